This is an optimization exercise on Yosys and OpenROAD, whose aim is a short achievable clock period and few clock cycles, not a production implementation.
The RTL was checked by simulation tests, not by an equivalence proof against the original design.
Order is by start time. A run may have started before the one above it ended, and the first run may already hold edits.
Not every run is shown, and edits may drop behaviour that the tests do not exercise.

### design.v
module legv8_decode (
    input  wire [31:0] ir,
    output wire        legal,
    output wire        is_alu,      
    output wire        use_imm,     
    output reg  [2:0]  alu_op,
    output reg  [1:0]  flag_mode,
    output wire        is_b,
    output wire        is_bcond,
    output wire        is_cbnz,
    output wire        is_load,
    output wire        is_store,
    output reg  [1:0]  mem_size,    
    output wire        mem_signed
);
    localparam OP_ADD = 3'd0, OP_SUB = 3'd1, OP_AND = 3'd2, OP_OR = 3'd3,
               OP_XOR = 3'd4, OP_LSL = 3'd5, OP_LSR = 3'd6;
    localparam FM_NONE = 2'd0, FM_ADD_CV = 2'd1, FM_ADD_V = 2'd2, FM_SUB_CV = 2'd3;
    wire m_add    = (ir & 32'hFFE0FC00) == 32'h8B000000;
    wire m_adds   = (ir & 32'hFFE0FC00) == 32'hAB000000;
    wire m_sub    = (ir & 32'hFFE0FC00) == 32'hCB000000;
    wire m_subs   = (ir & 32'hFFE0FC00) == 32'hEB000000;
    wire m_and    = (ir & 32'hFFE0FC00) == 32'h8A000000;
    wire m_ands   = (ir & 32'hFFE0FC00) == 32'hEA000000;
    wire m_orr    = (ir & 32'hFFE0FC00) == 32'hAA000000;
    wire m_eor    = (ir & 32'hFFE0FC00) == 32'hCA000000;
    wire m_lsl    = (ir & 32'hFFFF0000) == 32'hD3600000;
    wire m_lsr    = (ir & 32'hFFFF0000) == 32'hD3400000;
    wire m_addi   = (ir & 32'hFFC00000) == 32'h91000000;
    wire m_addis  = (ir & 32'hFFC00000) == 32'hB1000000;
    wire m_subi   = (ir & 32'hFFC00000) == 32'hD1000000;
    wire m_subis  = (ir & 32'hFFC00000) == 32'hF1000000;
    wire m_andi   = (ir & 32'hFFC00000) == 32'h92000000;
    wire m_andis  = (ir & 32'hFFC00000) == 32'hF2000000;
    wire m_orri   = (ir & 32'hFFC00000) == 32'hB2000000;
    wire m_eori   = (ir & 32'hFFC00000) == 32'hD2000000;
    wire m_b      = (ir & 32'hFC000000) == 32'h14000000;
    wire m_bcond_op = (ir & 32'hFF000000) == 32'h54000000;
    wire cond_ok  = (ir[4:0] == 5'd0)  || (ir[4:0] == 5'd1)  || (ir[4:0] == 5'd4)  ||
                    (ir[4:0] == 5'd5)  || (ir[4:0] == 5'd6)  || (ir[4:0] == 5'd7)  ||
                    (ir[4:0] == 5'd10) || (ir[4:0] == 5'd11) || (ir[4:0] == 5'd12) ||
                    (ir[4:0] == 5'd13);
    wire m_bcond  = m_bcond_op && cond_ok;
    wire m_cbnz   = (ir & 32'hFF000000) == 32'hB5000000;
    wire m_ldur   = (ir & 32'hFFE00C00) == 32'hF8400000;
    wire m_stur   = (ir & 32'hFFE00C00) == 32'hF8000000;
    wire m_ldurb  = (ir & 32'hFFE00C00) == 32'h38400000;
    wire m_sturb  = (ir & 32'hFFE00C00) == 32'h38000000;
    wire m_ldurh  = (ir & 32'hFFE00C00) == 32'h78400000;
    wire m_sturh  = (ir & 32'hFFE00C00) == 32'h78000000;
    wire m_ldursw = (ir & 32'hFFE00C00) == 32'hB8800000;
    wire m_sturw  = (ir & 32'hFFE00C00) == 32'hB8000000;
    wire is_r = m_add | m_adds | m_sub | m_subs | m_and | m_ands | m_orr | m_eor | m_lsl | m_lsr;
    wire is_i = m_addi | m_addis | m_subi | m_subis | m_andi | m_andis | m_orri | m_eori;
    assign is_alu     = is_r | is_i;
    assign use_imm    = is_i;
    assign is_b       = m_b;
    assign is_bcond   = m_bcond;
    assign is_cbnz    = m_cbnz;
    assign is_load    = m_ldur | m_ldurb | m_ldurh | m_ldursw;
    assign is_store   = m_stur | m_sturb | m_sturh | m_sturw;
    assign mem_signed = m_ldursw;
    assign legal      = is_alu | is_b | is_bcond | is_cbnz | is_load | is_store;
    always @(*) begin
        alu_op = OP_ADD;
        if (m_sub | m_subs | m_subi | m_subis)       alu_op = OP_SUB;
        else if (m_and | m_ands | m_andi | m_andis)  alu_op = OP_AND;
        else if (m_orr | m_orri)                     alu_op = OP_OR;
        else if (m_eor | m_eori)                     alu_op = OP_XOR;
        else if (m_lsl)                              alu_op = OP_LSL;
        else if (m_lsr)                              alu_op = OP_LSR;
    end
    always @(*) begin
        flag_mode = FM_NONE;
        if (m_adds)               flag_mode = FM_ADD_CV;
        else if (m_addis)         flag_mode = FM_ADD_V;
        else if (m_subs | m_subis) flag_mode = FM_SUB_CV;
    end
    always @(*) begin
        mem_size = 2'd3;
        if (m_ldurb | m_sturb)        mem_size = 2'd0;
        else if (m_ldurh | m_sturh)   mem_size = 2'd1;
        else if (m_ldursw | m_sturw)  mem_size = 2'd2;
    end
endmodule
module legv8_alu (
    input  wire [63:0] a,
    input  wire [63:0] b,
    input  wire [5:0]  sh,
    input  wire [2:0]  alu_op,
    input  wire [1:0]  flag_mode,
    output reg  [63:0] y,
    output wire        fn,
    output wire        fz,
    output wire        fc,
    output wire        fv,
    output wire        fwe
);
    localparam OP_ADD = 3'd0, OP_SUB = 3'd1, OP_AND = 3'd2, OP_OR = 3'd3,
               OP_XOR = 3'd4, OP_LSL = 3'd5, OP_LSR = 3'd6;
    localparam FM_NONE = 2'd0, FM_ADD_CV = 2'd1, FM_ADD_V = 2'd2, FM_SUB_CV = 2'd3;
    wire [63:0] neg_b   = ~b + 64'd1;
    wire [64:0] add_sum = {1'b0, a} + {1'b0, b};
    wire [64:0] sub_sum = {1'b0, a} + {1'b0, neg_b};
    always @(*) begin
        case (alu_op)
            OP_ADD:  y = add_sum[63:0];
            OP_SUB:  y = sub_sum[63:0];
            OP_AND:  y = a & b;
            OP_OR:   y = a | b;
            OP_XOR:  y = a ^ b;
            OP_LSL:  y = a << sh;
            OP_LSR:  y = a >> sh;
            default: y = 64'd0;
        endcase
    end
    assign fn  = y[63];
    assign fz  = (y == 64'd0);
    assign fv  = (a[63] == b[63]) && (y[63] != a[63]);
    assign fc  = (flag_mode == FM_ADD_CV) ? add_sum[64] :
                 (flag_mode == FM_SUB_CV) ? sub_sum[64] : 1'b0;
    assign fwe = (flag_mode != FM_NONE);
endmodule
module legv8_regfile (
    input  wire        clk,
    input  wire [4:0]  ra1,
    input  wire [4:0]  ra2,
    output wire [63:0] rd1,
    output wire [63:0] rd2,
    input  wire        we,
    input  wire [4:0]  wa,
    input  wire [63:0] wd
);
    reg [63:0] x [0:30];
    assign rd1 = (ra1 == 5'd31) ? 64'd0 : x[ra1];
    assign rd2 = (ra2 == 5'd31) ? 64'd0 : x[ra2];
    always @(posedge clk) begin
        if (we && wa != 5'd31)
            x[wa] <= wd;
    end
endmodule
module legv8_core (
    input  wire        clk,
    input  wire        rst,
    output wire [63:0] imem_addr,
    input  wire [31:0] imem_data,
    input  wire        imem_valid,
    output wire        dmem_req,
    output wire        dmem_we,
    output wire [1:0]  dmem_size,
    output wire [11:0] dmem_addr,
    output wire [63:0] dmem_wdata,
    input  wire [63:0] dmem_rdata,
    input  wire        dmem_ready,
    output wire        done,
    output wire        faulted,
    output wire [2:0]  fault_code,
    output wire [63:0] fault_pc,
    output wire [63:0] fault_info,
    output wire [3:0]  flags
);
    localparam MEM_SIZE = 4096;
    localparam S_FETCH = 3'd0, S_EXEC = 3'd1, S_MEM = 3'd2, S_DONE = 3'd3, S_FAULT = 3'd4;
    reg [2:0]  state;
    reg [63:0] pc;
    reg [31:0] ir;
    reg [3:0]  nzcv;
    reg [11:0] ea_q;
    reg [2:0]  fcode_q;
    reg [63:0] fpc_q;
    reg [63:0] finfo_q;
    wire       legal, is_alu, use_imm, is_b, is_bcond, is_cbnz, is_load, is_store, mem_signed;
    wire [2:0] alu_op;
    wire [1:0] flag_mode, mem_size;
    legv8_decode u_dec (
        .ir(ir), .legal(legal), .is_alu(is_alu), .use_imm(use_imm),
        .alu_op(alu_op), .flag_mode(flag_mode),
        .is_b(is_b), .is_bcond(is_bcond), .is_cbnz(is_cbnz),
        .is_load(is_load), .is_store(is_store),
        .mem_size(mem_size), .mem_signed(mem_signed)
    );
    wire [4:0] rd_f = ir[4:0];
    wire [4:0] rn_f = ir[9:5];
    wire [4:0] rm_f = ir[20:16];
    wire [4:0]  ra1 = is_cbnz ? rd_f : rn_f;
    wire [4:0]  ra2 = is_store ? rd_f : rm_f;
    wire [63:0] rs1, rs2;
    reg         rf_we;
    reg  [63:0] rf_wd;
    legv8_regfile u_rf (
        .clk(clk), .ra1(ra1), .ra2(ra2), .rd1(rs1), .rd2(rs2),
        .we(rf_we), .wa(rd_f), .wd(rf_wd)
    );
    wire [63:0] imm12 = {{52{ir[21]}}, ir[21:10]};
    wire [63:0] alu_b = use_imm ? imm12 : rs2;
    wire [63:0] alu_y;
    wire        fn, fz, fc, fv, fwe;
    legv8_alu u_alu (
        .a(rs1), .b(alu_b), .sh(ir[15:10]), .alu_op(alu_op), .flag_mode(flag_mode),
        .y(alu_y), .fn(fn), .fz(fz), .fc(fc), .fv(fv), .fwe(fwe)
    );
    wire n_f = nzcv[3], z_f = nzcv[2], v_f = nzcv[0];
    reg  cond_true;
    always @(*) begin
        case (ir[4:0])
            5'd0:    cond_true = z_f;
            5'd1:    cond_true = !z_f;
            5'd4:    cond_true = n_f;
            5'd5:    cond_true = !n_f;
            5'd6:    cond_true = v_f;
            5'd7:    cond_true = !v_f;
            5'd10:   cond_true = (n_f == v_f);
            5'd11:   cond_true = (n_f != v_f);
            5'd12:   cond_true = !z_f && (n_f == v_f);
            5'd13:   cond_true = !(!z_f && (n_f == v_f));
            default: cond_true = 1'b0;
        endcase
    end
    wire [63:0] target_b  = pc + {{38{ir[25]}}, ir[25:0]};
    wire [63:0] target_cb = pc + {{45{ir[23]}}, ir[23:5]};
    wire [63:0] pc_next   = pc + 64'd1;
    wire [63:0] ea = rs1 + {{55{ir[20]}}, ir[20:12]};
    reg  [3:0]  nbytes;
    always @(*) begin
        case (mem_size)
            2'd0:    nbytes = 4'd1;
            2'd1:    nbytes = 4'd2;
            2'd2:    nbytes = 4'd4;
            default: nbytes = 4'd8;
        endcase
    end
    wire [12:0] ea_end   = {1'b0, ea[11:0]} + {9'd0, nbytes};
    wire        in_range = (ea[63:12] == 52'd0) && (ea_end <= MEM_SIZE);
    reg [63:0] load_val;
    always @(*) begin
        case (mem_size)
            2'd0:    load_val = {56'd0, dmem_rdata[7:0]};
            2'd1:    load_val = {48'd0, dmem_rdata[15:0]};
            2'd2:    load_val = mem_signed ? {{32{dmem_rdata[31]}}, dmem_rdata[31:0]}
                                           : {32'd0, dmem_rdata[31:0]};
            default: load_val = dmem_rdata;
        endcase
    end
    always @(*) begin
        rf_we = 1'b0;
        rf_wd = alu_y;
        if (state == S_EXEC && legal && is_alu) begin
            rf_we = 1'b1;
            rf_wd = alu_y;
        end else if (state == S_MEM && is_load && dmem_ready) begin
            rf_we = 1'b1;
            rf_wd = load_val;
        end
    end
    always @(posedge clk) begin
        if (rst) begin
            state   <= S_FETCH;
            pc      <= 64'd0;
            ir      <= 32'd0;
            nzcv    <= 4'd0;
            ea_q    <= 12'd0;
            fcode_q <= 3'd0;
            fpc_q   <= 64'd0;
            finfo_q <= 64'd0;
        end else begin
            case (state)
                S_FETCH: begin
                    if (imem_valid) begin
                        ir    <= imem_data;
                        state <= S_EXEC;
                    end else begin
                        state <= S_DONE;
                    end
                end
                S_EXEC: begin
                    if (!legal) begin
                        fcode_q <= 3'd1;
                        fpc_q   <= pc;
                        finfo_q <= {32'd0, ir};
                        state   <= S_FAULT;
                    end else if (is_load || is_store) begin
                        if (!in_range) begin
                            fcode_q <= 3'd3;
                            fpc_q   <= pc;
                            finfo_q <= ea;
                            state   <= S_FAULT;
                        end else begin
                            ea_q  <= ea[11:0];
                            state <= S_MEM;
                        end
                    end else begin
                        if (is_alu && fwe)
                            nzcv <= {fn, fz, fc, fv};
                        if (is_b)
                            pc <= target_b;
                        else if ((is_bcond && cond_true) || (is_cbnz && rs1 != 64'd0))
                            pc <= target_cb;
                        else
                            pc <= pc_next;
                        state <= S_FETCH;
                    end
                end
                S_MEM: begin
                    if (dmem_ready) begin
                        pc    <= pc_next;
                        state <= S_FETCH;
                    end
                end
                default: ;   
            endcase
        end
    end
    assign imem_addr  = pc;
    assign dmem_req   = (state == S_MEM);
    assign dmem_we    = is_store;
    assign dmem_size  = mem_size;
    assign dmem_addr  = ea_q;
    assign dmem_wdata = rs2;
    assign done       = (state == S_DONE);
    assign faulted    = (state == S_FAULT);
    assign fault_code = fcode_q;
    assign fault_pc   = fpc_q;
    assign fault_info = finfo_q;
    assign flags      = nzcv;
endmodule
### run.sh
#!/bin/bash
# synth_recipe.tcl (not shown) runs the flow's synth.tcl, then flattens the netlist and writes it again
# the make line also repeats each setting of config.mk as NAME=value (left out here)
make -C /OpenROAD-flow-scripts/flow DESIGN_CONFIG=/design/flow/config.mk WORK_HOME=/design/flow/orfs CLKGATE_MAP_FILE= SYNTH_SCRIPT=/design/flow/synth_recipe.tcl finish
### config.mk
export PLATFORM = sky130hd
export DESIGN_NAME = legv8_core
export DESIGN_NICKNAME = legv8_core
export VERILOG_FILES = /design/flow/design.v
export SDC_FILE = /design/flow/constraint.sdc
export NUM_CORES = 4
export LEC_CHECK = 0
export CAP_MARGIN = 20
export CORE_MARGIN = 2
export CORE_UTILIZATION = 20
export PLACE_DENSITY = 0.3
export SLEW_MARGIN = 20
### constraint.sdc
create_clock -name core_clock -period 18.0 [get_ports {clk}]
set_input_delay 3.6000 -clock core_clock [delete_from_list [all_inputs] [get_ports {clk}]]
set_output_delay 3.6000 -clock core_clock [all_outputs]
set_load 0.01 [all_outputs]
==> summary.md, run 1 <==
| Metric | Value |
|---|---|
| CP endpoint kind | register |
| Area grow syn2layout | 18.68% |
| Postcts setup bufs | 0 |
| Dominant cell by count in the synthesized netlist | nand2_1 |
| Yosys Warn Count | 4 |
| Synthesized Nets | 17138 |
| Setup CP Type | reg2reg |
| Total negative setup slack | 0 ns |
| Via/cell ratio | 5.776 |
| Worst reg2reg path startpoint | ir[28] |
| Ys flop type | edfxtp_1 |
| Setup crit start | ir[28] |
| Clk sinks | 2229 |
| Max Clock Freq | 0.07328 GHz |
| Max-slew violation count | 0 |
| Xor and xnor area share after synthesis | 0.01699 |
| Final nets | 17066 |
| Final hold vios | 0 |
| Post-synthesis adder-cell area fraction | 0.03214 |
| Area leader, netlist | edfxtp_1 |
| # DRC | 0 |
| Total die area | 775000 sq um |
| Relative slew slack | 0.06966 |
| CP Max Fanout | 53 |
| Simple-gate share of the synthesized area | 0.1813 |
| WL final | 1118000 um |
| DP HPWL | 751400 um |
| Root buf cell | clkbuf_16 |
| Max_cap viols | 0 |
| Antenna violations before repair | 135 |
| IO Count | 381 |
| Vias in the first global route | 147860 |
| Die H | 880.4 um |
| Final setup violation count | 0 |
| DP Worst Slack | 4.636 ns |
| Post-synth ARST share | 0 |
| Startpoint types | register |
| Die W | 880.4 um |
| CP arrival | 14.31 ns |
| Starting density of the core | 0.2009 |
| Setup Skew | 0.07077 ns |
| Final period util | 0.7581 |
| Mapped Cells | 16647 |
| CTS Hold Buffers Added | 0 |
| Time the worst path needs with I/O delays and setup | 13.65 ns |
| Hold Crit Class | reg2reg |
| Largest stage delay, worst path | 0.91 ns |
| Hold Crit Start | fcode_q[1] |
| Seq/Total Area, Yosys | 0.4198 |
| Yosys cell types | 120 |
| Slowest stage cell on the critical path | or4bb_1 |
| CTS resizes | 0 |
| CTS tree | built |
| Detailed Route Iter0 Violations | 20568 |
| Largest net degree at the start of global routing | 124 |
| Clk latency of the worst-skew pair | 1.04 ns |
| Share of post-route cells with drive strength above 1 | 0.1140 |
| Synth top cells by count | nand2_1 (2263), edfxtp_1 (1984), a21oi_1 (1201) |
| Vias post-DR | 156345 |
| H-Tree Depth | 5 |
| Cell mode on critical path | buf_4 |
| CTS max path bufs | 4 |
| Post-synth EDFFs | 1984 |
| Routed Antenna Nets | 0 |
| Status | timing/DRC/antenna clean |
| Row Count | 321 |
| #FFs+latches synth | 2229 |
| Worst slew pin tran | 1.381 ns |
| Overflow after GRT | 0 |
| Pre-Repair DR Iteration Count | 7 |
| IO buf count | 379 |
| Final worst slack | 4.354 ns |
| RSZ-0062 raised after global routing | false |
| Proportion of synthesized area in mux cells | 0.06889 |
| Largest family of logic cells by synthesized area | compound AO/OA/AOI/OAI gates |
| Core Region | 764700 sq um |
| GRT Total Usage | 0.2746 |
| Compound-Gate Fraction of Synth Area | 0.2312 |
| Avg Synthesized Cell Area | 9.227 sq um |
| Global-route wire length before repair | 1462000 um |
| FF-to-FF setup slack | 4.35 ns |
| Clock slew at reported path FFs | 0.06 ns |
| Top-area cell type share of the netlist area | 0.3879 |
| Wire per inst | 41.29 um |
| Post-synth design cell area | 153600 sq um |
| Final Wtd Congestion | 1.028 |
| Synth top area cells | edfxtp_1 (39%), nand2_1 (5.5%), a21oi_1 (3.9%) |
| Crit path required time | 18.66 ns |
| CTS buffer count | 305 |
==> cells in the final DEF (no fill, tap or decap), drive strengths merged, types with 62 or more instances in the layout <==
| cell | instances |
|---|---|
| nand2 | 2268 |
| edfxtp | 1984 |
| a21oi | 1205 |
| o21ai | 992 |
| nand3 | 892 |
| nor2 | 813 |
| buf | 766 |
| and3 | 625 |
| a211oi | 619 |
| mux2i | 519 |
| a311oi | 494 |
| clkbuf | 387 |
| ha | 385 |
| clkdlybuf4s50 | 378 |
| nor3 | 321 |
| inv | 315 |
| o22ai | 252 |
| dfxtp | 245 |
| nand2b | 219 |
| xnor2 | 194 |
| mux4 | 188 |
| a21o | 172 |
| nor4 | 159 |
| a31oi | 158 |
| nand4 | 139 |
| o211ai | 137 |
| o21a | 132 |
| clkinv | 126 |
| a22oi | 117 |
| xor2 | 104 |
| mux2 | 102 |
| a21boi | 97 |
| o31ai | 88 |
| diode | 81 |
| o221ai | 80 |
| a221oi | 79 |
| or4 | 63 |
| nor2b | 62 |
==> state kept, by name, indices dropped and copies added, names as in the netlist <==
name and cells:
ir 32, ea_q 12, fcode_q 2, u_rf.x 1984, finfo_q 64, fpc_q 64, state 3, nzcv 4
pc 64
==> metal layers <==
layer,vias up,global-route usage,wire length (um)
li1,64170,-,-
met1,81571,0.3688,478900
met2,8773,0.4220,486500
met3,1815,0.05399,88950
met4,16,0.1330,63080
met5,-,0,100
==> cell families (layout without fill, tap and decap cells) <==
group | count (synthesis) | count (layout)
simple gates | 5835 | 5835
compound gates | 5252 | 5252
flops | 2229 | 2229
buf+inv | 1832 | 1997
mux | 809 | 809
fa+ha+maj | 391 | 391
xor+xnor | 298 | 298
other cells | 1 | 82
==> final cells by class <==
type / count / area, sq um
clock inverter: 158 / 1394
inverter: 308 / 1177
timing repair buffer: 1145 / 10320
tap: 10174 / 12730
antenna: 81 / 202.7
clock buffer: 386 / 8177
fill: 82680 / 582400
multi-input combinational: 12586 / 83760
sequential: 2229 / 64540
==> through the flow <==
stage	cell area, sq um	cells	hold WS, ns	util
final	182300	27067	0.4696	0.2384
after global routing	182100	27005	0.4873	0.2382
after CTS	182000	26983	0.4726	0.2380
after detailed placement	172500	26439	0.4595	0.2255
after global placement	172200	26429	0.4477	0.2252
after floorplan	153600	16647	0.4802	-
==> worst max-delay path: cells and delay by family (launching register included) <==
kind            cells  cell delay (ns)
simple gates       13             4.74
xor+xnor            1             0.14
buf+inv             5             1.65
flops               1             0.65
compound gates     16             5.54
fa+ha+maj           1             0.40
==> final timing paths <==
kind | to | cells past startpoint
hold / removal | fcode_q[1] | 2
setup reg to reg | u_rf.x[12][63] | 36
hold reg to reg | fcode_q[1] | 2
setup / recovery | u_rf.x[12][63] | 36
Testbench counts, summed over its fixed seeds: cycles 99,070.
Power of run 1 is not shown: the default activity estimate is doubtful for this run.
==> run 2, diff against run 1 <==
==> design.v (replaced) <==
module legv8_core (
    input  wire        clk,
    input  wire        rst,
    output wire [63:0] imem_addr,
    input  wire [31:0] imem_data,
    input  wire        imem_valid,
    output wire        dmem_req,
    output wire        dmem_we,
    output wire [1:0]  dmem_size,
    output wire [11:0] dmem_addr,
    output wire [63:0] dmem_wdata,
    input  wire [63:0] dmem_rdata,
    input  wire        dmem_ready,
    output wire        done,
    output wire        faulted,
    output wire [2:0]  fault_code,
    output wire [63:0] fault_pc,
    output wire [63:0] fault_info,
    output wire [3:0]  flags
);
    reg        s_done, s_fault, s_fpend;
    reg [3:0]  nzcv;
    reg [2:0]  fcode_q;
    reg [63:0] fpc_q;
    reg [63:0] finfo_q;
    wire       run = ~(s_done | s_fault | s_fpend);
    reg  [63:0] pc_f;
    reg         dv, dend;
    reg  [31:0] d_ir;
    reg  [63:0] d_pc;
    reg  [31:0] d_rn_oh, d_rb_oh;           
    reg  [4:0]  d_rb;                       
    reg         d_pred;                     
    reg  [63:0] d_alt;                      
    reg         xv;
    reg         x_alu, x_setf, x_sub, x_arith, x_and, x_orr, x_eor, x_lsl, x_lsr;
    reg         x_addsc, x_subsc;           
    reg  [5:0]  x_sh;
    reg         x_load, x_store, x_sg, x_ill;
    reg  [1:0]  x_sz;
    reg  [8:0]  x_off;
    reg  [4:0]  x_rd;
    reg         x_wr;                       
    reg  [63:0] a_q, b_q;
    reg         fa, fb;                     
    reg         x_chk_bc, x_chk_cb;         
    reg  [3:0]  x_cond;
    reg         x_pred;                     
    reg  [63:0] x_alt;                      
    reg  [63:0] x_pc;
    reg  [31:0] x_ir;
    reg         aw_v;
    reg  [4:0]  aw_rd;
    reg  [63:0] aw_val;
    reg        m0v, m1v;
    reg        m0_we, m1_we;
    reg [1:0]  m0_sz, m1_sz;
    reg [11:0] m0_a, m1_a;
    reg [63:0] m0_d, m1_d;
    reg [4:0]  m0_rd, m1_rd;
    reg        m0_sg, m1_sg;
    reg        m0_kill, m1_kill;            
    reg        wv;
    reg [4:0]  w_rd;
    reg [1:0]  w_sz;
    reg        w_sg;
    reg [63:0] w_d;
    wire [31:0] ir = d_ir;
    wire m_add    = (ir & 32'hFFE0FC00) == 32'h8B000000;
    wire m_adds   = (ir & 32'hFFE0FC00) == 32'hAB000000;
    wire m_sub    = (ir & 32'hFFE0FC00) == 32'hCB000000;
    wire m_subs   = (ir & 32'hFFE0FC00) == 32'hEB000000;
    wire m_and    = (ir & 32'hFFE0FC00) == 32'h8A000000;
    wire m_ands   = (ir & 32'hFFE0FC00) == 32'hEA000000;
    wire m_orr    = (ir & 32'hFFE0FC00) == 32'hAA000000;
    wire m_eor    = (ir & 32'hFFE0FC00) == 32'hCA000000;
    wire m_lsl    = (ir & 32'hFFFF0000) == 32'hD3600000;
    wire m_lsr    = (ir & 32'hFFFF0000) == 32'hD3400000;
    wire m_addi   = (ir & 32'hFFC00000) == 32'h91000000;
    wire m_addis  = (ir & 32'hFFC00000) == 32'hB1000000;
    wire m_subi   = (ir & 32'hFFC00000) == 32'hD1000000;
    wire m_subis  = (ir & 32'hFFC00000) == 32'hF1000000;
    wire m_andi   = (ir & 32'hFFC00000) == 32'h92000000;
    wire m_andis  = (ir & 32'hFFC00000) == 32'hF2000000;
    wire m_orri   = (ir & 32'hFFC00000) == 32'hB2000000;
    wire m_eori   = (ir & 32'hFFC00000) == 32'hD2000000;
    wire m_b      = (ir & 32'hFC000000) == 32'h14000000;
    wire m_bcond_op = (ir & 32'hFF000000) == 32'h54000000;
    wire cond_ok  = (ir[4:0] == 5'd0)  || (ir[4:0] == 5'd1)  || (ir[4:0] == 5'd4)  ||
                    (ir[4:0] == 5'd5)  || (ir[4:0] == 5'd6)  || (ir[4:0] == 5'd7)  ||
                    (ir[4:0] == 5'd10) || (ir[4:0] == 5'd11) || (ir[4:0] == 5'd12) ||
                    (ir[4:0] == 5'd13);
    wire m_bcond  = m_bcond_op && cond_ok;
    wire m_cbnz   = (ir & 32'hFF000000) == 32'hB5000000;
    wire m_ldur   = (ir & 32'hFFE00C00) == 32'hF8400000;
    wire m_stur   = (ir & 32'hFFE00C00) == 32'hF8000000;
    wire m_ldurb  = (ir & 32'hFFE00C00) == 32'h38400000;
    wire m_sturb  = (ir & 32'hFFE00C00) == 32'h38000000;
    wire m_ldurh  = (ir & 32'hFFE00C00) == 32'h78400000;
    wire m_sturh  = (ir & 32'hFFE00C00) == 32'h78000000;
    wire m_ldursw = (ir & 32'hFFE00C00) == 32'hB8800000;
    wire m_sturw  = (ir & 32'hFFE00C00) == 32'hB8000000;
    wire is_rr    = m_add | m_adds | m_sub | m_subs | m_and | m_ands | m_orr | m_eor;
    wire is_r     = is_rr | m_lsl | m_lsr;
    wire is_i     = m_addi | m_addis | m_subi | m_subis | m_andi | m_andis | m_orri | m_eori;
    wire is_alu   = is_r | is_i;
    wire is_load  = m_ldur | m_ldurb | m_ldurh | m_ldursw;
    wire is_store = m_stur | m_sturb | m_sturh | m_sturw;
    wire is_mem   = is_load | is_store;
    wire legal    = is_alu | m_b | m_bcond | m_cbnz | is_mem;
    wire op_sub   = m_sub | m_subs | m_subi | m_subis;
    wire op_and   = m_and | m_ands | m_andi | m_andis;
    wire op_orr   = m_orr | m_orri;
    wire op_eor   = m_eor | m_eori;
    wire op_arith = m_add | m_adds | m_addi | m_addis | op_sub;
    wire set_f    = m_adds | m_addis | m_subs | m_subis;
    reg [1:0] msize;
    always @(*) begin
        msize = 2'd3;
        if (m_ldurb | m_sturb)        msize = 2'd0;
        else if (m_ldurh | m_sturh)   msize = 2'd1;
        else if (m_ldursw | m_sturw)  msize = 2'd2;
    end
    wire [4:0] f_rd = ir[4:0];
    wire [4:0] f_rn = ir[9:5];
    wire [4:0] f_rm = ir[20:16];
    reg  [63:0] rf [0:30];
    function automatic [63:0] rf_read(input [31:0] oh);
        integer k;
        begin
            rf_read = 64'd0;
            for (k = 0; k < 31; k = k + 1)
                rf_read = rf_read | ({64{oh[k]}} & rf[k]);
        end
    endfunction
    reg [63:0] w_val;
    always @(*) begin
        case (w_sz)
            2'd0:    w_val = {56'd0, w_d[7:0]};
            2'd1:    w_val = {48'd0, w_d[15:0]};
            2'd2:    w_val = w_sg ? {{32{w_d[31]}}, w_d[31:0]} : {32'd0, w_d[31:0]};
            default: w_val = w_d;
        endcase
    end
    wire aw_live = aw_v & (aw_rd != 5'd31);
    wire w_live  = wv & (w_rd != 5'd31);
    function automatic [63:0] rd_byp(input [31:0] oh, input [4:0] r);
        begin
            if (aw_live && aw_rd == r)     rd_byp = aw_val;
            else if (w_live && w_rd == r)  rd_byp = w_val;
            else                           rd_byp = rf_read(oh);
        end
    endfunction
    wire [63:0] ra = rd_byp(d_rn_oh, f_rn);
    wire [63:0] rb = rd_byp(d_rb_oh, d_rb);
    wire px = xv & x_load & (x_rd != 5'd31);
    wire p0 = m0v & ~m0_we & ~m0_kill & (m0_rd != 5'd31);
    wire p1 = m1v & ~m1_we & ~m1_kill & (m1_rd != 5'd31);
    function automatic hit(input [4:0] r);
        hit = (px && x_rd == r) || (p0 && m0_rd == r) || (p1 && m1_rd == r);
    endfunction
    wire use_rn = is_alu | is_mem;
    wire use_rm = is_rr;
    wire use_rt = is_store | m_cbnz;
    wire d_haz  = (use_rn & hit(f_rn)) | (use_rm & hit(f_rm)) | (use_rt & hit(f_rd));
    wire x_wlive = xv & x_wr & (x_rd != 5'd31);
    wire fwd_n   = x_wlive & (x_rd == f_rn);
    wire fwd_b   = x_wlive & (x_rd == d_rb);
    function automatic cond_eval(input [3:0] c, input [3:0] f);
        reg n, z, v;
        begin
            n = f[3]; z = f[2]; v = f[0];
            case (c)
                4'd0:    cond_eval = z;
                4'd1:    cond_eval = !z;
                4'd4:    cond_eval = n;
                4'd5:    cond_eval = !n;
                4'd6:    cond_eval = v;
                4'd7:    cond_eval = !v;
                4'd10:   cond_eval = (n == v);
                4'd11:   cond_eval = (n != v);
                4'd12:   cond_eval = !z && (n == v);
                4'd13:   cond_eval = !(!z && (n == v));
                default: cond_eval = 1'b0;
            endcase
        end
    endfunction
    wire        x_setf_live = xv & x_setf;
    wire        bc_guess = m_bcond & x_setf_live;
    wire        cb_guess = m_cbnz;
    wire        d_wrong  = m_bcond & ~x_setf_live & (cond_eval(ir[3:0], nzcv) != d_pred);
    wire [31:0] iw       = imem_data;
    wire        f_stable = ~(dv & set_f) & ~x_setf_live;
    wire [37:0] hb_inc, hb_dec;
    wire [44:0] hc_inc, hc_dec;
    legv8_incdec #(.W(38)) u_hb (.p(pc_f[63:26]), .inc(hb_inc), .dec(hb_dec));
    legv8_incdec #(.W(45)) u_hc (.p(pc_f[63:19]), .inc(hc_inc), .dec(hc_dec));
    wire [63:0] f_next   = pc_f + 64'd1;
    wire        f_pred;
    wire [63:0] f_alt, pc_next;
    wire        done_now = run & dv & dend & ~xv & q_empty;
    wire        use_f    = ~rst & run & ~done_now & ~x_redir & ~d_redir & f_adv;
    reg  [63:0] pc_other;
    always @(*) begin
        if (rst)               pc_other = 64'd0;
        else if (!run)         pc_other = pc_f;
        else if (done_now)     pc_other = d_pc;
        else if (x_redir)      pc_other = x_alt;
        else if (d_redir)      pc_other = d_alt;
        else if (f_adv)        pc_other = f_next;
        else                   pc_other = pc_f;
    end
    legv8_fetch_sel u_fs (
        .pc(pc_f), .iw(iw), .nzcv(nzcv), .stable(f_stable),
        .hb_inc(hb_inc), .hb_dec(hb_dec), .hc_inc(hc_inc), .hc_dec(hc_dec),
        .f_next(f_next), .other(pc_other), .use_f(use_f),
        .pred(f_pred), .alt(f_alt), .pc_next(pc_next)
    );
    wire        f_selrt  = (iw[31:24] == 8'hF8) || (iw[31:24] == 8'h38) || (iw[31:24] == 8'h78) ||
                           (iw[31:24] == 8'hB8) || (iw[31:24] == 8'hB5);
    wire [4:0]  f_rb     = f_selrt ? iw[4:0] : iw[20:16];
    wire [63:0] xa = fa ? aw_val : a_q;
    wire [63:0] xb = fb ? aw_val : b_q;       
    wire [63:0] opb_x = x_sub ? ~xb : xb;
    wire [65:0] sum_w = {1'b0, xa, 1'b1} + {1'b0, opb_x, x_sub};
    wire [64:0] sum   = sum_w[65:1];
    reg [63:0] y;
    always @(*) begin
        if (x_arith)     y = sum[63:0];
        else if (x_and)  y = xa & xb;
        else if (x_orr)  y = xa | xb;
        else if (x_eor)  y = xa ^ xb;
        else if (x_lsl)  y = xa << x_sh;
        else             y = xa >> x_sh;
    end
    wire f_n = sum[63];
    wire [63:0] zt  = xa ^ opb_x;
    wire [63:0] zo  = xa | opb_x;
    wire f_z = (zt[0] == x_sub) && (zt[63:1] == zo[62:0]);
    wire f_c = x_addsc ? sum[64] : x_subsc ? (sum[64] & (xb != 64'd0)) : 1'b0;
    wire f_v = (xa[63] == xb[63]) && (sum[63] != xa[63]);
    wire [63:0] ea = xa + {{55{x_off[8]}}, x_off};
    reg  [3:0]  nbytes;
    always @(*) begin
        case (x_sz)
            2'd0:    nbytes = 4'd1;
            2'd1:    nbytes = 4'd2;
            2'd2:    nbytes = 4'd4;
            default: nbytes = 4'd8;
        endcase
    end
    wire [13:0] lim      = 14'd4096 - {10'd0, nbytes} - {{5{x_off[8]}}, x_off};
    wire        le_lim   = (xa[63:14] == 50'd0) && (xa[13:0] <= lim);
    wire [8:0]  noff     = 9'd0 - x_off;
    wire        ge_noff  = (xa[63:9] == 55'd0) ? (xa[8:0] >= noff) : 1'b1;
    wire [8:0]  wlim     = 9'd256 - x_off;
    wire        wrap_ok  = (xa[63:8] == 56'hFFFFFFFFFFFFFF) && (x_off != 9'd0) &&
                           ({1'b0, xa[7:0]} >= wlim);
    wire        in_range = x_off[8] ? (le_lim && ge_noff) : (le_lim || wrap_ok);
    wire x_act    = run & xv;
    wire x_is_mem = x_load | x_store;
    wire actual   = x_chk_bc ? cond_eval(x_cond, nzcv) : (xb != 64'd0);
    wire x_redir  = x_act & (x_chk_bc | x_chk_cb) & (actual != x_pred);
    wire x_stall  = x_act & x_is_mem & m1v & ~x_ill;
    wire do_mem   = x_act & x_is_mem & ~x_ill & in_range & ~m1v;
    wire flt_ill  = x_act & x_ill;
    wire flt_rng  = x_act & x_is_mem & ~x_ill & ~in_range;
    wire pop     = m0v & dmem_ready;
    wire q_empty = ~m1v & (~m0v | dmem_ready);           
    wire d_act   = run & dv & ~dend;
    wire d_go    = d_act & ~d_haz & ~x_stall & ~x_redir;
    wire kill_ev = d_go & is_alu & (f_rd != 5'd31);
    wire kx      = kill_ev & (x_rd == f_rd);
    wire k0      = m0_kill | (kill_ev & (m0_rd == f_rd));
    wire k1      = m1_kill | (kill_ev & (m1_rd == f_rd));
    wire d_redir = d_go & d_wrong;
    wire f_adv   = run & (~dv | d_go);
    integer i;
    always @(posedge clk) begin
        for (i = 0; i < 31; i = i + 1) begin
            if (aw_live && aw_rd == i[4:0])
                rf[i] <= aw_val;
            else if (w_live && w_rd == i[4:0])
                rf[i] <= w_val;
        end
    end
    always @(posedge clk)
        pc_f <= pc_next;
    always @(posedge clk) begin
        w_d  <= dmem_rdata;
        w_rd <= m0_rd;
        w_sz <= m0_sz;
        w_sg <= m0_sg;
        if (rst) begin
            s_done  <= 1'b0;
            s_fault <= 1'b0;
            s_fpend <= 1'b0;
            dv      <= 1'b0;
            dend    <= 1'b0;
            xv      <= 1'b0;
            aw_v    <= 1'b0;
            nzcv    <= 4'd0;
            fcode_q <= 3'd0;
            fpc_q   <= 64'd0;
            finfo_q <= 64'd0;
            m0v     <= 1'b0;
            m1v     <= 1'b0;
            wv      <= 1'b0;
        end else begin
            wv <= pop & ~m0_we & ~k0;
            if (f_adv) begin
                d_pred  <= f_pred;
                d_alt   <= f_alt;
                dend    <= ~imem_valid;
                d_ir    <= imem_data;
                d_pc    <= pc_f;
                d_rn_oh <= 32'd1 << imem_data[9:5];
                d_rb_oh <= 32'd1 << f_rb;
                d_rb    <= f_rb;
            end
            if (run) begin
                if (x_redir | d_redir)
                    dv <= 1'b0;
                else if (f_adv)
                    dv <= 1'b1;
            end
            if (!x_stall) begin
                xv <= d_go;
                x_alu   <= is_alu;
                x_setf  <= set_f;
                x_sub   <= op_sub;
                x_arith <= op_arith;
                x_and   <= op_and;
                x_orr   <= op_orr;
                x_eor   <= op_eor;
                x_lsl   <= m_lsl;
                x_lsr   <= m_lsr;
                x_addsc <= m_adds;
                x_subsc <= m_subs | m_subis;
                x_sh    <= ir[15:10];
                x_load  <= is_load;
                x_store <= is_store;
                x_sg    <= m_ldursw;
                x_ill   <= ~legal;
                x_sz    <= msize;
                x_off   <= ir[20:12];
                x_rd    <= f_rd;
                x_wr    <= is_alu;
                a_q     <= ra;
                b_q     <= is_i ? {{52{ir[21]}}, ir[21:10]} : rb;
                fa      <= fwd_n;
                fb      <= fwd_b & ~is_i;
                x_chk_bc <= bc_guess;
                x_chk_cb <= cb_guess;
                x_cond  <= ir[3:0];
                x_pred  <= d_pred;
                x_alt   <= d_alt;
                x_pc    <= d_pc;
                x_ir    <= ir;
            end
            aw_v   <= x_act & x_alu & ~x_ill;
            aw_rd  <= x_rd;
            if (x_act & x_alu & ~x_ill)
                aw_val <= y;
            if (x_act && x_alu && x_setf && !x_ill)
                nzcv <= {f_n, f_z, f_c, f_v};
            if (pop & m1v) begin
                m0_we <= m1_we; m0_sz <= m1_sz; m0_a <= m1_a; m0_d <= m1_d;
                m0_rd <= m1_rd; m0_sg <= m1_sg; m0_kill <= k1;
            end else if (!m0v | pop) begin
                m0_we <= x_store; m0_sz <= x_sz; m0_a <= ea[11:0]; m0_d <= xb;
                m0_rd <= x_rd; m0_sg <= x_sg; m0_kill <= kx;
            end
            if (!m1v) begin
                m1_we <= x_store; m1_sz <= x_sz; m1_a <= ea[11:0]; m1_d <= xb;
                m1_rd <= x_rd; m1_sg <= x_sg; m1_kill <= kx;
            end
            if (!(pop & m1v) && !(!m0v | pop))
                m0_kill <= k0;
            if (m1v && !(pop & m1v))
                m1_kill <= k1;
            if (pop & m1v) begin
                m0v <= 1'b1;
                m1v <= 1'b0;
            end else if (!m0v | pop) begin
                m0v <= do_mem;
            end else if (do_mem) begin
                m1v <= 1'b1;
            end
            if (run) begin
                fcode_q <= x_ill ? 3'd1 : 3'd3;
                fpc_q   <= x_pc;
                finfo_q <= x_ill ? {32'd0, x_ir} : ea;
            end
            if (run && dv && dend && !xv && q_empty) begin
                s_done <= 1'b1;
            end else if (run && (flt_ill || flt_rng)) begin
                s_fault <= q_empty;
                s_fpend <= ~q_empty;
            end else if (s_fpend && q_empty) begin
                s_fault <= 1'b1;
                s_fpend <= 1'b0;
            end
        end
    end
    assign imem_addr  = pc_f;
    assign dmem_req   = m0v;
    assign dmem_we    = m0_we;
    assign dmem_size  = m0_sz;
    assign dmem_addr  = m0_a;
    assign dmem_wdata = m0_d;
    assign done       = s_done;
    assign faulted    = s_fault;
    assign fault_code = fcode_q;
    assign fault_pc   = fpc_q;
    assign fault_info = finfo_q;
    assign flags      = nzcv;
endmodule
module legv8_incdec #(parameter W = 38) (
    input  wire [W-1:0] p,
    output wire [W-1:0] inc,
    output wire [W-1:0] dec
);
    assign inc = p + 1'b1;
    assign dec = p - 1'b1;
endmodule
module legv8_fetch_sel (
    input  wire [63:0] pc,
    input  wire [31:0] iw,
    input  wire [3:0]  nzcv,
    input  wire        stable,       
    input  wire [37:0] hb_inc,
    input  wire [37:0] hb_dec,
    input  wire [44:0] hc_inc,
    input  wire [44:0] hc_dec,
    input  wire [63:0] f_next,       
    input  wire [63:0] other,        
    input  wire        use_f,        
    output wire        pred,
    output wire [63:0] alt,          
    output wire [63:0] pc_next
);
    wire n = nzcv[3], z = nzcv[2], v = nzcv[0];
    reg  cond;
    always @(*) begin
        case (iw[3:0])
            4'd0:    cond = z;
            4'd1:    cond = !z;
            4'd4:    cond = n;
            4'd5:    cond = !n;
            4'd6:    cond = v;
            4'd7:    cond = !v;
            4'd10:   cond = (n == v);
            4'd11:   cond = (n != v);
            4'd12:   cond = !z && (n == v);
            4'd13:   cond = !(!z && (n == v));
            default: cond = 1'b0;
        endcase
    end
    wire is_b  = (iw[31:26] == 6'b000101);
    wire is_bc = (iw[31:24] == 8'h54) && (iw[4] == 1'b0) &&
                 (iw[3:0] != 4'd2) && (iw[3:0] != 4'd3) && (iw[3:0] != 4'd8) &&
                 (iw[3:0] != 4'd9) && (iw[3:0] != 4'd14) && (iw[3:0] != 4'd15);
    wire is_cb = (iw[31:24] == 8'hB5);
    assign pred = is_b | (is_bc & (stable ? cond : iw[23])) | is_cb;
    wire [25:0] lo_b = pc[25:0] + iw[25:0];
    wire [18:0] lo_c = pc[18:0] + iw[23:5];
    wire [37:0] hi_b;
    wire [44:0] hi_c;
    legv8_hi_pick #(.W(19), .L(26)) u_b0 (.a(pc[25:0]), .b(iw[25:0]),
        .p(pc[44:26]), .pinc(hb_inc[18:0]), .pdec(hb_dec[18:0]), .hi(hi_b[18:0]));
    legv8_hi_pick #(.W(19), .L(26)) u_b1 (.a(pc[25:0]), .b(iw[25:0]),
        .p(pc[63:45]), .pinc(hb_inc[37:19]), .pdec(hb_dec[37:19]), .hi(hi_b[37:19]));
    legv8_hi_pick #(.W(23), .L(19)) u_c0 (.a(pc[18:0]), .b(iw[23:5]),
        .p(pc[41:19]), .pinc(hc_inc[22:0]), .pdec(hc_dec[22:0]), .hi(hi_c[22:0]));
    legv8_hi_pick #(.W(22), .L(19)) u_c1 (.a(pc[18:0]), .b(iw[23:5]),
        .p(pc[63:42]), .pinc(hc_inc[44:23]), .pdec(hc_dec[44:23]), .hi(hi_c[44:23]));
    wire [63:0] tgt = is_b ? {hi_b, lo_b} : {hi_c, lo_c};
    assign alt     = pred ? f_next : tgt;
    assign pc_next = (use_f & pred) ? tgt : other;
endmodule
module legv8_hi_pick #(parameter W = 19, parameter L = 26) (
    input  wire [L-1:0] a,
    input  wire [L-1:0] b,
    input  wire [W-1:0] p,
    input  wire [W-1:0] pinc,
    input  wire [W-1:0] pdec,
    output wire [W-1:0] hi
);
    wire [L:0] s = {1'b0, a} + {1'b0, b};
    wire       neg = b[L-1];
    assign hi = s[L] ? (neg ? p : pinc) : (neg ? pdec : p);
endmodule
--- a/config.mk
+++ b/config.mk
@@ -7,6 +7,7 @@
 export LEC_CHECK = 0
-export CAP_MARGIN = 20
+export CAP_MARGIN = 50
 export CORE_MARGIN = 2
-export CORE_UTILIZATION = 20
-export PLACE_DENSITY = 0.3
-export SLEW_MARGIN = 20
+export CORE_UTILIZATION = 24
+export PLACE_DENSITY = 0.38
+export SLEW_MARGIN = 70
+export SYNTH_HIERARCHICAL = 1
==> run 2 against run 1 <==
Still clean on timing, DRC and antenna. Non-clock buffer count rose by 752. Synthesized area grew 19%. First-iteration DRC count up 64%.
==> summary.md, run 2 <==
| Metric | Value |
|---|---|
| Ys flop type | edfxtp_1 |
| Post-synth design cell area | 183100 sq um (+19%) |
| Mapped Cells | 18763 (+13%) |
| Root buf cell | clkbuf_16 |
| Dominant cell by count in the synthesized netlist | edfxtp_1 |
| Routed Antenna Nets | 0 (unchanged) |
| Time the worst path needs with I/O delays and setup | 6.207 ns (-7.439 ns) |
| Critical path, cell by cell | buf_6 > buf_4 > buf_16 > ha_1 > nand4_1 > inv_1 > a221oi_1 > clkdlybuf4s50_1 > o31ai_4 > buf_8 > buf_12 > buf_16 > nor3b_1 > a221oi_2 > mux2i_1 > a21oi_1 |
| Cell count of the worst reg-to-reg path | 21 (-42%) |
| Commonest non-fill, non-tap cells in the layout | edfxtp_1 (2762), nand2_1 (2355), nor2_1 (1753) |
| Status | timing/DRC/antenna clean |
| Final period util | 0.3448 (-0.4133) |
| #FFs+latches synth | 3042 (+36%) |
| Largest net degree at the start of global routing | 70 (-44%) |
| Share of post-route cells with drive strength above 1 | 0.1650 (+0.05093) |
| Slowest stage cell on the critical path | clkdlybuf4s50_1 |
| Delay-heaviest family, CP | buffers and inverters |
| Setup crit start | imem_data[23] |
| Final Wtd Congestion | 0.9561 (-7.0%) |
| Setup Skew | 0.09539 ns (+0.02462 ns) |
| Largest stage delay, worst path | 0.59 ns (-0.32 ns) |
| Total negative setup slack | 0 ns (unchanged) |
| Clk latency of the worst-skew pair | 1.11 ns (+0.07 ns) |
| Final hold vios | 0 (unchanged) |
| Setup CP Type | in2reg |
| Cell mode on critical path | buf_16 |
| CP arrival | 7.01 ns (-7.30 ns) |
| IO buf count | 379 (unchanged) |
| CTS resizes | 0 (unchanged) |
| IO Count | 381 (unchanged) |
| Fin area | 229800 sq um (+26%) |
| CTS max path bufs | 4 (unchanged) |
| Global-route wire length before repair | 1596000 um (+9.1%) |
| Wire per inst | 41.05 um (-0.57%) |
| R2r endpoint | aw_val[59] |
| CTS tree | built |
| Met3 usage | 0.07823 (+0.02424) |
| Final setup violation count | 0 (unchanged) |
| Clock slew at reported path FFs | 0.06 ns (about the same) |
| GRT Total Usage | 0.3006 (+0.02595) |
| Max_cap viols | 0 (unchanged) |
| H-Tree Depth | 5 (unchanged) |
| CTS buffer count | 386 (+27%) |
| Crit path required time | 18.80 ns (+0.14 ns) |
| Met1 Use GR | 0.3989 (+0.03015) |
| Worst slew pin tran | 0.5555 ns (-0.8255 ns) |
| Critical Path End | d_alt[40] |
| Yosys Warn Count | 9 (+5) |
| Core Region | 759900 sq um (-0.63%) |
| CTS Hold Buffers Added | 0 (unchanged) |
| Antenna violations before repair | 84 (-38%) |
| Row Count | 320 (-0.31%) |
| Overflow after GRT | 0 (unchanged) |
| Clk sinks | 3042 (+36%) |
| CP endpoint kind | register |
| Post-synth EDFFs | 2762 (+39%) |
| Total die area | 769800 sq um (-0.68%) |
| Worst path depth | 16 (-56%) |
| Starting density of the core | 0.2409 (+0.04004) |
| Relative slew slack | 0.6297 (+0.5600) |
| Die H | 877.4 um (-0.34%) |
| Postcts setup bufs | 0 (unchanged) |
| WL final | 1219000 um (+9.0%) |
| Via/cell ratio | 6.071 (+5.1%) |
| Die W | 877.4 um (-0.34%) |
| Synth top area cells | edfxtp_1 (45%), nand2_1 (4.9%), a21oi_1 (4.8%) |
| CP Max Fanout | 26 (-51%) |
| Vias in the first global route | 165540 (+12%) |
| Avg Synthesized Cell Area | 9.757 sq um (+5.7%) |
| RSZ-0062 raised after global routing | false |
| Detailed Route Iter0 Violations | 33658 (+64%) |
| FF-to-FF setup slack | 11.99 ns (+7.64 ns) |
| Area leader, netlist | edfxtp_1 |
| Dpl cell area | 215600 sq um (+25%) |
| Max Clock Freq | 0.1611 GHz (+120%) |
| Vias post-DR | 180192 (+15%) |
| Synth top cells by count | edfxtp_1 (2762), nand2_1 (2406), nor2_1 (1826) |
| Area grow syn2layout | 25.54% |
| Met2 Use GR | 0.4400 (+0.01803) |
| Yosys cell types | 122 (+1.7%) |
| Synthesized Nets | 19358 (+13%) |
| Seq/Total Area, Yosys | 0.4837 (+0.06386) |
| Most common cell after layout, fill and taps aside | edfxtp_1 |
| GRT busiest layer | met2 |
| Worst reg2reg path startpoint | fa |
| Hold Crit Class | reg2reg |
| Pre-Repair DR Iteration Count | 10 (+3) |
| Startpoint types | input port |
| Top-area cell type share of the netlist area | 0.4530 (+0.06518) |
| Final nets | 19744 (+16%) |
| Max-slew violation count | 0 (unchanged) |
| Largest register FFs | 1984 (unchanged) |
| DP HPWL | 845600 um (+13%) |
| Worst Path Buf+Inv | 8 (+3) |
| # DRC | 0 (unchanged) |
| Largest register by flop count | rf |
| Post-synth ARST share | 0 (unchanged) |
## run 2: per-module statistics from Yosys (local to each module, per instance), a selection
module / copies in the design / flops+latches / cells inside / cell area, sq um
legv8_fetch_sel: 1 / 0 / 695 / 4255
legv8_core: 1 / 3042 / 17063 / 170700
## run 2: stage by stage
stage | instances | hold slack (ns) | util | setup WS (ns)
CTS | 29576 | 0.4354 | 0.3006 | 11.82
global placement | 28207 | 0.4261 | 0.2629 | 10.31
finish | 29682 | 0.4356 | 0.3024 | 11.79
global route | 29638 | 0.4466 | 0.3023 | 11.69
floorplan | 18763 | 0.3233 | - | 2.863
detailed placement | 28859 | 0.4274 | 0.2838 | 10.96
## run 2: how the worst min path moves through the flow
stage / end / cells past startpoint / startpoint / slack (ns)
2_1_floorplan: w_sg / 0 / m0_sg / 0.32
3_3_place_gp: x_alt[21] / 0 / d_alt[21] / 0.43
3_5_place_dp: x_alt[0] / 0 / d_alt[0] / 0.43
4_1_cts: x_alt[21] / 0 / d_alt[21] / 0.44
5_1_grt: x_pc[27] / 0 / d_pc[27] / 0.45
6_report: x_alt[21] / 0 / d_alt[21] / 0.44
## run 2: cell type report
class / count / area (sq um)
diodes: 61 / 152.6
clock buffers: 501 / 10490
clock inverters: 216 / 2318
fillers: 78563 / 530100
inverters: 312 / 1192
multi-input cells: 13510 / 90460
flip-flops and latches: 3042 / 88610
well taps: 10143 / 12690
repair buffers: 1897 / 23910
## run 2: kinds of logic after synthesis
logic type                 after synthesis  synth area share
AOI/OAI and AO/OA                     5761            0.2064
xor gates and xnor gates               631           0.03019
adders and majority gates              495           0.03399
buffers and inverters                 2211           0.04818
DFF                                   3042            0.4837
muxes                                  917           0.06172
other                                    1        0.00002048
and+or+nand+nor                       5705            0.1359
## run 2: worst register-to-register path, stage by stage, from the launching register on
cell	delay (ns)
edfxtp_1	0.36
buf_8	0.36
buf_8	0.28
buf_12	0.24
buf_8	0.26
buf_12	0.26
buf_8	0.23
buf_12	0.25
clkbuf_8	0.43
mux2i_1	0.27
buf_4	0.21
inv_1	0.10
ha_1	0.43
and2_1	0.35
nand2_1	0.11
nor3_1	0.24
inv_1	0.12
a2111oi_4	0.46
nor3_2	0.16
o31ai_1	0.34
xor2_1	0.11
a21o_1	0.19
## run 2: layer usage
metal	part of all wire	wire length (um)
met1	0.40	482400
met2	0.42	507400
met5	0.00026	318
met4	0.073	88910
met3	0.11	139500
Testbench counts for the RTL of run 2, summed over its fixed seeds: cycles 42,726.
Power of run 2 is not shown: the default activity estimate is doubtful for this run.
==> run 3, diff against run 2 <==
--- a/design.v
+++ b/design.v
@@ -44,3 +44,2 @@
     reg  [63:0] a_q, b_q;
-    reg         fa, fb;                     
     reg         x_chk_bc, x_chk_cb;         
@@ -188,5 +187,2 @@
     wire        x_setf_live = xv & x_setf;
-    wire        bc_guess = m_bcond & x_setf_live;
-    wire        cb_guess = m_cbnz;
-    wire        d_wrong  = m_bcond & ~x_setf_live & (cond_eval(ir[3:0], nzcv) != d_pred);
     wire [31:0] iw       = imem_data;
@@ -221,4 +217,4 @@
     wire [4:0]  f_rb     = f_selrt ? iw[4:0] : iw[20:16];
-    wire [63:0] xa = fa ? aw_val : a_q;
-    wire [63:0] xb = fb ? aw_val : b_q;       
+    wire [63:0] xa = a_q;
+    wire [63:0] xb = b_q;                     
     wire [63:0] opb_x = x_sub ? ~xb : xb;
@@ -226,11 +222,11 @@
     wire [64:0] sum   = sum_w[65:1];
-    reg [63:0] y;
+    reg [63:0] y_oth;
     always @(*) begin
-        if (x_arith)     y = sum[63:0];
-        else if (x_and)  y = xa & xb;
-        else if (x_orr)  y = xa | xb;
-        else if (x_eor)  y = xa ^ xb;
-        else if (x_lsl)  y = xa << x_sh;
-        else             y = xa >> x_sh;
+        if (x_and)       y_oth = xa & xb;
+        else if (x_orr)  y_oth = xa | xb;
+        else if (x_eor)  y_oth = xa ^ xb;
+        else if (x_lsl)  y_oth = xa << x_sh;
+        else             y_oth = xa >> x_sh;
     end
+    wire [63:0] y = x_arith ? sum[63:0] : y_oth;
     wire f_n = sum[63];
@@ -241,2 +237,19 @@
     wire f_v = (xa[63] == xb[63]) && (sum[63] != xa[63]);
+    reg  [30:0] zf;                                    
+    wire aw_zero  = (aw_val == 64'd0);
+    wire w_zero   = (w_val == 64'd0);
+    wire x_lzero  = x_and ? ((xa & xb) == 64'd0) :
+                    x_orr ? ((xa | xb) == 64'd0) : (xa == xb);
+    wire x_zero   = x_arith ? f_z : x_lzero;            
+    wire rb_zero  = (aw_live && aw_rd == d_rb) ? aw_zero :
+                    (w_live && w_rd == d_rb)   ? w_zero  :
+                    (d_rb_oh[31] | (|(d_rb_oh[30:0] & zf)));
+    wire cb_known = ~(fwd_b & (x_lsl | x_lsr));
+    wire cb_taken = ~(fwd_b ? x_zero : rb_zero);
+    wire bc_known = ~x_setf_live | (ir[3:1] == 3'b000);   
+    wire bc_taken = x_setf_live ? (ir[0] ^ f_z) : cond_eval(ir[3:0], nzcv);
+    wire bc_guess = m_bcond & ~bc_known;
+    wire cb_guess = m_cbnz & ~cb_known;
+    wire d_wrong  = (m_bcond & bc_known & (bc_taken != d_pred)) |
+                    (m_cbnz & cb_known & (cb_taken != d_pred));
     wire [63:0] ea = xa + {{55{x_off[8]}}, x_off};
@@ -276,3 +289,3 @@
     wire d_redir = d_go & d_wrong;
-    wire f_adv   = run & (~dv | d_go);
+    wire f_adv   = run & (~dv | (d_act & ~d_haz & ~x_stall));
     integer i;
@@ -280,6 +293,9 @@
         for (i = 0; i < 31; i = i + 1) begin
-            if (aw_live && aw_rd == i[4:0])
+            if (aw_live && aw_rd == i[4:0]) begin
                 rf[i] <= aw_val;
-            else if (w_live && w_rd == i[4:0])
+                zf[i] <= aw_zero;
+            end else if (w_live && w_rd == i[4:0]) begin
                 rf[i] <= w_val;
+                zf[i] <= w_zero;
+            end
         end
@@ -289,6 +305,2 @@
     always @(posedge clk) begin
-        w_d  <= dmem_rdata;
-        w_rd <= m0_rd;
-        w_sz <= m0_sz;
-        w_sg <= m0_sg;
         if (rst) begin
@@ -298,3 +310,2 @@
             dv      <= 1'b0;
-            dend    <= 1'b0;
             xv      <= 1'b0;
@@ -310,12 +321,2 @@
             wv <= pop & ~m0_we & ~k0;
-            if (f_adv) begin
-                d_pred  <= f_pred;
-                d_alt   <= f_alt;
-                dend    <= ~imem_valid;
-                d_ir    <= imem_data;
-                d_pc    <= pc_f;
-                d_rn_oh <= 32'd1 << imem_data[9:5];
-                d_rb_oh <= 32'd1 << f_rb;
-                d_rb    <= f_rb;
-            end
             if (run) begin
@@ -326,40 +327,5 @@
             end
-            if (!x_stall) begin
+            if (!x_stall)
                 xv <= d_go;
-                x_alu   <= is_alu;
-                x_setf  <= set_f;
-                x_sub   <= op_sub;
-                x_arith <= op_arith;
-                x_and   <= op_and;
-                x_orr   <= op_orr;
-                x_eor   <= op_eor;
-                x_lsl   <= m_lsl;
-                x_lsr   <= m_lsr;
-                x_addsc <= m_adds;
-                x_subsc <= m_subs | m_subis;
-                x_sh    <= ir[15:10];
-                x_load  <= is_load;
-                x_store <= is_store;
-                x_sg    <= m_ldursw;
-                x_ill   <= ~legal;
-                x_sz    <= msize;
-                x_off   <= ir[20:12];
-                x_rd    <= f_rd;
-                x_wr    <= is_alu;
-                a_q     <= ra;
-                b_q     <= is_i ? {{52{ir[21]}}, ir[21:10]} : rb;
-                fa      <= fwd_n;
-                fb      <= fwd_b & ~is_i;
-                x_chk_bc <= bc_guess;
-                x_chk_cb <= cb_guess;
-                x_cond  <= ir[3:0];
-                x_pred  <= d_pred;
-                x_alt   <= d_alt;
-                x_pc    <= d_pc;
-                x_ir    <= ir;
-            end
-            aw_v   <= x_act & x_alu & ~x_ill;
-            aw_rd  <= x_rd;
-            if (x_act & x_alu & ~x_ill)
-                aw_val <= y;
+            aw_v <= x_act & x_alu & ~x_ill;
             if (x_act && x_alu && x_setf && !x_ill)
@@ -367,17 +333,2 @@
             if (pop & m1v) begin
-                m0_we <= m1_we; m0_sz <= m1_sz; m0_a <= m1_a; m0_d <= m1_d;
-                m0_rd <= m1_rd; m0_sg <= m1_sg; m0_kill <= k1;
-            end else if (!m0v | pop) begin
-                m0_we <= x_store; m0_sz <= x_sz; m0_a <= ea[11:0]; m0_d <= xb;
-                m0_rd <= x_rd; m0_sg <= x_sg; m0_kill <= kx;
-            end
-            if (!m1v) begin
-                m1_we <= x_store; m1_sz <= x_sz; m1_a <= ea[11:0]; m1_d <= xb;
-                m1_rd <= x_rd; m1_sg <= x_sg; m1_kill <= kx;
-            end
-            if (!(pop & m1v) && !(!m0v | pop))
-                m0_kill <= k0;
-            if (m1v && !(pop & m1v))
-                m1_kill <= k1;
-            if (pop & m1v) begin
                 m0v <= 1'b1;
@@ -404,2 +355,67 @@
         end
+    end
+    always @(posedge clk) begin
+        w_d  <= dmem_rdata;
+        w_rd <= m0_rd;
+        w_sz <= m0_sz;
+        w_sg <= m0_sg;
+        if (f_adv) begin
+            d_pred  <= f_pred;
+            d_alt   <= f_alt;
+            dend    <= ~imem_valid;
+            d_ir    <= imem_data;
+            d_pc    <= pc_f;
+            d_rn_oh <= 32'd1 << imem_data[9:5];
+            d_rb_oh <= 32'd1 << f_rb;
+            d_rb    <= f_rb;
+        end
+        if (!x_stall) begin
+            x_alu   <= is_alu;
+            x_setf  <= set_f;
+            x_sub   <= op_sub;
+            x_arith <= op_arith;
+            x_and   <= op_and;
+            x_orr   <= op_orr;
+            x_eor   <= op_eor;
+            x_lsl   <= m_lsl;
+            x_lsr   <= m_lsr;
+            x_addsc <= m_adds;
+            x_subsc <= m_subs | m_subis;
+            x_sh    <= ir[15:10];
+            x_load  <= is_load;
+            x_store <= is_store;
+            x_sg    <= m_ldursw;
+            x_ill   <= ~legal;
+            x_sz    <= msize;
+            x_off   <= ir[20:12];
+            x_rd    <= f_rd;
+            x_wr    <= is_alu;
+            a_q     <= fwd_n ? y : ra;
+            b_q     <= is_i ? {{52{ir[21]}}, ir[21:10]} : (fwd_b ? y : rb);
+            x_chk_bc <= bc_guess;
+            x_chk_cb <= cb_guess;
+            x_cond  <= ir[3:0];
+            x_pred  <= d_pred;
+            x_alt   <= d_alt;
+            x_pc    <= d_pc;
+            x_ir    <= ir;
+        end
+        aw_rd  <= x_rd;
+        if (x_act & x_alu & ~x_ill)
+            aw_val <= y;
+        if (pop & m1v) begin
+            m0_we <= m1_we; m0_sz <= m1_sz; m0_a <= m1_a; m0_d <= m1_d;
+            m0_rd <= m1_rd; m0_sg <= m1_sg; m0_kill <= k1;
+        end else if (!m0v | pop) begin
+            m0_we <= x_store; m0_sz <= x_sz; m0_a <= ea[11:0]; m0_d <= xb;
+            m0_rd <= x_rd; m0_sg <= x_sg; m0_kill <= kx;
+        end else begin
+            m0_kill <= k0;
+        end
+        if (!m1v) begin
+            m1_we <= x_store; m1_sz <= x_sz; m1_a <= ea[11:0]; m1_d <= xb;
+            m1_rd <= x_rd; m1_sg <= x_sg; m1_kill <= kx;
+        end else if (!pop) begin
+            m1_kill <= k1;
+        end
     end
==> flow/run.sh (new file) <==
#!/bin/bash
# Layout flow: the standard ORFS flow (standard.sh, unchanged synthesis,
# floorplan, power grid, placement, CTS and routing) with two repair settings:
#  - port buffers are sky130_fd_sc_hd__buf_4 (instead of the default pick,
#    a delay buffer); every input and output port still gets its own buffer
#  - timing repair works until 12.5 ns of setup slack against the design's
#    18 ns clock, on the worst 10% of the endpoints
# The constraints (constraint.sdc: clock period, I/O delays, output load) are
# the design's, unchanged.  make's output goes to make.log here; ORFS writes
# each step's full log under orfs/logs/.
set -euo pipefail
bash standard.sh 'BUFFER_PORTS_ARGS=-buffer_cell sky130_fd_sc_hd__buf_4' \
    SETUP_SLACK_MARGIN=12.5 TNS_END_PERCENT=10 finish > make.log 2>&1
==> standard.sh (new file) <==
#!/bin/bash
# synth_recipe.tcl (not shown) runs the flow's synth.tcl, then flattens the netlist and writes it again
# the make line also repeats each setting of config.mk as NAME=value (left out here)
make -C /OpenROAD-flow-scripts/flow DESIGN_CONFIG=/design/flow/config.mk WORK_HOME=/design/flow/orfs CLKGATE_MAP_FILE= SYNTH_SCRIPT=/design/flow/synth_recipe.tcl "${@:-finish}"
removed: run.sh
==> run 3 against run 2 <==
Fmax increased by 12%. Register-to-register slack improved by 0.48 ns. Routed wire length increased by 3.1%. Global-route usage increased by 0.69 points. Non-clock buffer count increased by 115. Critical path depth decreased by 15. Sequential cell count increased by 31.
==> summary.md, run 3 <==
| Metric | Value |
|---|---|
| CP arrival | 1.95 ns (-5.06 ns) |
| Routed Antenna Nets | 0 (unchanged) |
| Synthesized Nets | 19595 (+1.2%) |
| Post-synth ARST share | 0 (unchanged) |
| Wire per inst | 41.84 um (+1.9%) |
| Post-synth EDFFs | 2788 (+0.94%) |
| Via/cell ratio | 6.125 (+0.89%) |
| Time the worst path needs with I/O delays and setup | 5.549 ns (-0.6574 ns) |
| CP Max Fanout | 2 (-92%) |
| Total die area | 775300 sq um (+0.71%) |
| CP endpoint kind | primary output |
| Clock slew at reported path FFs | 0.06 ns (about the same) |
| CTS max path bufs | 4 (unchanged) |
| Worst reg2reg path startpoint | x_sub |
| Hold Crit Class | reg2reg |
| Die H | 880.5 um (+0.35%) |
| Post-synth design cell area | 184400 sq um (+0.71%) |
| Relative slew slack | 0.6414 (+0.01172) |
| Synth top cells by count | edfxtp_1 (2788), nand2_1 (2642), clkbuf_1 (1554) |
| RSZ-0062 raised after global routing | true |
| Max_cap viols | 0 (unchanged) |
| IO Count | 381 (unchanged) |
| Delay-heaviest family, CP | flip-flops |
| Cell count after placement | 29091 (+0.80%) |
| Max-slew violation count | 0 (unchanged) |
| Starting density of the core | 0.2411 (about the same) |
| Final period util | 0.3083 (-0.03652) |
| Global-route wire length before repair | 1631000 um (+2.2%) |
| Final hold vios | 0 (unchanged) |
| Cell count of the worst reg-to-reg path | 25 (+19%) |
| Top-area cell type share of the netlist area | 0.4541 (+0.001031) |
| Largest net degree at the start of global routing | 69 (-1.4%) |
| Total negative setup slack | 0 ns (unchanged) |
| Vias post-DR | 183833 (+2.0%) |
| # DRC | 0 (unchanged) |
| Dominant cell by count in the synthesized netlist | edfxtp_1 |
| Core Region | 764700 sq um (+0.63%) |
| Final Wtd Congestion | 0.9652 (+0.95%) |
| Clk latency of the worst-skew pair | 1.12 ns (about the same) |
| Slowest stage cell on the critical path | dfxtp_1 |
| Setup crit start | finfo_q[62] |
| IO buf count | 379 (unchanged) |
| #FFs+latches synth | 3073 (+1.0%) |
| Synth top area cells | edfxtp_1 (45%), nand2_1 (5.4%), o21ai_0 (4.1%) |
| Worst Path Buf+Inv | 1 (-7) |
| Yosys cell types | 114 (-6.6%) |
| Largest register FFs | 1984 (unchanged) |
| Critical path, cell by cell | buf_4 |
| Fillers | 78780 (+0.28%) |
| Fin cells | 30016 (+1.1%) |
| Final nets | 19984 (+1.2%) |
| Startpoint types | register |
| H-Tree Depth | 5 (unchanged) |
| Avg Synthesized Cell Area | 9.704 sq um (-0.54%) |
| DP HPWL | 871200 um (+3.0%) |
| Pre-Repair DR Iteration Count | 13 (+3) |
| Hold Crit Start | m0_sg |
| Largest register by flop count | rf |
| R2r endpoint | pc_f[23] |
| Ys flop type | edfxtp_1 |
| Setup Skew | 0.1140 ns (+0.01859 ns) |
| Hold Path Depth | 0 (unchanged) |
| Antenna violations before repair | 125 (+49%) |
| Status | timing/DRC/antenna clean |
| Mapped Cells | 19000 (+1.3%) |
| Min-Delay Endpoint | w_sg |
| FF-to-FF setup slack | 12.47 ns (+0.48 ns) |
| Area leader, netlist | edfxtp_1 |
| Die W | 880.5 um (+0.35%) |
| Yosys Warn Count | 9 (unchanged) |
| Root buf cell | clkbuf_16 |
| Crit path required time | 14.40 ns (-4.40 ns) |
| Row Count | 321 (+0.31%) |
| CTS buffer count | 377 (-2.3%) |
| Largest stage delay, worst path | 0.63 ns (+0.04 ns) |
| WL final | 1256000 um (+3.1%) |
| Overflow after GRT | 0 (unchanged) |
| Seq/Total Area, Yosys | 0.4850 (+0.001357) |
| Detailed Route Iter0 Violations | 34565 (+2.7%) |
| CTS tree | built |
| Share of post-route cells with drive strength above 1 | 0.1897 (+0.02477) |
| Clk sinks | 3073 (+1.0%) |
| GRT Total Usage | 0.3075 (+0.006885) |
| Commonest non-fill, non-tap cells in the layout | edfxtp_1 (2788), nand2_1 (2579), nor2_1 (1487) |
| Final setup violation count | 0 (unchanged) |
| Max Clock Freq | 0.1802 GHz (+12%) |
| Setup CP Type | reg2out |
| Worst slew pin tran | 0.5229 ns (-0.03253 ns) |
| Most common cell after layout, fill and taps aside | edfxtp_1 |
| Area grow syn2layout | 25.64% (about the same) |
| Vias in the first global route | 165898 (+0.22%) |
[run 3: changes by cell type after synthesis, moves of 62 or more]
cell	before	now
mux2_2	200	117
nand2_1	2406	2642
o21ai_0	1191	1505
nand4_1	366	428
xnor2_1	368	295
xor2_1	263	355
nor2_1	1826	1547
mux2i_1	563	426
clkbuf_1	1424	1554
a21oi_1	1749	1482
[run 3: per-layer routing]
metal	part of all wire	vias up	global-route usage
li1	-	72311	-
met1	0.40	92563	0.4134
met2	0.41	15291	0.4371
met3	0.12	3608	0.08501
met4	0.076	60	0.1859
met5	0.00041	-	0.0003691
[run 3: how the worst max path moves through the flow]
stage                                 to  depth (start not counted)
after floorplan                rf[12][0]                          4
after global placement          pc_f[25]                         21
after detailed placement        pc_f[25]                         25
after CTS                  imem_addr[27]                          2
after global routing            pc_f[57]                         25
final                     fault_info[62]                          1
[run 3: logic make-up (layout without fill, tap and decap cells)]
kind of cell,Yosys count,count (layout),share of synthesized area
compound gates,5915,5915,0.2118
xor+xnor,650,650,0.03088
fa+ha+maj,495,495,0.03375
buf+inv,2372,3076,0.05046
flops,3073,3073,0.4850
mux,703,703,0.04982
other cells,1,136,0.00002034
simple gates,5791,5794,0.1382
[run 3: cell type report]
cell class	instances	area (sq um)	area share
Antenna cell	135	337.8	0.001458
Clock buffer	481	10050	0.04340
Clock inverter	216	2586	0.01116
Inverter	367	1424	0.006147
Multi-Input combinational cell	13558	91920	0.3968
Sequential cell	3073	89470	0.3862
Tap cell	10174	12730	0.05495
Timing Repair Buffer	2012	23120	0.09981
[run 3: repair_timing]
action	4_1_cts	5_1_grt
setup buffers	12	29
hold buffers	0	0
cloned	7	6
resized for setup	50	64
endpoints found under the setup margin	140	149
pin swaps	8	12
[run 3: Yosys stat by module, one instance, submodules excluded, excerpt]
module | flip-flops and latches | copies in the design | cells
legv8_core | 3073 | 1 | 17267
legv8_fetch_sel | 0 | 1 | 728
[run 3: per-stage QoR]
step | instance area [sq um] | utilization | hold WS, ns | worst slack, ns
after global routing | 231500 | 0.3027 | 0.4305 | 12.41
after CTS | 229300 | 0.2999 | 0.4380 | 12.40
after floorplan | 184600 | - | 0.3233 | 11.75
final | 231600 | 0.3029 | 0.4194 | 12.45
after global placement | 200400 | 0.2621 | 0.4086 | 9.274
after detailed placement | 216100 | 0.2826 | 0.4055 | 10.97
Testbench counts for the RTL of run 3, summed over its fixed seeds: cycles 41,964.
Power of run 3 is not shown: the default activity estimate is doubtful for this run.
==> run 4, diff against run 3 <==
--- a/design.v
+++ b/design.v
@@ -44,2 +44,3 @@
     reg  [63:0] a_q, b_q;
+    reg  [63:0] bx_q;                       
     reg         x_chk_bc, x_chk_cb;         
@@ -219,3 +220,3 @@
     wire [63:0] xb = b_q;                     
-    wire [63:0] opb_x = x_sub ? ~xb : xb;
+    wire [63:0] opb_x = bx_q;
     wire [65:0] sum_w = {1'b0, xa, 1'b1} + {1'b0, opb_x, x_sub};
@@ -232,5 +233,5 @@
     wire f_n = sum[63];
-    wire [63:0] zt  = xa ^ opb_x;
-    wire [63:0] zo  = xa | opb_x;
-    wire f_z = (zt[0] == x_sub) && (zt[63:1] == zo[62:0]);
+    wire [63:0] zt  = xa ^ xb;
+    wire [63:0] zo  = xa | xb;
+    wire f_z = x_sub ? (zt == 64'd0) : ((zt[0] == 1'b0) && (zt[63:1] == zo[62:0]));
     wire f_c = x_addsc ? sum[64] : x_subsc ? (sum[64] & (xb != 64'd0)) : 1'b0;
@@ -282,2 +283,3 @@
     wire q_empty = ~m1v & (~m0v | dmem_ready);           
+    wire [63:0] d_b     = is_i ? {{52{ir[21]}}, ir[21:10]} : (fwd_b ? y : rb);
     wire d_act   = run & dv & ~dend;
@@ -393,3 +395,4 @@
             a_q     <= fwd_n ? y : ra;
-            b_q     <= is_i ? {{52{ir[21]}}, ir[21:10]} : (fwd_b ? y : rb);
+            b_q     <= d_b;
+            bx_q    <= op_sub ? ~d_b : d_b;
             x_chk_bc <= bc_guess;
--- a/flow/run.sh
+++ b/flow/run.sh
@@ -5,3 +5,3 @@
 #    a delay buffer); every input and output port still gets its own buffer
-#  - timing repair works until 12.5 ns of setup slack against the design's
+#  - timing repair works until 13.2 ns of setup slack against the design's
 #    18 ns clock, on the worst 10% of the endpoints
@@ -12,2 +12,2 @@
 bash standard.sh 'BUFFER_PORTS_ARGS=-buffer_cell sky130_fd_sc_hd__buf_4' \
-    SETUP_SLACK_MARGIN=12.5 TNS_END_PERCENT=10 finish > make.log 2>&1
+    SETUP_SLACK_MARGIN=13.2 TNS_END_PERCENT=10 finish > make.log 2>&1
==> run 4 against run 3 <==
Final cell count rose by 0.96%. Register-to-register slack improved by 0.37 ns. Non-clock buffer count rose by 194.
==> summary.md, run 4 <==
| Metric | Value |
|---|---|
| FF-to-FF setup slack | 12.84 ns (+0.37 ns) |
| Final worst slack | 12.55 ns (+0.1027 ns) |
| Most common cell after layout, fill and taps aside | edfxtp_1 |
| Worst path depth | 1 (unchanged) |
| Startpoint types | register |
| Largest register FFs | 1984 (unchanged) |
| Time the worst path needs with I/O delays and setup | 5.447 ns (-0.1027 ns) |
| Largest register by flop count | rf |
| IO buf count | 379 (unchanged) |
| Global-route wire length before repair | 1658000 um (+1.7%) |
| Slowest stage cell on the critical path | dfxtp_1 |
| Ys flop type | edfxtp_1 |
| Seq/Total Area, Yosys | 0.4912 (+0.006190) |
| Relative slew slack | 0.6310 (-0.01041) |
| Delay-heaviest family, CP | flip-flops |
| Antenna violations before repair | 119 (-4.8%) |
| RSZ-0062 raised after global routing | true |
| Dominant cell by count in the synthesized netlist | edfxtp_1 |
| Status | timing/DRC/antenna clean |
| Max_cap viols | 0 (unchanged) |
| Synthesized Nets | 19535 (-0.31%) |
| Final period util | 0.3026 (-0.005706) |
| Via/cell ratio | 6.177 (+0.86%) |
| Final nets | 20152 (+0.84%) |
| Clk sinks | 3137 (+2.1%) |
| Share of post-route cells with drive strength above 1 | 0.2024 (+0.01267) |
| Cell count of the worst reg-to-reg path | 22 (-12%) |
| Critical path, cell by cell | buf_4 |
| Yosys cell types | 123 (+7.9%) |
| Area of the multi-input gates | 92080 sq um (+0.17%) |
| CP Max Fanout | 2 (unchanged) |
| Hold Path Depth | 0 (unchanged) |
| H-Tree Depth | 5 (unchanged) |
| Vias post-DR | 187202 (+1.8%) |
| Detailed Route Iter0 Violations | 36257 (+4.9%) |
| Mapped Cells | 19002 (+0.011%) |
| Synth top cells by count | edfxtp_1 (2852), nand2_1 (2618), a21oi_1 (1626) |
| Yosys Warn Count | 9 (unchanged) |
| CTS Hold Buffers Added | 0 (unchanged) |
| R2r endpoint | pc_f[20] |
| Max Clock Freq | 0.1836 GHz (+1.9%) |
| Pre-Repair DR Iteration Count | 10 (-3) |
| Hold Crit Class | reg2reg |
| Area leader, netlist | edfxtp_1 |
| Worst reg2reg path startpoint | a_q[58] |
| Starting density of the core | 0.2407 (-0.0004390) |
| CP arrival | 1.85 ns (-0.10 ns) |
| Total negative setup slack | 0 ns (unchanged) |
| Die H | 884.3 um (+0.43%) |
| Core Region | 772700 sq um (+1.0%) |
| WL final | 1277000 um (+1.7%) |
| Clk latency of the worst-skew pair | 1.11 ns (about the same) |
| Final hold vios | 0 (unchanged) |
| Avg Synthesized Cell Area | 9.787 sq um (+0.85%) |
| Post-synth design cell area | 186000 sq um (+0.86%) |
| Post-synth EDFFs | 2852 (+2.3%) |
| Synth top area cells | edfxtp_1 (46%), nand2_1 (5.3%), a21oi_1 (4.4%) |
| Row Count | 323 (+0.62%) |
| Root buf cell | clkbuf_16 |
| Worst Path Buf+Inv | 1 (unchanged) |
| Top-area cell type share of the netlist area | 0.4605 (+0.006455) |
| Min-Delay Endpoint | aw_rd[4] |
| Clock slew at reported path FFs | 0.06 ns (about the same) |
| Total die area | 781900 sq um (+0.86%) |
| DP HPWL | 876300 um (+0.59%) |
| Largest stage delay, worst path | 0.53 ns (-0.10 ns) |
| Post-synth ARST share | 0 (unchanged) |
| Setup Skew | 0.1159 ns (+0.001965 ns) |
| #FFs+latches synth | 3137 (+2.1%) |
| CP endpoint kind | primary output |
| Setup CP Type | reg2out |
| Wire per inst | 42.15 um (+0.75%) |
| CTS buffer count | 387 (+2.7%) |
| Area grow syn2layout | 27.44% |
| Crit path required time | 14.40 ns (about the same) |
| Hold Crit Start | x_ir[4] |
| Largest net degree at the start of global routing | 58 (-16%) |
| Setup crit start | finfo_q[54] |
| # DRC | 0 (unchanged) |
| Final Wtd Congestion | 0.9485 (-1.7%) |
| Overflow after GRT | 0 (unchanged) |
| Vias in the first global route | 168817 (+1.8%) |
| CTS max path bufs | 4 (unchanged) |
| Routed Antenna Nets | 0 (unchanged) |
| DP Worst Slack | 11.17 ns (+0.1937 ns) |
| Die W | 884.3 um (+0.43%) |
| Final setup violation count | 0 (unchanged) |
| IO Count | 381 (unchanged) |
| Worst slew pin tran | 0.5535 ns (+0.03057 ns) |
| Commonest non-fill, non-tap cells in the layout | edfxtp_1 (2852), nand2_1 (2562), a21oi_1 (1524) |
| FF/Latch Area | 91510 sq um (+2.3%) |
| CTS tree | built |
| Fillers | 79008 (+0.29%) |
| GRT Total Usage | 0.3088 (+0.001313) |
| Max-slew violation count | 0 (unchanged) |
==> run 4: cell types whose count changed after synthesis, sizes merged, moves of 63 or more <==
cell	change
xnor2	+63
a21oi	+143
a211oi	+63
edfxtp	+64
ha	-63
xor2	-114
inv	-87
==> run 4: metrics by stage <==
step / hold slack (ns) / cell area [sq um] / utilization / instances
2_1_floorplan: 0.3233 / 186000 / - / 19002
3_3_place_gp: 0.4322 / 201800 / 0.2612 / 28470
3_5_place_dp: 0.4246 / 218200 / 0.2824 / 29180
4_1_cts: 0.4371 / 234100 / 0.3029 / 30042
5_1_grt: 0.4419 / 236800 / 0.3065 / 30232
6_report: 0.4333 / 237000 / 0.3067 / 30305
==> run 4: worst max path at each step <==
stage,to
2_1_floorplan,pc_f[25]
3_3_place_gp,d_alt[60]
3_5_place_dp,d_alt[62]
4_1_cts,dmem_size[1]
5_1_grt,d_alt[29]
6_report,fault_info[54]
==> run 4: layout make-up <==
class | instances | share of cell area
antenna | 122 | 0.001288
timing repair buffer | 2206 | 0.1126
clock inverter | 212 | 0.008431
multi-input combinational | 13607 | 0.3885
clock buffer | 504 | 0.04439
sequential | 3137 | 0.3861
tap | 10237 | 0.05405
inverter | 280 | 0.004567
==> run 4: cells by family after synthesis <==
kind of cell,after synthesis,share of synthesized area
compound gates,6048,0.2137
buf+inv,2258,0.04869
mux,720,0.05064
flops,3137,0.4912
fa+ha+maj,433,0.02934
simple gates,5806,0.1381
other cells,1,0.00002017
xor+xnor,599,0.02829
==> run 4: Yosys stat by module, one instance, submodules excluded, a selection <==
module	times used	cells	area, sq um
legv8_core	1	17302	173600
legv8_fetch_sel	1	695	4278
==> run 4: routing by layer <==
metal / up-vias / wire length [um] / global-route usage
met5: - / 353 / 0
met4: 48 / 88640 / 0.1703
met3: 3796 / 154700 / 0.08566
met2: 15926 / 523500 / 0.4440
met1: 94151 / 510200 / 0.4173
li1: 73281 / - / -
==> run 4: what timing repair did <==
item                                    in CTS  in global routing
endpoints found under the setup margin     497                562
cloned                                      29                 19
setup buffers                              117                 94
resized for setup                          347                109
pin swaps                                   55                 29
Testbench counts for the RTL of run 4, summed over its fixed seeds: cycles 41,964.
Power of run 4 is not shown: the default activity estimate is doubtful for this run.
==> run 5, diff against run 4 <==
--- a/design.v
+++ b/design.v
@@ -158,2 +158,3 @@
     wire p1 = m1v & ~m1_we & ~m1_kill & (m1_rd != 5'd31);
+    wire m0_pop = m0v & dmem_ready;
     function automatic hit(input [4:0] r);
@@ -161,6 +162,9 @@
     endfunction
+    function automatic hit_wait(input [4:0] r);
+        hit_wait = (px && x_rd == r) || (p0 && !m0_pop && m0_rd == r) || (p1 && m1_rd == r);
+    endfunction
     wire use_rn = is_alu | is_mem;
     wire use_rm = is_rr;
-    wire use_rt = is_store | m_cbnz;
-    wire d_haz  = (use_rn & hit(f_rn)) | (use_rm & hit(f_rm)) | (use_rt & hit(f_rd));
+    wire d_haz  = (use_rn & hit_wait(f_rn)) | (use_rm & hit_wait(f_rm)) |
+                  (is_store & hit_wait(f_rd)) | (m_cbnz & hit(f_rd));
     wire x_wlive = xv & x_wr & (x_rd != 5'd31);
@@ -168,2 +172,13 @@
     wire fwd_b   = x_wlive & (x_rd == d_rb);
+    wire ldf_n   = p0 & (m0_rd == f_rn);
+    wire ldf_b   = p0 & (m0_rd == d_rb);
+    reg  [63:0] ld_val;
+    always @(*) begin
+        case (m0_sz)
+            2'd0:    ld_val = {56'd0, dmem_rdata[7:0]};
+            2'd1:    ld_val = {48'd0, dmem_rdata[15:0]};
+            2'd2:    ld_val = m0_sg ? {{32{dmem_rdata[31]}}, dmem_rdata[31:0]} : {32'd0, dmem_rdata[31:0]};
+            default: ld_val = dmem_rdata;
+        endcase
+    end
     function automatic cond_eval(input [3:0] c, input [3:0] f);
@@ -283,3 +298,4 @@
     wire q_empty = ~m1v & (~m0v | dmem_ready);           
-    wire [63:0] d_b     = is_i ? {{52{ir[21]}}, ir[21:10]} : (fwd_b ? y : rb);
+    wire [63:0] d_b     = is_i ? {{52{ir[21]}}, ir[21:10]} :
+                          fwd_b ? y : ldf_b ? ld_val : rb;
     wire d_act   = run & dv & ~dend;
@@ -394,3 +410,3 @@
             x_wr    <= is_alu;
-            a_q     <= fwd_n ? y : ra;
+            a_q     <= fwd_n ? y : ldf_n ? ld_val : ra;
             b_q     <= d_b;
@@ -424,14 +440,31 @@
     end
-    assign imem_addr  = pc_f;
-    assign dmem_req   = m0v;
-    assign dmem_we    = m0_we;
-    assign dmem_size  = m0_sz;
-    assign dmem_addr  = m0_a;
-    assign dmem_wdata = m0_d;
-    assign done       = s_done;
-    assign faulted    = s_fault;
-    assign fault_code = fcode_q;
-    assign fault_pc   = fpc_q;
-    assign fault_info = finfo_q;
-    assign flags      = nzcv;
+    wire [3:0] nzcv_nx  = rst ? 4'd0 :
+                          (x_act && x_alu && x_setf && !x_ill) ? {f_n, f_z, f_c, f_v} : nzcv;
+    wire       m0v_nx   = rst ? 1'b0 : (pop & m1v) ? 1'b1 : (!m0v | pop) ? do_mem : m0v;
+    wire       m0_we_nx = (pop & m1v) ? m1_we : (!m0v | pop) ? x_store : m0_we;
+    wire [1:0] m0_sz_nx = (pop & m1v) ? m1_sz : (!m0v | pop) ? x_sz : m0_sz;
+    wire [11:0] m0_a_nx = (pop & m1v) ? m1_a : (!m0v | pop) ? ea[11:0] : m0_a;
+    wire [63:0] m0_d_nx = (pop & m1v) ? m1_d : (!m0v | pop) ? xb : m0_d;
+    wire       done_nx  = rst ? 1'b0 : (run && dv && dend && !xv && q_empty) ? 1'b1 : s_done;
+    wire       flt_nx   = rst ? 1'b0 :
+                          (run && dv && dend && !xv && q_empty) ? s_fault :
+                          (run && (flt_ill || flt_rng)) ? q_empty :
+                          (s_fpend && q_empty) ? 1'b1 : s_fault;
+    wire [2:0]  fcode_nx = rst ? 3'd0 : run ? (x_ill ? 3'd1 : 3'd3) : fcode_q;
+    wire [63:0] fpc_nx   = rst ? 64'd0 : run ? x_pc : fpc_q;
+    wire [63:0] finfo_nx = rst ? 64'd0 : run ? (x_ill ? {32'd0, x_ir} : ea) : finfo_q;
+    wire [3:0] flags_o;
+    legv8_outreg #(.W(64)) u_o_pc    (.clk(clk), .d(pc_next),  .q(imem_addr));
+    legv8_outreg #(.W(4))  u_o_flags (.clk(clk), .d(nzcv_nx),  .q(flags_o));
+    legv8_outreg #(.W(1))  u_o_req   (.clk(clk), .d(m0v_nx),   .q(dmem_req));
+    legv8_outreg #(.W(1))  u_o_we    (.clk(clk), .d(m0_we_nx), .q(dmem_we));
+    legv8_outreg #(.W(2))  u_o_size  (.clk(clk), .d(m0_sz_nx), .q(dmem_size));
+    legv8_outreg #(.W(12)) u_o_addr  (.clk(clk), .d(m0_a_nx),  .q(dmem_addr));
+    legv8_outreg #(.W(64)) u_o_wdata (.clk(clk), .d(m0_d_nx),  .q(dmem_wdata));
+    legv8_outreg #(.W(1))  u_o_done  (.clk(clk), .d(done_nx),  .q(done));
+    legv8_outreg #(.W(1))  u_o_flt   (.clk(clk), .d(flt_nx),   .q(faulted));
+    legv8_outreg #(.W(3))  u_o_fcode (.clk(clk), .d(fcode_nx), .q(fault_code));
+    legv8_outreg #(.W(64)) u_o_fpc   (.clk(clk), .d(fpc_nx),   .q(fault_pc));
+    legv8_outreg #(.W(64)) u_o_finfo (.clk(clk), .d(finfo_nx), .q(fault_info));
+    assign flags      = flags_o;
 endmodule
@@ -512 +545,9 @@
 endmodule
+module legv8_outreg #(parameter W = 1) (
+    input  wire         clk,
+    input  wire [W-1:0] d,
+    output reg  [W-1:0] q
+);
+    always @(posedge clk)
+        q <= d;
+endmodule
==> run 5 against run 4 <==
Via count grew 2.6%. Count of clock-buffer cells in the layout grew 13. Routed wire length grew 3.9%. Sequential share of layout area grew 0.78 points. Worst hold slack lost 0.00093 ns. Synthesized cell count grew 2.1%. Clock skew shrank 0.0066 ns. Worst setup slack gained 0.099 ns. Critical path depth grew 19. Cell area grew 3.3%. Utilization is essentially flat. Register-to-register slack lost 0.19 ns.
==> summary.md, run 5 <==
| Metric | Value |
|---|---|
| Die W | 899.2 um (+1.7%) |
| CP arrival | 6.31 ns (+4.46 ns) |
| Slowest stage cell on the critical path | or4_4 |
| Pre-Repair DR Iteration Count | 12 (+2) |
| Mapped Cells | 19402 (+2.1%) |
| Vias in the first global route | 175153 (+3.8%) |
| Area of the multi-input gates | 94180 sq um (+2.3%) |
| Detailed Route Iter0 Violations | 35668 (-1.6%) |
| Synth top area cells | edfxtp_1 (43%), dfxtp_1 (6.7%), nand2_1 (5.2%) |
| Vias post-DR | 192099 (+2.6%) |
| Post-synth ARST share | 0 (unchanged) |
| H-Tree Depth | 5 (unchanged) |
| CP endpoint kind | register |
| Post-synth EDFFs | 2773 (-2.8%) |
| Max Clock Freq | 0.1870 GHz (+1.9%) |
| Share of post-route cells with drive strength above 1 | 0.2053 (+0.002857) |
| Clk latency of the worst-skew pair | 1.13 ns (+0.02 ns) |
| Root buf cell | clkbuf_16 |
| Dominant cell by count in the synthesized netlist | edfxtp_1 |
| Routed Antenna Nets | 0 (unchanged) |
| WL final | 1327000 um (+3.9%) |
| RSZ-0062 raised after global routing | true |
| Cell count of the worst reg-to-reg path | 20 (-9.1%) |
| Post-synth design cell area | 192400 sq um (+3.4%) |
| Total negative setup slack | 0 ns (unchanged) |
| Fillers | 81715 (+3.4%) |
| Largest register FFs | 1984 (unchanged) |
| Ys flop type | edfxtp_1 |
| Startpoint types | register |
| Via/cell ratio | 6.205 (+0.45%) |
| Global-route wire length before repair | 1718000 um (+3.6%) |
| Dpl cell area | 225100 sq um (+3.2%) |
| Max-slew violation count | 0 (unchanged) |
| Status | timing/DRC/antenna clean |
| Antenna violations before repair | 136 (+14%) |
| Clock slew at reported path FFs | 0.06 ns (about the same) |
| Cell count after placement | 29822 (+2.2%) |
| Min-Delay Endpoint | w_sz[0] |
| Row Count | 328 (+1.5%) |
| CTS max path bufs | 4 (unchanged) |
| Time the worst path needs with I/O delays and setup | 5.347 ns (-0.09930 ns) |
| Delay-heaviest family, CP | compound AO/OA/AOI/OAI gates |
| Setup Skew | 0.1093 ns (-0.006624 ns) |
| CTS tree | built |
| Synthesized Nets | 19935 (+2.0%) |
| Seq/Total Area, Yosys | 0.5001 (+0.008924) |
| Hold Crit Start | m0_sz[0] |
| Avg Synthesized Cell Area | 9.914 sq um (+1.3%) |
| Setup CP Type | reg2reg |
| Largest register by flop count | rf |
| IO buf count | 380 (+0.26%) |
| Final period util | 0.2971 (-0.005517) |
| Commonest non-fill, non-tap cells in the layout | edfxtp_1 (2773), nand2_1 (2616), a21oi_1 (1406) |
| Largest stage delay, worst path | 0.56 ns (+0.03 ns) |
| Worst reg2reg path startpoint | b_q[38] |
| Total die area | 808600 sq um (+3.4%) |
| Die H | 899.2 um (+1.7%) |
| Max_cap viols | 0 (unchanged) |
| DP HPWL | 912800 um (+4.2%) |
| GRT Total Usage | 0.3103 (+0.001546) |
| Most common cell after layout, fill and taps aside | edfxtp_1 |
| Fin area | 244700 sq um (+3.3%) |
| #FFs+latches synth | 3419 (+9.0%) |
| Relative slew slack | 0.6328 (+0.001762) |
| # DRC | 0 (unchanged) |
| Hold Path Depth | 0 (unchanged) |
| Top-area cell type share of the netlist area | 0.4329 (-0.02763) |
| Largest net degree at the start of global routing | 68 (+17%) |
| Final nets | 20475 (+1.6%) |
| Fin cells | 30957 (+2.2%) |
| Starting density of the core | 0.2410 (+0.0003140) |
| Final Wtd Congestion | 0.9556 (+0.75%) |
| Final hold vios | 0 (unchanged) |
| CTS Hold Buffers Added | 0 (unchanged) |
| IO Count | 381 (unchanged) |
| CP Max Fanout | 5 (+3) |
| Core Region | 798200 sq um (+3.3%) |
| FF/Latch Area | 96390 sq um (+5.3%) |
| Synth top cells by count | edfxtp_1 (2773), nand2_1 (2684), clkbuf_1 (1581) |
| Worst Path Buf+Inv | 7 (+6) |
| Critical path, cell by cell | inv_2 > ha_2 > a22o_1 > or4_1 > or4_4 > nor4_4 > a41o_2 > o2111ai_4 > buf_6 > o221a_4 > o22a_4 > buf_16 > buf_16 > buf_16 > buf_12 > buf_12 > o221ai_4 > a21oi_1 > a221o_1 > a211o_1 |
| Clk sinks | 3419 (+9.0%) |
| CTS buffer count | 406 (+4.9%) |
| Overflow after GRT | 0 (unchanged) |
| Area leader, netlist | edfxtp_1 |
| Yosys Warn Count | 15 (+6) |
| Hold Crit Class | reg2reg |
| Cell mode on critical path | buf_16 |
| Yosys cell types | 116 (-5.7%) |
| Area grow syn2layout | 27.22% |
| Crit path required time | 18.96 ns (+4.56 ns) |
| Final setup violation count | 0 (unchanged) |
| Worst slew pin tran | 0.5508 ns (-0.002643 ns) |
| FF-to-FF setup slack | 12.65 ns (-0.19 ns) |
| R2r endpoint | pc_f[23] |
| Wire per inst | 42.86 um (+1.7%) |
| Hold slack | 0.4323 ns (-0.0009340 ns) |
[run 5: worst max-delay path by stage]
stage / from / end / slack, ns / depth (start not counted)
after floorplan: s_done / pc_f[45] / 11.39 / 18
after global placement: dmem_ready / pc_f[53] / 9.55 / 17
after detailed placement: dmem_ready / u_o_pc.q[29] / 10.57 / 18
after CTS: u_o_pc.q[6] / imem_addr[6] / 12.66 / 1
after global routing: a_q[38] / u_o_pc.q[23] / 12.63 / 21
final: b_q[38] / pc_f[23] / 12.65 / 20
[run 5: per-stage QoR]
stage / worst slack (ns) / utilization
after CTS: 12.66 / 0.3018
final: 12.65 / 0.3066
after global routing: 12.63 / 0.3063
after floorplan: 11.39 / -
after global placement: 9.547 / 0.2615
after detailed placement: 10.57 / 0.2819
[run 5: layout make-up]
cell class                      instances  share of cell area
Antenna cell                          105            0.001074
Clock buffer                          517             0.04495
Clock inverter                        241             0.01030
Inverter                              286            0.004796
Multi-Input combinational cell      13681              0.3849
Sequential cell                      3419              0.3939
Tap cell                            10560             0.05399
Timing Repair Buffer                 2145              0.1060
Timing Repair inverter                  3           0.0001790
[run 5: cell families (layout without fill, tap and decap cells)]
kind of cell	after synthesis	count (layout)	share of synthesized area
buffers and inverters	2303	3192	0.04735
and+or+nand+nor	5701	5702	0.1312
AOI/OAI and AO/OA	6263	6263	0.2189
muxes	667	667	0.04606
other	0	105	0
adders and majority gates	433	433	0.02836
DFF	3419	3419	0.5001
xor gates and xnor gates	616	616	0.02805
[run 5: Yosys stat by module, one instance, submodules excluded, a selection]
| module | copies in the design | flip-flops and latches |
|---|---|---|
| legv8_core | 1 | 3138 |
| legv8_fetch_sel | 1 | 0 |
[run 5: layer usage]
layer | wire length, um | share of wire | global-route usage
met5 | 1115 | 0.00084 | 0.001762
met2 | 537400 | 0.41 | 0.4385
met4 | 101100 | 0.076 | 0.1893
met3 | 164200 | 0.12 | 0.09814
met1 | 522900 | 0.39 | 0.4108
[run 5: repair_timing]
| item | CTS | global route |
|---|---|---|
| cloned | 22 | 15 |
| setup buffers | 87 | 84 |
| setup endpoints to repair | 767 | 703 |
| pin swaps | 57 | 57 |
| resized for setup | 251 | 217 |
Testbench counts for the RTL of run 5, summed over its fixed seeds: cycles 41,740.
Power of run 5 is not shown: the default activity estimate is doubtful for this run.
==> run 6, diff against run 5 <==
--- a/design.v
+++ b/design.v
@@ -521,10 +521,18 @@
     wire [44:0] hi_c;
-    legv8_hi_pick #(.W(19), .L(26)) u_b0 (.a(pc[25:0]), .b(iw[25:0]),
-        .p(pc[44:26]), .pinc(hb_inc[18:0]), .pdec(hb_dec[18:0]), .hi(hi_b[18:0]));
-    legv8_hi_pick #(.W(19), .L(26)) u_b1 (.a(pc[25:0]), .b(iw[25:0]),
-        .p(pc[63:45]), .pinc(hb_inc[37:19]), .pdec(hb_dec[37:19]), .hi(hi_b[37:19]));
-    legv8_hi_pick #(.W(23), .L(19)) u_c0 (.a(pc[18:0]), .b(iw[23:5]),
-        .p(pc[41:19]), .pinc(hc_inc[22:0]), .pdec(hc_dec[22:0]), .hi(hi_c[22:0]));
-    legv8_hi_pick #(.W(22), .L(19)) u_c1 (.a(pc[18:0]), .b(iw[23:5]),
-        .p(pc[63:42]), .pinc(hc_inc[44:23]), .pdec(hc_dec[44:23]), .hi(hi_c[44:23]));
+    legv8_hi_pick #(.W(10), .L(26)) u_b0 (.a(pc[25:0]), .b(iw[25:0]),
+        .p(pc[35:26]), .pinc(hb_inc[9:0]),   .pdec(hb_dec[9:0]),   .hi(hi_b[9:0]));
+    legv8_hi_pick #(.W(10), .L(26)) u_b1 (.a(pc[25:0]), .b(iw[25:0]),
+        .p(pc[45:36]), .pinc(hb_inc[19:10]), .pdec(hb_dec[19:10]), .hi(hi_b[19:10]));
+    legv8_hi_pick #(.W(9), .L(26))  u_b2 (.a(pc[25:0]), .b(iw[25:0]),
+        .p(pc[54:46]), .pinc(hb_inc[28:20]), .pdec(hb_dec[28:20]), .hi(hi_b[28:20]));
+    legv8_hi_pick #(.W(9), .L(26))  u_b3 (.a(pc[25:0]), .b(iw[25:0]),
+        .p(pc[63:55]), .pinc(hb_inc[37:29]), .pdec(hb_dec[37:29]), .hi(hi_b[37:29]));
+    legv8_hi_pick #(.W(12), .L(19)) u_c0 (.a(pc[18:0]), .b(iw[23:5]),
+        .p(pc[30:19]), .pinc(hc_inc[11:0]),  .pdec(hc_dec[11:0]),  .hi(hi_c[11:0]));
+    legv8_hi_pick #(.W(11), .L(19)) u_c1 (.a(pc[18:0]), .b(iw[23:5]),
+        .p(pc[41:31]), .pinc(hc_inc[22:12]), .pdec(hc_dec[22:12]), .hi(hi_c[22:12]));
+    legv8_hi_pick #(.W(11), .L(19)) u_c2 (.a(pc[18:0]), .b(iw[23:5]),
+        .p(pc[52:42]), .pinc(hc_inc[33:23]), .pdec(hc_dec[33:23]), .hi(hi_c[33:23]));
+    legv8_hi_pick #(.W(11), .L(19)) u_c3 (.a(pc[18:0]), .b(iw[23:5]),
+        .p(pc[63:53]), .pinc(hc_inc[44:34]), .pdec(hc_dec[44:34]), .hi(hi_c[44:34]));
     wire [63:0] tgt = is_b ? {hi_b, lo_b} : {hi_c, lo_c};
==> run 6 against run 5 <==
Final cell count increased by 1.5%. Utilization about the same. Sequential share of layout area decreased by 0.50 points. Synthesized area increased by 1.1%. Non-clock buffer count increased by 49. Routed wire length decreased by 1.5%. Clock skew increased by 0.0029 ns. Worst hold slack got worse by 0.013 ns. Highest routed layer unchanged.
==> summary.md, run 6 <==
| Metric | Value |
|---|---|
| CTS buffer count | 404 (-0.49%) |
| Global-route wire length before repair | 1703000 um (-0.90%) |
| Worst Path Buf+Inv | 6 (-1) |
| Final setup violation count | 0 (unchanged) |
| Pre-Repair DR Iteration Count | 13 (+1) |
| #FFs+latches synth | 3419 (unchanged) |
| Time the worst path needs with I/O delays and setup | 5.377 ns (+0.02990 ns) |
| Avg Synthesized Cell Area | 9.898 sq um (-0.16%) |
| Synth top area cells | edfxtp_1 (43%), dfxtp_1 (6.7%), nand2_1 (5.2%) |
| Share of post-route cells with drive strength above 1 | 0.2073 (+0.002055) |
| Clock slew at reported path FFs | 0.07 ns (about the same) |
| Largest register by flop count | rf |
| Antenna violations before repair | 114 (-16%) |
| FF/Latch Area | 96380 sq um (about the same) |
| RSZ-0062 raised after global routing | true |
| Detailed Route Iter0 Violations | 34895 (-2.2%) |
| Delay-heaviest family, CP | compound AO/OA/AOI/OAI gates |
| Dominant cell by count in the synthesized netlist | edfxtp_1 |
| Crit path required time | 18.94 ns (-0.02 ns) |
| Slowest stage cell on the critical path | a311o_1 |
| Post-synth EDFFs | 2773 (unchanged) |
| Final hold vios | 0 (unchanged) |
| Seq/Total Area, Yosys | 0.4948 (-0.005346) |
| Hold Crit Class | reg2reg |
| CTS max path bufs | 4 (unchanged) |
| Synthesized Nets | 20262 (+1.6%) |
| CP arrival | 6.32 ns (about the same) |
| Die W | 904.1 um (+0.54%) |
| Post-synth ARST share | 0 (unchanged) |
| Area of the multi-input gates | 96660 sq um (+2.6%) |
| Relative slew slack | 0.6195 (-0.01325) |
| Total die area | 817300 sq um (+1.1%) |
| Post-synth design cell area | 194400 sq um (+1.1%) |
| Yosys Warn Count | 15 (unchanged) |
| IO buf count | 380 (unchanged) |
| Final period util | 0.2987 (+0.001661) |
| Most common cell after layout, fill and taps aside | edfxtp_1 |
| Core Region | 807600 sq um (+1.2%) |
| DP HPWL | 893800 um (-2.1%) |
| Commonest non-fill, non-tap cells in the layout | edfxtp_1 (2773), nand2_1 (2638), a21oi_1 (1439) |
| Synth top cells by count | edfxtp_1 (2773), nand2_1 (2711), clkbuf_1 (1585) |
| Vias post-DR | 191845 (-0.13%) |
| Wire per inst | 41.58 um (-3.0%) |
| GRT Total Usage | 0.3020 (-0.008302) |
| Yosys cell types | 119 (+2.6%) |
| H-Tree Depth | 5 (unchanged) |
| Max_cap viols | 0 (unchanged) |
| Die H | 904.1 um (+0.54%) |
| Critical path, cell by cell | buf_12 > a2111o_1 > a311o_1 > o2111ai_4 > and2_4 > buf_12 > clkinv_16 > buf_16 > buf_16 > buf_16 > nand4_1 > xor2_1 > a21oi_1 > a221o_1 > nor2_1 > a31oi_1 |
| Setup Skew | 0.1122 ns (+0.002894 ns) |
| Final Wtd Congestion | 0.9609 (+0.55%) |
| Cell mode on critical path | buf_16 |
| Largest register FFs | 1984 (unchanged) |
| CTS Hold Buffers Added | 0 (unchanged) |
| Area leader, netlist | edfxtp_1 |
| Mapped Cells | 19643 (+1.2%) |
| CTS tree | built |
| Routed Antenna Nets | 0 (unchanged) |
| CP endpoint kind | register |
| # DRC | 0 (unchanged) |
| WL final | 1307000 um (-1.5%) |
| Max Clock Freq | 0.1860 GHz (-0.56%) |
| Row Count | 330 (+0.61%) |
| Clk latency of the worst-skew pair | 1.14 ns (about the same) |
| Fillers | 83066 (+1.7%) |
| Vias in the first global route | 176583 (+0.82%) |
| Top-area cell type share of the netlist area | 0.4283 (-0.004627) |
| Via/cell ratio | 6.104 (-1.6%) |
| Largest stage delay, worst path | 0.41 ns (-0.15 ns) |
| Max-slew violation count | 0 (unchanged) |
| CP Max Fanout | 8 (+3) |
| Largest net degree at the start of global routing | 63 (-7.4%) |
| Final nets | 20849 (+1.8%) |
| Startpoint types | input port |
| Root buf cell | clkbuf_16 |
| Ys flop type | edfxtp_1 |
| Starting density of the core | 0.2407 (about the same) |
| Total negative setup slack | 0 ns (unchanged) |
| IO Count | 381 (unchanged) |
| Overflow after GRT | 0 (unchanged) |
| Area grow syn2layout | 27.47% |
| Setup CP Type | in2reg |
| Status | timing/DRC/antenna clean |
| Clk sinks | 3419 (unchanged) |
| Worst slew pin tran | 0.5707 ns (+0.01988 ns) |
run 6: changes by cell type after synthesis, sizes merged, moves of 6 or more:
| cell | delta |
|---|---|
| a21oi | +36 |
| a221oi | +6 |
| nor4 | +11 |
| buf | -8 |
| o21ai | +22 |
| nand2 | +25 |
| and4 | +9 |
| nor2 | +12 |
| mux2i | -12 |
| ha | +86 |
| nand4 | +20 |
run 6: worst paths after layout:
check	startpoint	to	slack, ns	depth (start not counted)
min	d_pc[50]	x_pc[50]	0.42	0
max	dmem_ready	pc_f[19]	12.62	16
max reg2reg	a_q[13]	u_o_pc.q[25]	12.82	18
min reg2reg	d_pc[50]	x_pc[50]	0.42	0
run 6: worst register-to-register path, cell delays in order, from the launching register on:
cell and delay, ns:
edfxtp_1 0.34, buf_6 0.25, clkinvlp_4 0.27, ha_1 0.50, nor4_4 0.41, nand4_1 0.31
nor4_2 0.35, and2_4 0.32, a41o_4 0.27, o2111ai_4 0.23, o221a_4 0.34, o21ai_2 0.32
a21oi_4 0.11, buf_12 0.18, buf_16 0.20, a21oi_1 0.20, a221o_1 0.17, a21oi_2 0.07
a221oi_2 0.27
run 6: routing by layer:
layer,track usage,vias up,routed length [um],part of all wire
met5,0,-,554,0.00042
met2,0.4358,15059,536300,0.41
met1,0.4012,97245,522200,0.40
li1,-,75778,-,-
met4,0.1727,54,92180,0.071
met3,0.08924,3709,155400,0.12
run 6: metrics by stage:
| step | std cells | util | area [sq um] | setup slack (ns) | hold slack, ns |
|---|---|---|---|---|---|
| finish | 31428 | 0.3069 | 247800 | 12.62 | 0.4197 |
| global route | 31383 | 0.3067 | 247700 | 12.58 | 0.4158 |
| CTS | 31215 | 0.3028 | 244500 | 12.68 | 0.4102 |
| detailed placement | 30290 | 0.2810 | 227000 | 10.58 | 0.4319 |
| global placement | 29622 | 0.2613 | 211100 | 9.378 | 0.4290 |
| floorplan | 19643 | - | 194600 | 11.40 | 0.3290 |
run 6: what timing repair did:
| action | in CTS | in global routing |
|---|---|---|
| gates cloned | 33 | 16 |
| hold endpoints to repair | 0 | 0 |
| setup buffers | 138 | 75 |
| setup endpoints to repair | 780 | 713 |
| pin swaps | 103 | 72 |
| resized for setup | 511 | 168 |
run 6: area by class of cell:
class                   count  area share
well taps               10790     0.05447
diodes                     60   0.0006058
clock inverters           224    0.008976
flip-flops and latches   3419      0.3889
inverters                 289    0.004725
clock buffers             530     0.04394
repair inverters            4   0.0002221
multi-input cells       13918      0.3900
repair buffers           2194      0.1082
run 6: cell families (layout without fill, tap and decap cells):
| group | after synthesis | in the layout | synth area share |
|---|---|---|---|
| buf+inv | 2308 | 3241 | 0.04690 |
| mux | 655 | 655 | 0.04495 |
| other cells | 0 | 60 | 0 |
| compound gates | 6338 | 6338 | 0.2194 |
| flops | 3419 | 3419 | 0.4948 |
| fa+ha+maj | 519 | 519 | 0.03359 |
| xor+xnor | 621 | 621 | 0.02797 |
| simple gates | 5783 | 5785 | 0.1324 |
run 6: modules after synthesis, one instance, submodules excluded, a selection:
module           cells  copies in the design  flops+latches  area, sq um
legv8_core       17388                     1           3138       174200
legv8_fetch_sel    728                     1              0         4443
Testbench counts for the RTL of run 6, summed over its fixed seeds: cycles 41,740.
Power of run 6 is not shown: the default activity estimate is doubtful for this run.

-- port drivers added, routing unchanged --
Ports are ideal in the flow. The routed layouts listed here were re-timed in OpenROAD.
Step 1 sets driving cells, clkbuf_16 on the clock port and buf_2 on the other inputs (assumed; they add their load-dependent delay and slew).
Step 2 times the ports against the registers' clock, not the clock port: input delays grow and output delays shrink by t, the midpoint of the rising clock arrivals with the driver on.
a / b / c = ideal ports / drivers / drivers and shift; a / b = the first two.
run | t, ns | setup WS [ns] | worst slew at a driven data input, ns | cell pins on the clock port's net
run 1 | 1.146 | 4.354 / 4.354 / 4.354 | 0.13 | 1
run 2 | 1.187 | 11.793 / 11.824 / 10.696 | 0.15 | 1
run 3 | 1.200 | 12.451 / 12.311 / 11.155 | 0.42 | 1
run 4 | 1.200 | 12.553 / 12.236 / 11.036 | 0.72 | 1
run 5 | 1.223 | 12.653 / 12.558 / 11.431 | 0.30 | 1
run 6 | 1.220 | 12.623 / 12.574 / 11.451 | 0.34 | 1
After both steps setup and hold are still met in every run listed. For run 4, which loses most, drivers alone change the setup slack by -0.317 ns; drivers and shift together by -1.517 ns.
